Context: an optimization exercise on an open-source flow, tuned for small area. The choices shown serve that exercise and are no tape-out recipe.
Where RTL was checked, it was by simulation tests only, not by an equivalence proof against the original.
The runs stand in the order in which they began. Some may have run side by side, so a run need not build on the results above it, and the first need not be the original design.
Some runs may be left out. An edit can pass the tests and still lose a function that they never use.
No functional check of the RTL was part of run 3.
Power is estimated from default activity; no workload was simulated.

<file path="design/flow/config.mk">
export PLATFORM = sky130hd
export DESIGN_NAME = mkvm_decoder
export DESIGN_NICKNAME = mkvm_decoder
export VERILOG_FILES = /design/flow/design.v
export SDC_FILE = /design/flow/constraint.sdc
export NUM_CORES = 4
export LEC_CHECK = 0
export CAP_MARGIN = 20
export CORE_AREA = 6 6 114 114
export DIE_AREA = 0 0 120 120
export SLEW_MARGIN = 20
</file>
<file path="design/flow/constraint.sdc">
create_clock -name core_clock -period 10.0 [get_ports {clk}]
set_input_delay 2.0000 -clock core_clock [delete_from_list [all_inputs] [get_ports {clk}]]
set_output_delay 2.0000 -clock core_clock [all_outputs]
set_load 0.01 [all_outputs]
</file>
<file path="design/flow/design.v">
module mkvm_cond (
    input  wire [31:0] dec_word,
    output wire        cond_valid,
    output wire [3:0]  cond_code,
    output wire        err_cond,
    input  wire [3:0]  enc_cond_in,
    output wire [3:0]  enc_cond_out
);
    wire [3:0] key = dec_word[31:28];
    assign cond_valid   = (key != 4'b1111);
    assign cond_code    = cond_valid ? key : 4'b0000;
    assign err_cond     = ~cond_valid;
    assign enc_cond_out = enc_cond_in;
endmodule
module mkvm_class #(
    parameter CLASS_11X_POLICY = 0       
) (
    input  wire [31:0] dec_word,
    output reg         class_valid,
    output reg  [2:0]  class_id,
    output wire        err_class
);
    localparam CLS_DP   = 3'd0;
    localparam CLS_LS   = 3'd1;
    localparam CLS_LSM  = 3'd2;
    localparam CLS_MED  = 3'd3;
    localparam CLS_BR   = 3'd4;
    localparam CLS_SVC  = 3'd5;
    wire [2:0] op  = dec_word[27:25];
    wire       op1 = dec_word[4];
    always @(*) begin
        class_valid = 1'b1;
        class_id    = CLS_DP;
        case (op)
            3'b000, 3'b001: class_id = CLS_DP;
            3'b010:         class_id = CLS_LS;
            3'b011:         class_id = op1 ? CLS_MED : CLS_LSM;
            3'b100, 3'b101: class_id = CLS_BR;
            default: begin
                if (CLASS_11X_POLICY == 0) begin
                    class_id = CLS_SVC;
                end else begin
                    class_valid = 1'b0;
                    class_id    = 3'd0;
                end
            end
        endcase
    end
    assign err_class = ~class_valid;
endmodule
module mkvm_class_enc (
    input  wire [2:0]  cls,
    input  wire [31:0] word_in,
    output reg  [31:0] word_out
);
    always @(*) begin
        word_out = word_in;
        case (cls)
            3'd0: word_out[27:25] = 3'b000;
            3'd1: word_out[27:25] = 3'b010;
            3'd2: begin word_out[27:25] = 3'b011; word_out[4] = 1'b0; end
            3'd3: begin word_out[27:25] = 3'b011; word_out[4] = 1'b1; end
            3'd4: word_out[27:25] = 3'b101;
            3'd5: word_out[27:25] = 3'b111;
            default: word_out = word_in;     
        endcase
    end
endmodule
module mkvm_subform (
    input  wire [31:0] dec_word,
    output reg         subform_valid,
    output reg  [3:0]  subform_id,
    output wire        subform_conflict,
    output wire        err_subform
);
    wire       dp_op  = dec_word[25];
    wire [4:0] dp_op1 = dec_word[24:20];
    wire [3:0] dp_op2 = dec_word[7:4];
    wire gate = (dec_word[27:26] == 2'b00);
    wire op1_10xx0 = (dp_op1[4:3] == 2'b10) && (dp_op1[0] == 1'b0);
    wire op1_0xx1x = (dp_op1[4] == 1'b0) && (dp_op1[1] == 1'b1);
    wire op2_extra = (dp_op2 == 4'b1011) || ((dp_op2[3:2] == 2'b11) && dp_op2[0]);
    wire [11:0] match;
    assign match[0]  = gate && !dp_op && !op1_10xx0 && !dp_op2[0];                       
    assign match[1]  = gate && !dp_op && !op1_10xx0 && !dp_op2[3] && dp_op2[0];          
    assign match[2]  = gate && !dp_op && op1_10xx0 && !dp_op2[3];                        
    assign match[3]  = gate && !dp_op && op1_10xx0 && dp_op2[3] && !dp_op2[0];           
    assign match[4]  = gate && !dp_op && !dp_op1[4] && (dp_op2 == 4'b1001);              
    assign match[5]  = gate && !dp_op && dp_op1[4] && (dp_op2 == 4'b1001);               
    assign match[6]  = gate && !dp_op && !op1_0xx1x && op2_extra;                        
    assign match[7]  = gate && !dp_op && op1_0xx1x && op2_extra;                         
    assign match[8]  = gate && dp_op && !op1_10xx0;                                      
    assign match[9]  = gate && dp_op && (dp_op1 == 5'b10000);                            
    assign match[10] = gate && dp_op && (dp_op1 == 5'b10100);                            
    assign match[11] = gate && dp_op && (dp_op1[4:3] == 2'b10) && (dp_op1[1:0] == 2'b10);  
    integer i;
    always @(*) begin
        subform_valid = 1'b0;
        subform_id    = 4'd0;
        for (i = 11; i >= 0; i = i - 1) begin
            if (match[i]) begin
                subform_valid = 1'b1;
                subform_id    = i[3:0];
            end
        end
    end
    reg [3:0] n_match;
    always @(*) begin
        n_match = 4'd0;
        for (i = 0; i < 12; i = i + 1)
            n_match = n_match + {3'd0, match[i]};
    end
    assign subform_conflict = (n_match > 4'd1);
    assign err_subform = gate && !subform_valid;
endmodule
module mkvm_subform_enc (
    input  wire [3:0]  form,
    input  wire [31:0] word_in,
    output wire [31:0] word_out
);
    reg [31:0] em, ev;
    always @(*) begin
        case (form)
            4'd0:    begin em = 32'h02000010; ev = 32'h00000000; end
            4'd1:    begin em = 32'h02000090; ev = 32'h00000010; end
            4'd2:    begin em = 32'h03900080; ev = 32'h01000000; end
            4'd3:    begin em = 32'h03900090; ev = 32'h01000080; end
            4'd4:    begin em = 32'h030000F0; ev = 32'h00000090; end
            4'd5:    begin em = 32'h030000F0; ev = 32'h01000090; end
            4'd6:    begin em = 32'h020000F0; ev = 32'h000000B0; end
            4'd7:    begin em = 32'h032000F0; ev = 32'h002000B0; end
            4'd8:    begin em = 32'h02000000; ev = 32'h02000000; end
            4'd9:    begin em = 32'h03F00000; ev = 32'h03000000; end
            4'd10:   begin em = 32'h03F00000; ev = 32'h03400000; end
            4'd11:   begin em = 32'h03B00000; ev = 32'h03200000; end
            default: begin em = 32'h00000000; ev = 32'h00000000; end    
        endcase
    end
    assign word_out = (word_in & ~em) | ev;
endmodule
module mkvm_mnemonic (
    input  wire [31:0] dec_word,
    input  wire        cond_valid,
    input  wire        class_valid,
    input  wire [2:0]  class_id,
    input  wire        subform_valid,
    input  wire [3:0]  subform_id,
    output reg  [4:0]  mnem_id,
    output wire [23:0] swi_imm24,
    output wire [31:0] undef_word,
    input  wire [4:0]  enc_mnem_in,
    input  wire [23:0] enc_swi_imm24,
    input  wire [31:0] enc_undef_word,
    input  wire [31:0] enc_operand_bits,
    output reg  [31:0] enc_word_out
);
    localparam M_LDR  = 5'd16;
    localparam M_STR  = 5'd17;
    localparam M_LDRB = 5'd18;
    localparam M_STRB = 5'd19;
    localparam M_B    = 5'd20;
    localparam M_BL   = 5'd21;
    localparam M_SWI  = 5'd22;
    localparam M_UND  = 5'd23;
    always @(*) begin
        mnem_id = M_UND;
        if (cond_valid && class_valid) begin
            case (class_id)
                3'd0: begin      
                    if (subform_valid &&
                        (subform_id == 4'd0 || subform_id == 4'd1 || subform_id == 4'd8))
                        mnem_id = {1'b0, dec_word[24:21]};
                    else
                        mnem_id = M_UND;
                end
                3'd1: begin      
                    case ({dec_word[22], dec_word[20]})
                        2'b01: mnem_id = M_LDR;
                        2'b00: mnem_id = M_STR;
                        2'b11: mnem_id = M_LDRB;
                        default: mnem_id = M_STRB;
                    endcase
                end
                3'd4:    mnem_id = dec_word[24] ? M_BL : M_B;   
                3'd5:    mnem_id = M_SWI;                        
                default: mnem_id = M_UND;                        
            endcase
        end
    end
    assign swi_imm24  = (mnem_id == M_SWI) ? dec_word[23:0] : 24'd0;
    assign undef_word = (mnem_id == M_UND) ? dec_word : 32'd0;
    wire [31:0] ob = enc_operand_bits;
    wire [31:0] base = {4'b1110, ob[27:0]};      
    wire [3:0] dp_form = ob[25] ? 4'd8 : (ob[4] ? 4'd1 : 4'd0);
    wire [31:0] dp_cls, dp_sub, ls_cls, br_cls, svc_cls;
    mkvm_class_enc    u_dp_cls  (.cls(3'd0), .word_in(base),   .word_out(dp_cls));
    mkvm_subform_enc  u_dp_sub  (.form(dp_form), .word_in(dp_cls), .word_out(dp_sub));
    mkvm_class_enc    u_ls_cls  (.cls(3'd1), .word_in(base),   .word_out(ls_cls));
    mkvm_class_enc    u_br_cls  (.cls(3'd4), .word_in(base),   .word_out(br_cls));
    mkvm_class_enc    u_svc_cls (.cls(3'd5), .word_in(base),   .word_out(svc_cls));
    always @(*) begin
        enc_word_out = 32'd0;
        if (enc_mnem_in <= 5'd15) begin
            enc_word_out = dp_sub;
            enc_word_out[24:21] = enc_mnem_in[3:0];
            if (enc_mnem_in[3:2] == 2'b10)       
                enc_word_out[20] = 1'b1;
        end else begin
            case (enc_mnem_in)
                M_LDR:  begin enc_word_out = ls_cls; enc_word_out[20] = 1'b1; enc_word_out[22] = 1'b0; end
                M_STR:  begin enc_word_out = ls_cls; enc_word_out[20] = 1'b0; enc_word_out[22] = 1'b0; end
                M_LDRB: begin enc_word_out = ls_cls; enc_word_out[20] = 1'b1; enc_word_out[22] = 1'b1; end
                M_STRB: begin enc_word_out = ls_cls; enc_word_out[20] = 1'b0; enc_word_out[22] = 1'b1; end
                M_B:    begin enc_word_out = br_cls; enc_word_out[24] = 1'b0; end
                M_BL:   begin enc_word_out = br_cls; enc_word_out[24] = 1'b1; end
                M_SWI:  begin enc_word_out = svc_cls; enc_word_out[24] = 1'b1; enc_word_out[23:0] = enc_swi_imm24; end
                M_UND:  enc_word_out = enc_undef_word;
                default: enc_word_out = 32'd0;      
            endcase
        end
    end
endmodule
module mkvm_decoder (
    input  wire        clk,
    input  wire [31:0] dec_word,
    output wire        cond_valid,
    output wire [3:0]  cond_code,
    output wire        class_valid,
    output wire [2:0]  class_id,
    output wire        subform_valid,
    output wire [3:0]  subform_id,
    output wire        subform_conflict,
    output wire        err_cond,
    output wire        err_class,
    output wire        err_subform,
    output wire [4:0]  mnem_id,
    output wire [23:0] swi_imm24,
    output wire [31:0] undef_word,
    output wire [31:0] word_out,
    input  wire [3:0]  enc_cond_in,
    output wire [3:0]  enc_cond_out,
    input  wire [2:0]  enc_class_in,
    input  wire [31:0] enc_class_word_in,
    output wire [31:0] enc_class_word_out,
    input  wire [3:0]  enc_subform_in,
    input  wire [31:0] enc_subform_word_in,
    output wire [31:0] enc_subform_word_out,
    input  wire [4:0]  enc_mnem_in,
    input  wire [23:0] enc_swi_imm24,
    input  wire [31:0] enc_undef_word,
    input  wire [31:0] enc_operand_bits,
    output wire [31:0] enc_word_out
);
    mkvm_cond u_cond (
        .dec_word     (dec_word),
        .cond_valid   (cond_valid),
        .cond_code    (cond_code),
        .err_cond     (err_cond),
        .enc_cond_in  (enc_cond_in),
        .enc_cond_out (enc_cond_out)
    );
    mkvm_class #(.CLASS_11X_POLICY(0)) u_class (
        .dec_word    (dec_word),
        .class_valid (class_valid),
        .class_id    (class_id),
        .err_class   (err_class)
    );
    mkvm_class_enc u_class_enc (
        .cls      (enc_class_in),
        .word_in  (enc_class_word_in),
        .word_out (enc_class_word_out)
    );
    mkvm_subform u_subform (
        .dec_word         (dec_word),
        .subform_valid    (subform_valid),
        .subform_id       (subform_id),
        .subform_conflict (subform_conflict),
        .err_subform      (err_subform)
    );
    mkvm_subform_enc u_subform_enc (
        .form     (enc_subform_in),
        .word_in  (enc_subform_word_in),
        .word_out (enc_subform_word_out)
    );
    mkvm_mnemonic u_mnem (
        .dec_word         (dec_word),
        .cond_valid       (cond_valid),
        .class_valid      (class_valid),
        .class_id         (class_id),
        .subform_valid    (subform_valid),
        .subform_id       (subform_id),
        .mnem_id          (mnem_id),
        .swi_imm24        (swi_imm24),
        .undef_word       (undef_word),
        .enc_mnem_in      (enc_mnem_in),
        .enc_swi_imm24    (enc_swi_imm24),
        .enc_undef_word   (enc_undef_word),
        .enc_operand_bits (enc_operand_bits),
        .enc_word_out     (enc_word_out)
    );
    assign word_out = dec_word;
endmodule
</file>
<file path="design/flow/run.sh">
#!/bin/bash
# synth_recipe.tcl (not shown) runs the flow's synth.tcl, then flattens the netlist and writes it again
# the make line also repeats each setting of config.mk as NAME=value (left out here)
make -C /OpenROAD-flow-scripts/flow DESIGN_CONFIG=/design/flow/config.mk WORK_HOME=/design/flow/orfs CLKGATE_MAP_FILE= SYNTH_SCRIPT=/design/flow/synth_recipe.tcl finish
</file>
==> results.py, run 1 <==
metrics = {
    "power_and_ir_drop": {
        "switching_share_pct": 44.79,
        "ir_drop_mv": 0.02404,
        "power_frac_seq_pct": 0,
        "power_leakage_nw": 2.121,
        "combPwrFrac_pct": 100.0,
        "power.density_nw_per_um2": 47.21,
        "clock_power_share_pct": 0,
        "power_switching_w": 0.0001147,
        "p_int_w": 0.0001413,
    },
    "timing": {
        "hold_viol": 0,
        "fmax_mhz": 113.8,
        "final.min_clock_period_ps": 8784,
        "worst_pin_slew_ps": 940.6,
        "finalCritPeriodShare_pct": 87.84,
        "drv_slew": 0,
        "whs_ps": 4000,
        "slew_headroom_pct": 37.29,
        "setup_tns_ps": 0,
        "setup_slack_ps": 1216,
        "setup_viol": 0,
        "rsz0062_at_grt": "no",
    },
    "synthesis": {
        "ys_top_cells_by_area": "buf_4 23%, a211oi_2 13%, inv_1 7.7%, a222oi_1 6.5%, nor3_2 6.2%",
        "yosysWarnings": 5,
        "syn_inst": 434,
        "synth_top_area_share_pct": 22.50,
        "netlist_area_sq_um": 3069,
        "synth_cell_types": 58,
        "yosysSeqAreaShare_pct": 0,
        "post-synth-top-area-cell": "buf_4",
        "synth.avg_cell_area_sq_um": 7.072,
    },
    "cells_and_area": {
        "layout.cells.non_filler": 754,
        "area_delta_synth_final_pct": 76.68,
        "seq_cell_count": 0,
        "mostFrequentLayoutCells": "294 x clkdlybuf4s50_1, 63 x inv_1, 31 x a211oi_2",
        "seq_area_sq_um": 0,
        "n_antenna_cell": 0,
        "final_cell_area_sq_um": 5423,
        "final_common_cell": "clkdlybuf4s50_1",
        "fillers": 1117,
        "drive_gt1_share_pct": 11.07,
        "n_clock_buffer": 0,
        "layout.nets": 831,
    },
    "route": {
        "ant_nets": 0,
        "dr_total_vias": 3830,
        "drt_iter0_drc": 320,
        "wl_mm": 16.68,
        "drc": 0,
        "wl_per_cell_um": 22.13,
        "first_pass_iters": 7,
        "viasPerCell": 5.080,
    },
    "cts": {
        "cts_resized": 0,
        "cts_hold_buf": 0,
        "post_cts_buffers": 0,
    },
    "global_routing": {
        "grt_usage_pct": 21.05,
        "grt_pass1_wl_mm": 24.50,
        "antenna_found_initial": 0,
        "grt_max_degree": 55,
        "grt_pass1_vias": 3945,
        "overflow": 0,
    },
    "run": {
        "maxCapViolCount": 0,
    },
    "outcome": {
        "status": "timing/DRC/antenna clean",
    },
    "worst_setup_path": {
        "cpPeakStageDelay_ps": 660,
        "cp_top_family": "adder cells",
        "required_ps": 8000,
        "crit_top_cell": "fa_1",
        "end_kind": "primary output",
        "cp_data_arrival_time_ps": 6780,
        "crit_type": "input port to primary output",
        "startpoint_type": "input port",
        "worst-path-buf-inv": 2,
        "crit_path_cell_trace": "clkdlybuf4s50_1 > or3_1 > nor2_2 > nand3_1 > fa_1 > fa_1 > fa_1 > fa_1 > fa_1 > nor2_1 > nand3_1 > o21ai_0 > nand3b_1 > clkdlybuf4s50_1",
        "critical_path.max_fanout": 15,
        "cpMaxStageDelayCell": "clkdlybuf4s50_1",
    },
    "floorplanning": {
        "ios": 412,
        "die_h_um": 120,
        "num_rows": 38,
        "dieWidth_um": 120,
        "start_util_pct": 27.70,
        "die_area_sq_um": 14400,
        "core_sq_um": 11080,
    },
    "placement": {
        "place_congestion": 0.8911,
        "dpl_worst_slack_ps": 1183,
        "dp_cells": 754,
        "hpwlAfterDp_mm": 14.26,
        "post_dp_cell_area_sq_um": 5423,
        "port_buffers": 294,
    },
    "worst_hold_path": {
        "hold_path_class": "input port to primary output",
    },
}
## final timing paths
check  cells past startpoint             startpoint  slack [ps]                endpoint
min                        0  enc_class_word_in[16]        4000  enc_class_word_out[16]
max                       14           dec_word[27]        1220        subform_conflict
## power by group through the flow
stage	logic [W]	registers [W]	clock network, W
finish	0.000256	0	0
global route	0.000272	0	0
CTS	0.000258	0	0
detailed placement	0.000257	0	0
global placement	0.000256	0	0
floorplan	0.000131	0	0
## area by class of cell
class	count	area, sq um	area share [%]
multi-input combinational	247	2008	37.03
inverter	68	255.2	4.707
timing repair buffer	299	2984	55.03
tap	140	175.2	3.230
## cell usage after synthesis, drive strengths merged (2+ instances only)
| library cell | n |
|---|---|
| and2 | 4 |
| a211oi | 34 |
| a22oi | 3 |
| inv | 67 |
| o21a | 5 |
| o22ai | 3 |
| ha | 7 |
| or3b | 3 |
| o31a | 2 |
| nor2 | 26 |
| a21oi | 8 |
| nor4 | 4 |
| a222oi | 20 |
| a21boi | 3 |
| o211ai | 4 |
| nand2b | 10 |
| clkbuf | 14 |
| nor2b | 3 |
| o21ai | 17 |
| or3 | 3 |
| nor3 | 28 |
| o31ai | 2 |
| nand3b | 2 |
| conb | 2 |
| nand3 | 11 |
| nand2 | 14 |
| or2 | 2 |
| fa | 7 |
| buf | 107 |
## per-stage QoR
step,power [W],utilization [%]
3_3_place_gp,0.0002559,48.85
4_1_cts,0.0002581,48.95
3_5_place_dp,0.0002565,48.95
2_1_floorplan,0.0001313,-
6_report,0.0002560,48.95
5_1_grt,0.0002724,48.95
## routing by layer
metal | up-vias | track usage, % | part of all wire [%]
met5 | - | 0 | 0
met4 | 0 | 5.579 | 3.1
met3 | 50 | 5.120 | 8.8
met2 | 224 | 37.95 | 51
met1 | 1774 | 24.70 | 37
li1 | 1782 | - | -
## kinds of logic after synthesis
logic type / Yosys count / share of synthesized area (%)
AND/OR/NAND/NOR: 117 / 23.60
buffers and inverters: 189 / 36.00
other: 2 / 0.2447
multiplexers: 2 / 0.6930
adder cells (fa/ha/maj): 14 / 7.419
AO/OA/AOI/OAI: 110 / 32.04
==> inputs of run 2 (changes only) <==
==> design/flow/design.v (replaced) <==
module mkvm_cond (
    input  wire [31:0] dec_word,
    output wire        cond_valid,
    output wire [3:0]  cond_code,
    output wire        err_cond,
    input  wire [3:0]  enc_cond_in,
    output wire [3:0]  enc_cond_out
);
    wire [3:0] key = dec_word[31:28];
    assign cond_valid   = ~&key;
    assign cond_code    = key & {4{cond_valid}};
    assign err_cond     = &key;
    assign enc_cond_out = enc_cond_in;
endmodule
module mkvm_class (
    input  wire [31:0] dec_word,
    output wire        class_valid,
    output wire [2:0]  class_id,
    output wire        err_class
);
    wire w27 = dec_word[27];
    wire w26 = dec_word[26];
    wire w25 = dec_word[25];
    wire w4  = dec_word[4];
    assign class_id[2] = w27;
    assign class_id[1] = ~w27 & w26 & w25;
    assign class_id[0] = w26 & (w27 | ~w25 | w4);
    assign class_valid = 1'b1;
    assign err_class   = 1'b0;
endmodule
module mkvm_class_enc (
    input  wire [2:0]  cls,
    input  wire [31:0] word_in,
    output wire [31:0] word_out
);
    assign word_out[31:28] = word_in[31:28];
    assign word_out[27]    = cls[2];
    assign word_out[26]    = cls[1] | cls[0];
    assign word_out[25]    = cls[2] | cls[1];
    assign word_out[24:5]  = word_in[24:5];
    assign word_out[4]     = cls[1] ? cls[0] : word_in[4];
    assign word_out[3:0]   = word_in[3:0];
endmodule
module mkvm_subform (
    input  wire [31:0] dec_word,
    output wire        subform_valid,
    output wire [3:0]  subform_id,
    output wire        subform_conflict,
    output wire        err_subform,
    output wire        dp_mnem           
);
    wire       op  = dec_word[25];
    wire [4:0] a   = dec_word[24:20];
    wire [3:0] b   = dec_word[7:4];
    wire gate = ~dec_word[27] & ~dec_word[26];
    wire m    = a[4] & ~a[3] & ~a[0];            
    wire b91  = b[3] & b[0];                     
    reg [3:0] id;
    always @(*) begin
        if (op) begin
            if (!m)                 id = 4'd8;
            else                    id = {2'b10, a[2] | a[1], ~a[2] | a[1]};
        end else if (!b91) begin
            if (!m)                 id = {3'b000, b[0]};
            else                    id = {3'b001, b[3]};
        end else if (!b[2] && !b[1]) begin
            id = {3'b010, a[4]};
        end else begin
            id = {3'b011, ~a[4] & a[1]};
        end
    end
    assign subform_valid    = gate;
    assign subform_id       = id & {4{gate}};
    assign subform_conflict = 1'b0;
    assign err_subform      = 1'b0;
    assign dp_mnem          = ~m & (op | ~b91);
endmodule
module mkvm_subform_enc (
    input  wire [3:0]  form,
    input  wire [31:0] word_in,
    output wire [31:0] word_out
);
    wire [3:0]  f = form;
    wire [31:0] w = word_in;
    assign word_out[31:26] = w[31:26];
    assign word_out[25] = f[3];
    assign word_out[24] = f[2] ? ((~f[1] & f[0]) | (f[1] & ~f[0] & w[24]))
                               : (f[1] | (f[3] & f[0]) | w[24]);
    assign word_out[23] = w[23] & ~((f[1] & ~f[2]) | (f[3] & f[0]));
    assign word_out[22] = (f[3] & f[1] & ~f[0]) | (w[22] & ~(f[3] & ~f[1] & f[0]));
    assign word_out[21] = (f[1] & f[0] & (f[3] | f[2])) | (w[21] & ~(f[3] & (f[1] ^ f[0])));
    assign word_out[20] = w[20] & ~((f[1] & ~f[2]) | (f[3] & f[0]));
    assign word_out[19:8] = w[19:8];
    assign word_out[7] = f[2] | (~f[3] & f[1] & f[0]) | (w[7] & (f[3] | ~(f[1] | f[0])));
    assign word_out[6] = w[6] & ~f[2];
    assign word_out[5] = f[2] ? f[1] : w[5];
    assign word_out[4] = f[2] | (~f[3] & ~f[1] & f[0]) | (w[4] & (f[3] | (f[1] & ~f[0])));
    assign word_out[3:0] = w[3:0];
endmodule
module mkvm_mnemonic (
    input  wire [31:0] dec_word,
    input  wire        cond_valid,
    input  wire        dp_mnem,          
    output reg  [4:0]  mnem_id,
    output wire [23:0] swi_imm24,
    output wire [31:0] undef_word,
    input  wire [4:0]  enc_mnem_in,
    input  wire [23:0] enc_swi_imm24,
    input  wire [31:0] enc_undef_word,
    input  wire [31:0] enc_operand_bits,
    output wire [31:0] enc_word_out
);
    localparam M_UND = 5'd23;
    wire [31:0] w = dec_word;
    always @(*) begin
        casez (w[27:25])
            3'b00?:  mnem_id = dp_mnem ? {1'b0, w[24:21]} : M_UND;      
            3'b010:  mnem_id = {3'b100, w[22], ~w[20]};                 
            3'b011:  mnem_id = M_UND;                                   
            3'b10?:  mnem_id = {4'b1010, w[24]};                        
            default: mnem_id = 5'd22;                                   
        endcase
        if (!cond_valid) mnem_id = M_UND;
    end
    wire is_swi = cond_valid & w[27] & w[26];
    wire is_und = ~cond_valid
                | (~w[27] & ~w[26] & ~dp_mnem)
                | (~w[27] & w[26] & w[25]);
    assign swi_imm24  = w[23:0] & {24{is_swi}};
    assign undef_word = w & {32{is_und}};
    wire [4:0]  m  = enc_mnem_in;
    wire [31:0] ob = enc_operand_bits;
    wire [23:0] s  = enc_swi_imm24;
    wire [31:0] u  = enc_undef_word;
    wire e_dp  = ~m[4];                          
    wire e_ls  = m[4] & ~m[2];                   
    wire e_br  = m[4] & m[2] & ~m[1];            
    wire e_hi  = m[4] & m[2] & m[1];             
    wire e_swi = e_hi & ~m[0];                   
    wire e_und = e_hi & m[0];                    
    wire e_ob  = ~e_hi;                          
    wire dp7 = ob[7] & (ob[25] | ~ob[4]);
    assign enc_word_out[31:29] = e_und ? u[31:29] : 3'b111;
    assign enc_word_out[28]    = e_und & u[28];
    assign enc_word_out[27]    = e_und ? u[27] : (e_br | e_swi);
    assign enc_word_out[26]    = e_und ? u[26] : (e_ls | e_swi);
    assign enc_word_out[25]    = e_und ? u[25] : (e_dp ? ob[25] : ~e_ls);
    assign enc_word_out[24]    = e_und ? u[24] : e_swi ? 1'b1 :
                                 e_dp ? m[3] : e_br ? m[0] : ob[24];
    assign enc_word_out[23]    = e_und ? u[23] : e_swi ? s[23] :
                                 e_dp ? m[2] : ob[23];
    assign enc_word_out[22]    = e_und ? u[22] : e_swi ? s[22] :
                                 e_br ? ob[22] : m[1];
    assign enc_word_out[21]    = e_und ? u[21] : e_swi ? s[21] :
                                 e_dp ? m[0] : ob[21];
    assign enc_word_out[20]    = e_und ? u[20] : e_swi ? s[20] :
                                 e_dp ? (ob[20] | (m[3] & ~m[2])) :
                                 e_ls ? ~m[0] : ob[20];
    assign enc_word_out[19:8]  = (ob[19:8] & {12{e_ob}}) | (s[19:8] & {12{e_swi}}) | (u[19:8] & {12{e_und}});
    assign enc_word_out[7]     = ((e_dp ? dp7 : ob[7]) & e_ob) | (s[7] & e_swi) | (u[7] & e_und);
    assign enc_word_out[6:0]   = (ob[6:0] & {7{e_ob}}) | (s[6:0] & {7{e_swi}}) | (u[6:0] & {7{e_und}});
endmodule
module mkvm_decoder (
    input  wire        clk,
    input  wire [31:0] dec_word,
    output wire        cond_valid,
    output wire [3:0]  cond_code,
    output wire        class_valid,
    output wire [2:0]  class_id,
    output wire        subform_valid,
    output wire [3:0]  subform_id,
    output wire        subform_conflict,
    output wire        err_cond,
    output wire        err_class,
    output wire        err_subform,
    output wire [4:0]  mnem_id,
    output wire [23:0] swi_imm24,
    output wire [31:0] undef_word,
    output wire [31:0] word_out,
    input  wire [3:0]  enc_cond_in,
    output wire [3:0]  enc_cond_out,
    input  wire [2:0]  enc_class_in,
    input  wire [31:0] enc_class_word_in,
    output wire [31:0] enc_class_word_out,
    input  wire [3:0]  enc_subform_in,
    input  wire [31:0] enc_subform_word_in,
    output wire [31:0] enc_subform_word_out,
    input  wire [4:0]  enc_mnem_in,
    input  wire [23:0] enc_swi_imm24,
    input  wire [31:0] enc_undef_word,
    input  wire [31:0] enc_operand_bits,
    output wire [31:0] enc_word_out
);
    wire dp_mnem;
    mkvm_cond u_cond (
        .dec_word     (dec_word),
        .cond_valid   (cond_valid),
        .cond_code    (cond_code),
        .err_cond     (err_cond),
        .enc_cond_in  (enc_cond_in),
        .enc_cond_out (enc_cond_out)
    );
    mkvm_class u_class (
        .dec_word    (dec_word),
        .class_valid (class_valid),
        .class_id    (class_id),
        .err_class   (err_class)
    );
    mkvm_class_enc u_class_enc (
        .cls      (enc_class_in),
        .word_in  (enc_class_word_in),
        .word_out (enc_class_word_out)
    );
    mkvm_subform u_subform (
        .dec_word         (dec_word),
        .subform_valid    (subform_valid),
        .subform_id       (subform_id),
        .subform_conflict (subform_conflict),
        .err_subform      (err_subform),
        .dp_mnem          (dp_mnem)
    );
    mkvm_subform_enc u_subform_enc (
        .form     (enc_subform_in),
        .word_in  (enc_subform_word_in),
        .word_out (enc_subform_word_out)
    );
    mkvm_mnemonic u_mnem (
        .dec_word         (dec_word),
        .cond_valid       (cond_valid),
        .dp_mnem          (dp_mnem),
        .mnem_id          (mnem_id),
        .swi_imm24        (swi_imm24),
        .undef_word       (undef_word),
        .enc_mnem_in      (enc_mnem_in),
        .enc_swi_imm24    (enc_swi_imm24),
        .enc_undef_word   (enc_undef_word),
        .enc_operand_bits (enc_operand_bits),
        .enc_word_out     (enc_word_out)
    );
    assign word_out = dec_word;
endmodule
==> run 2 against run 1 <==
Sequential share of layout area unchanged; critical path type unchanged; non-clock buffer count decreased by 8; largest power group unchanged; first-iteration DRC count decreased by 73%; worst hold slack unchanged; combinational power decreased by about 20%; via count decreased by 21%; highest routed layer unchanged.
==> results.py, run 2 <==
metrics = {
    "cells_and_area": {
        "seq_area_sq_um": 0,
        "n_clock_buffer": 0,
        "drive_gt1_share_pct": 5.039,
        "layout.cells.non_filler": 657,
        "mostFrequentLayoutCells": "288 x clkdlybuf4s50_1, 54 x and2_1, 19 x nor3b_1, 19 x a221o_1",
        "final_common_cell": "clkdlybuf4s50_1",
        "layout.nets": 723,
        "fillers": 1206,
        "multiInputGateArea_sq_um": 1451,
        "seq_cell_count": 0,
        "area_delta_synth_final_pct": 99.89,
    },
    "global_routing": {
        "grt_usage_pct": 17.15,
        "grt_max_degree": 38,
        "grt-busiest-layer": "met2",
        "antenna_found_initial": 1,
        "use_met1_pct": 15.64,
        "use_met3_pct": 8.877,
        "grtUsageMet2_pct": 34.01,
        "overflow": 0,
        "grt_pass1_vias": 3038,
        "grt_pass1_wl_mm": 19.60,
    },
    "timing": {
        "setup_tns_ps": 0,
        "setup_viol": 0,
        "hold_viol": 0,
        "rsz0062_at_grt": "no",
        "slew_headroom_pct": 52.01,
        "final.min_clock_period_ps": 6659,
        "finalCritPeriodShare_pct": 66.59,
        "fmax_mhz": 150.2,
        "drv_slew": 0,
        "worst_pin_slew_ps": 717.2,
    },
    "worst_hold_path": {
        "min_path_cells": 0,
        "hold_path_class": "input port to primary output",
        "hp-start": "enc_class_word_in[15]",
        "min_to": "enc_class_word_out[15]",
    },
    "route": {
        "dr_total_vias": 3012,
        "drt_iter0_drc": 85,
        "wl_mm": 13.77,
        "drc": 0,
        "ant_nets": 0,
        "viasPerCell": 4.584,
        "wl_per_cell_um": 20.95,
        "first_pass_iters": 4,
    },
    "worst_setup_path": {
        "crit_top_cell": "clkdlybuf4s50_1",
        "required_ps": 8000,
        "cp_data_arrival_time_ps": 4660,
        "cpPeakStageDelay_ps": 810,
        "worst-path-buf-inv": 3,
        "crit_path_cell_trace": "clkdlybuf4s50_1 > nand2_1 > nor2_1 > buf_4 > a221o_1 > clkdlybuf4s50_1",
        "critical_path.max_fanout": 18,
        "startpoint_type": "input port",
        "end_kind": "primary output",
        "cp_top_family": "buffers and inverters",
        "cpMaxStageDelayCell": "clkdlybuf4s50_1",
        "crit_type": "input port to primary output",
    },
    "synthesis": {
        "post-synth-top-area-cell": "buf_4",
        "yosysSeqAreaShare_pct": 0,
        "yosysWarnings": 2,
        "synth.avg_cell_area_sq_um": 6.815,
        "ys_top_cells_by_area": "buf_4 31%, and2_1 15%, a221o_1 8.3%, nor3b_1 6.2%, a21oi_1 3.3%",
        "synth_commonest_cells": "95 x buf_4, 54 x and2_1, 19 x a221o_1, 19 x nor3b_1",
        "netlist_area_sq_um": 2290,
        "yosysMostFrequentCell": "buf_4",
        "synth_top_area_share_pct": 31.15,
        "syn_inst": 336,
        "synth_cell_types": 49,
    },
    "floorplanning": {
        "ios": 412,
        "die_area_sq_um": 14400,
        "core_sq_um": 11080,
        "dieWidth_um": 120,
        "die_h_um": 120,
        "start_util_pct": 20.67,
        "num_rows": 38,
    },
    "power_and_ir_drop": {
        "power_frac_seq_pct": 0,
        "switching_share_pct": 38.89,
        "combPwrFrac_pct": 100.0,
        "power_switching_w": 0.00008004,
        "clock_power_share_pct": 0,
        "p_int_w": 0.0001258,
        "power_leakage_nw": 1.713,
        "power.density_nw_per_um2": 44.97,
        "ir_drop_mv": 0.02566,
    },
    "placement": {
        "dp_cells": 656,
        "hpwlAfterDp_mm": 11.99,
        "place_congestion": 0.8601,
        "port_buffers": 289,
    },
    "run": {
        "maxCapViolCount": 0,
    },
    "outcome": {
        "status": "timing/DRC/antenna clean",
    },
    "cts": {
        "post_cts_buffers": 0,
        "cts_resized": 0,
        "cts_hold_buf": 0,
    },
}
-- run 2: routing by layer --
| layer | wire length [um] | vias up |
|---|---|---|
| li1 | - | 1428 |
| met1 | 4278 | 1363 |
| met2 | 7461 | 201 |
| met3 | 1805 | 20 |
| met4 | 220 | 0 |
| met5 | 0 | - |
-- run 2: cells by family (layout without fill, tap and decap cells) --
kind of cell / after synthesis / count (layout) / share of synthesized area, %
AOI/OAI and AO/OA: 66 / 66 / 21.86
adders and majority gates: 4 / 4 / 2.186
buffers and inverters: 125 / 303 / 36.94
muxes: 6 / 6 / 2.787
other: 2 / 5 / 0.3280
and+or+nand+nor: 133 / 133 / 35.90
-- run 2: power by group through the flow --
| stage | clock [W] | sequential, W | combinational (W) |
|---|---|---|---|
| 6_report | 0.0000000000134 | 0 | 0.000206 |
| 5_1_grt | 0.0000000000134 | 0 | 0.000219 |
| 4_1_cts | 0 | 0 | 0.000209 |
| 3_5_place_dp | 0 | 0 | 0.000208 |
| 3_3_place_gp | 0 | 0 | 0.000208 |
| 2_1_floorplan | 0 | 0 | 0.000101 |
-- run 2: area by class of cell --
class | instances | share of cell area [%]
Timing Repair Buffer | 291 | 63.42
Multi-Input combinational cell | 213 | 31.71
Antenna cell | 1 | 0.05467
Inverter | 12 | 0.9841
Tap cell | 140 | 3.827
-- run 2: how the worst max path moves through the flow --
stage                         from               end  slack [ps]  depth (start not counted)
floorplan             dec_word[26]    undef_word[23]        4940                          7
global placement    enc_mnem_in[0]  enc_word_out[18]        2880                          6
detailed placement  enc_mnem_in[0]  enc_word_out[18]        2910                          6
CTS                 enc_mnem_in[0]  enc_word_out[18]        2900                          6
global route        enc_mnem_in[4]  enc_word_out[18]        3220                          6
finish              enc_mnem_in[4]  enc_word_out[14]        3340                          6
-- run 2: through the flow --
stage	hold slack [ps]	instance area (sq um)	power, W	worst slack [ps]	utilization (%)
after floorplan	4046	2297	0.0001011	4935	-
after detailed placement	4000	4579	0.0002082	2906	41.34
after global routing	4000	4577	0.0002189	3217	41.31
after global placement	4000	4579	0.0002077	2881	41.34
final	4000	4577	0.0002058	3341	41.31
after CTS	4000	4579	0.0002093	2900	41.34
==> inputs of run 3 (changes only) <==
--- a/design/flow/design.v
+++ b/design/flow/design.v
@@ -126,8 +126,8 @@
     wire is_und = ~cond_valid
                 | (~w[27] & ~w[26] & ~dp_mnem)
                 | (~w[27] & w[26] & w[25]);
-    assign swi_imm24  = w[23:0] & {24{is_swi}};
-    assign undef_word = w & {32{is_und}};
+    mkvm_gate #(.W(24)) u_swi (.en(is_swi), .d(w[23:0]), .q(swi_imm24));
+    mkvm_gate #(.W(32)) u_und (.en(is_und), .d(w),       .q(undef_word));
     wire [4:0]  m  = enc_mnem_in;
     wire [31:0] ob = enc_operand_bits;
     wire [23:0] s  = enc_swi_imm24;
@@ -156,9 +156,29 @@
     assign enc_word_out[20]    = e_und ? u[20] : e_swi ? s[20] :
                                  e_dp ? (ob[20] | (m[3] & ~m[2])) :
                                  e_ls ? ~m[0] : ob[20];
-    assign enc_word_out[19:8]  = (ob[19:8] & {12{e_ob}}) | (s[19:8] & {12{e_swi}}) | (u[19:8] & {12{e_und}});
-    assign enc_word_out[7]     = ((e_dp ? dp7 : ob[7]) & e_ob) | (s[7] & e_swi) | (u[7] & e_und);
-    assign enc_word_out[6:0]   = (ob[6:0] & {7{e_ob}}) | (s[6:0] & {7{e_swi}}) | (u[6:0] & {7{e_und}});
+    wire [19:0] ob_lo = {ob[19:8], e_dp ? dp7 : ob[7], ob[6:0]};
+    genvar i;
+    generate
+        for (i = 0; i < 20; i = i + 1) begin : g_lo
+            mkvm_sel3 u_sel (.a(ob_lo[i]), .ea(e_ob), .b(s[i]), .eb(e_swi), .c(u[i]), .ec(e_und),
+                             .q(enc_word_out[i]));
+        end
+    endgenerate
+endmodule
+module mkvm_gate #(parameter W = 1) (
+    input  wire         en,
+    input  wire [W-1:0] d,
+    output wire [W-1:0] q
+);
+    assign q = d & {W{en}};
+endmodule
+module mkvm_sel3 (
+    input  wire a, ea,
+    input  wire b, eb,
+    input  wire c, ec,
+    output wire q
+);
+    assign q = (a & ea) | (b & eb) | (c & ec);
 endmodule
 module mkvm_decoder (
     input  wire        clk,
==> design/flow/flow/run.sh (new file) <==
#!/bin/bash
# Layout flow: the standard ORFS flow (standard.sh) with three changes:
#  - synthesis keeps the design's module hierarchy through technology
#    mapping (each module mapped by ABC on its own, then flattened as
#    the standard flow's synthesis does) and maps with an area-oriented ABC script;
#  - the port buffers are the smallest buffer cell, sky130_fd_sc_hd__buf_1;
#  - the rest of standard.sh is unchanged.
set -euo pipefail
work=$(pwd)
flowdir=$work/flow

# Synthesis script: the standard flow's, with the ABC script swapped for ours.
{
  echo 'proc abc {args} {'
  echo '  set i [lsearch -exact $args -script]'
  echo '  if {$i >= 0} { lset args [expr {$i + 1}] $::env(MY_ABC_SCRIPT) }'
  echo '  yosys abc {*}$args'
  echo '}'
  cat "$work/synth_recipe.tcl"
} > "$work/my_synth.tcl"
export MY_ABC_SCRIPT=$flowdir/abc_area.script

sed "s#SYNTH_SCRIPT=[^ ]*#SYNTH_SCRIPT=$work/my_synth.tcl#" "$work/standard.sh" > "$work/my_standard.sh"

export SYNTH_HIERARCHICAL=1
export SYNTH_MINIMUM_KEEP_SIZE=0
export BUFFER_PORTS_ARGS="-buffer_cell sky130_fd_sc_hd__buf_1"

bash "$work/my_standard.sh" > "$work/flow.log" 2>&1
==> design/flow/flow/abc_area.script (new file) <==
strash
&get -n
&st
&dch
&nf
&put
==> design/flow/standard.sh (new file) <==
#!/bin/bash
# synth_recipe.tcl (not shown) runs the flow's synth.tcl, then flattens the netlist and writes it again
# the make line also repeats each setting of config.mk as NAME=value (left out here)
make -C /OpenROAD-flow-scripts/flow DESIGN_CONFIG=/design/flow/config.mk WORK_HOME=/design/flow/orfs CLKGATE_MAP_FILE= SYNTH_SCRIPT=/design/flow/synth_recipe.tcl "${@:-finish}"
removed: design/flow/run.sh
==> run 3 against run 2 <==
Sequential share of layout area is the same; fmax grew 0.31%; sequential cell count is the same.
==> results.py, run 3 <==
metrics = {
    "outcome": {
        "status": "timing/DRC/antenna clean",
    },
    "global_routing": {
        "overflow": 0,
        "grt_max_degree": 28,
        "grt_usage_pct": 13.77,
        "antenna_found_initial": 0,
        "grt_pass1_wl_mm": 16.10,
        "grt_pass1_vias": 2687,
    },
    "timing": {
        "worst_pin_slew_ps": 980.8,
        "fmax_mhz": 150.6,
        "setup_viol": 0,
        "rsz0062_at_grt": "no",
        "setup_tns_ps": 0,
        "drv_slew": 0,
        "finalCritPeriodShare_pct": 66.39,
        "slew_headroom_pct": 34.51,
        "final.min_clock_period_ps": 6639,
        "hold_viol": 0,
    },
    "synthesis": {
        "synth_xor_area_share_pct": 0,
        "ys_top_cells_by_area": "buf_4 34%, and2_0 19%, a222oi_1 9.7%, clkinv_1 5.5%, nor2_1 3.1%",
        "synth-simple-area-share_pct": 34.04,
        "synth_compound_area_share_pct": 21.50,
        "synth_comb_area_leader": "buffers and inverters",
        "synth_top_area_share_pct": 33.98,
        "yosysSeqAreaShare_pct": 0,
        "muxShareOfSynthArea_pct": 2.010,
        "synth.avg_cell_area_sq_um": 6.606,
        "synth-adder-area-share_pct": 2.436,
        "syn_inst": 311,
        "synth_cell_types": 37,
        "netlist_area_sq_um": 2054,
        "post-synth-top-area-cell": "buf_4",
        "synth_commonest_cells": "93 x buf_4, 62 x and2_0, 30 x clkinv_1",
        "yosysMostFrequentCell": "buf_4",
        "yosysWarnings": 8,
    },
    "cells_and_area": {
        "n_antenna_cell": 0,
        "area_delta_synth_final_pct": 28.62,
        "seq_cell_count": 0,
        "drive_gt1_share_pct": 0.5882,
        "final_common_cell": "buf_1",
        "layout.nets": 717,
        "multiInputGateArea_sq_um": 1255,
        "layout.cells.non_filler": 650,
        "mostFrequentLayoutCells": "289 x buf_1, 62 x and2_0, 30 x clkinv_1",
        "seq_area_sq_um": 0,
        "n_clock_buffer": 0,
        "fillers": 1308,
    },
    "route": {
        "first_pass_iters": 7,
        "ant_nets": 0,
        "drc": 0,
        "wl_mm": 11.53,
        "wl_per_cell_um": 17.74,
        "viasPerCell": 4.437,
        "dr_total_vias": 2884,
        "drt_iter0_drc": 260,
    },
    "power_and_ir_drop": {
        "combPwrFrac_pct": 100.0,
        "ir_drop_mv": 0.02492,
        "power_frac_seq_pct": 0,
        "power_w": 0.0001200,
        "p_int_w": 0.00004495,
        "power_switching_w": 0.00007503,
        "power.density_nw_per_um2": 45.40,
        "clock_power_share_pct": 0,
        "power_leakage_nw": 0.8207,
        "switching_share_pct": 62.53,
    },
    "cts": {
        "cts_hold_buf": 0,
        "cts_resized": 0,
        "post_cts_buffers": 0,
    },
    "floorplanning": {
        "dieWidth_um": 120,
        "start_util_pct": 18.55,
        "die_area_sq_um": 14400,
        "core_sq_um": 11080,
        "die_h_um": 120,
        "num_rows": 38,
        "ios": 412,
    },
    "placement": {
        "hpwlAfterDp_mm": 10.29,
        "place_congestion": 0.8492,
        "dp_cells": 650,
        "port_buffers": 289,
    },
    "worst_setup_path": {
        "crit_type": "input port to primary output",
        "end_kind": "primary output",
        "cp_data_arrival_time_ps": 4640,
        "critical_path.max_fanout": 26,
        "required_ps": 8000,
        "startpoint_type": "input port",
    },
    "run": {
        "maxCapViolCount": 0,
    },
    "worst_hold_path": {
        "hold_path_class": "input port to primary output",
    },
}
## run 3: logic make-up after synthesis
kind of cell / after synthesis
fa+ha+maj: 4
simple gates: 122
mux: 4
other cells: 3
buf+inv: 123
compound gates: 55
## run 3: worst paths after layout
path	from	endpoint	slack, ps	cells after the start
max	enc_mnem_in[4]	enc_word_out[5]	3360	8
min	enc_class_word_in[0]	enc_class_word_out[0]	4000	0
## run 3: modules after synthesis, one instance, submodules excluded, excerpt
module	cells inside	flops+latches	copies in the design
mkvm_mnemonic	60	0	1
mkvm_class_enc	32	0	1
mkvm_subform_enc	50	0	1
mkvm_decoder	32	0	1
mkvm_cond	10	0	1
mkvm_sel3	2	0	20
mkvm_subform	23	0	1
mkvm_class	8	0	1
## run 3: per-layer routing
metal | share of wire [%] | vias to the layer above | track usage [%]
li1 | - | 1383 | -
met1 | 29 | 1283 | 12.28
met2 | 58 | 190 | 29.31
met3 | 12 | 28 | 4.650
met4 | 1.8 | 0 | 2.260
met5 | 0 | - | 0
## run 3: stage by stage
step	setup WS, ps	area (sq um)	hold slack, ps	utilization, %
finish	3361	2643	4000	23.85
global route	3125	2643	4000	23.85
CTS	3352	2643	4000	23.85
detailed placement	3371	2643	4000	23.85
global placement	3331	2643	4000	23.85
floorplan	3132	2058	4046	-
## run 3: cell type report
| class | count | area share, % |
|---|---|---|
| Multi-Input combinational cell | 189 | 47.49 |
| Timing Repair Buffer | 291 | 41.62 |
| Inverter | 30 | 4.261 |
| Tap cell | 140 | 6.629 |
## run 3: power by group through the flow
stage / combinational (W) / sequential [W] / clock, W
after floorplan: 0.0000900 / 0 / 0
after global placement: 0.000121 / 0 / 0
after detailed placement: 0.000122 / 0 / 0
after CTS: 0.000122 / 0 / 0
after global routing: 0.000132 / 0 / 0
final: 0.000120 / 0 / 0
## run 3: worst max-delay path, stage by stage
cell	delay (ps)
buf_1	340
and3_1	310
clkinv_1	640
nor2_1	640
buf_4	310
a222oi_1	100
clkinv_1	80
buf_1	200
==> inputs of run 4 (changes only) <==
--- a/design/flow/design.v
+++ b/design/flow/design.v
@@ -101,7 +101,7 @@
     input  wire [31:0] dec_word,
     input  wire        cond_valid,
     input  wire        dp_mnem,          
-    output reg  [4:0]  mnem_id,
+    output wire [4:0]  mnem_id,
     output wire [23:0] swi_imm24,
     output wire [31:0] undef_word,
     input  wire [4:0]  enc_mnem_in,
@@ -110,53 +110,36 @@
     input  wire [31:0] enc_operand_bits,
     output wire [31:0] enc_word_out
 );
-    localparam M_UND = 5'd23;
-    wire [31:0] w = dec_word;
-    always @(*) begin
-        casez (w[27:25])
-            3'b00?:  mnem_id = dp_mnem ? {1'b0, w[24:21]} : M_UND;      
-            3'b010:  mnem_id = {3'b100, w[22], ~w[20]};                 
-            3'b011:  mnem_id = M_UND;                                   
-            3'b10?:  mnem_id = {4'b1010, w[24]};                        
-            default: mnem_id = 5'd22;                                   
-        endcase
-        if (!cond_valid) mnem_id = M_UND;
-    end
-    wire is_swi = cond_valid & w[27] & w[26];
-    wire is_und = ~cond_valid
-                | (~w[27] & ~w[26] & ~dp_mnem)
-                | (~w[27] & w[26] & w[25]);
-    mkvm_gate #(.W(24)) u_swi (.en(is_swi), .d(w[23:0]), .q(swi_imm24));
-    mkvm_gate #(.W(32)) u_und (.en(is_und), .d(w),       .q(undef_word));
-    wire [4:0]  m  = enc_mnem_in;
+    wire is_swi, is_und;
+    mkvm_mnem_dec u_dec (
+        .w(dec_word[27:20]), .cond_valid(cond_valid), .dp_mnem(dp_mnem),
+        .mnem_id(mnem_id), .is_swi(is_swi), .is_und(is_und)
+    );
+    mkvm_gate #(.W(24)) u_swi (.en(is_swi), .d(dec_word[23:0]), .q(swi_imm24));
+    mkvm_gate #(.W(32)) u_und (.en(is_und), .d(dec_word),       .q(undef_word));
     wire [31:0] ob = enc_operand_bits;
     wire [23:0] s  = enc_swi_imm24;
     wire [31:0] u  = enc_undef_word;
-    wire e_dp  = ~m[4];                          
-    wire e_ls  = m[4] & ~m[2];                   
-    wire e_br  = m[4] & m[2] & ~m[1];            
-    wire e_hi  = m[4] & m[2] & m[1];             
-    wire e_swi = e_hi & ~m[0];                   
-    wire e_und = e_hi & m[0];                    
-    wire e_ob  = ~e_hi;                          
-    wire dp7 = ob[7] & (ob[25] | ~ob[4]);
-    assign enc_word_out[31:29] = e_und ? u[31:29] : 3'b111;
-    assign enc_word_out[28]    = e_und & u[28];
-    assign enc_word_out[27]    = e_und ? u[27] : (e_br | e_swi);
-    assign enc_word_out[26]    = e_und ? u[26] : (e_ls | e_swi);
-    assign enc_word_out[25]    = e_und ? u[25] : (e_dp ? ob[25] : ~e_ls);
-    assign enc_word_out[24]    = e_und ? u[24] : e_swi ? 1'b1 :
-                                 e_dp ? m[3] : e_br ? m[0] : ob[24];
-    assign enc_word_out[23]    = e_und ? u[23] : e_swi ? s[23] :
-                                 e_dp ? m[2] : ob[23];
-    assign enc_word_out[22]    = e_und ? u[22] : e_swi ? s[22] :
-                                 e_br ? ob[22] : m[1];
-    assign enc_word_out[21]    = e_und ? u[21] : e_swi ? s[21] :
-                                 e_dp ? m[0] : ob[21];
-    assign enc_word_out[20]    = e_und ? u[20] : e_swi ? s[20] :
-                                 e_dp ? (ob[20] | (m[3] & ~m[2])) :
-                                 e_ls ? ~m[0] : ob[20];
-    wire [19:0] ob_lo = {ob[19:8], e_dp ? dp7 : ob[7], ob[6:0]};
+    wire e_ob, e_swi, e_und, n_und, e_dp, e_ls, e_br, e_lsbr, e_dpbr;
+    wire k27, k26, k24, nk23, nk22, nk21, nk20;
+    mkvm_enc_ctl u_ctl (
+        .m(enc_mnem_in),
+        .e_ob(e_ob), .e_swi(e_swi), .e_und(e_und), .n_und(n_und),
+        .e_dp(e_dp), .e_ls(e_ls), .e_br(e_br), .e_lsbr(e_lsbr), .e_dpbr(e_dpbr),
+        .k27(k27), .k26(k26), .k24(k24), .nk23(nk23), .nk22(nk22), .nk21(nk21), .nk20(nk20)
+    );
+    assign enc_word_out[31:29] = u[31:29] | {3{n_und}};
+    assign enc_word_out[28]    = u[28] & e_und;
+    assign enc_word_out[27]    = (u[27] & e_und) | k27;
+    assign enc_word_out[26]    = (u[26] & e_und) | k26;
+    assign enc_word_out[25]    = (u[25] & e_und) | (ob[25] & e_dp) | k27;
+    assign enc_word_out[24]    = (u[24] & e_und) | (ob[24] & e_ls) | k24;
+    mkvm_sel4 u_b23 (.a(ob[23]), .ea(e_lsbr), .b(s[23]), .eb(e_swi), .c(u[23]), .ec(e_und), .nk(nk23), .q(enc_word_out[23]));
+    mkvm_sel4 u_b22 (.a(ob[22]), .ea(e_br),   .b(s[22]), .eb(e_swi), .c(u[22]), .ec(e_und), .nk(nk22), .q(enc_word_out[22]));
+    mkvm_sel4 u_b21 (.a(ob[21]), .ea(e_lsbr), .b(s[21]), .eb(e_swi), .c(u[21]), .ec(e_und), .nk(nk21), .q(enc_word_out[21]));
+    mkvm_sel4 u_b20 (.a(ob[20]), .ea(e_dpbr), .b(s[20]), .eb(e_swi), .c(u[20]), .ec(e_und), .nk(nk20), .q(enc_word_out[20]));
+    wire ob7 = ob[7] & ~(e_dp & ~ob[25] & ob[4]);
+    wire [19:0] ob_lo = {ob[19:8], ob7, ob[6:0]};
     genvar i;
     generate
         for (i = 0; i < 20; i = i + 1) begin : g_lo
@@ -165,6 +148,61 @@
         end
     endgenerate
 endmodule
+module mkvm_mnem_dec (
+    input  wire [27:20] w,
+    input  wire         cond_valid,
+    input  wire         dp_mnem,
+    output reg  [4:0]   mnem_id,
+    output wire         is_swi,
+    output wire         is_und
+);
+    always @(*) begin
+        casez (w[27:25])
+            3'b00?:  mnem_id = dp_mnem ? {1'b0, w[24:21]} : 5'd23;      
+            3'b010:  mnem_id = {3'b100, w[22], ~w[20]};                 
+            3'b011:  mnem_id = 5'd23;                                   
+            3'b10?:  mnem_id = {4'b1010, w[24]};                        
+            default: mnem_id = 5'd22;                                   
+        endcase
+        if (!cond_valid) mnem_id = 5'd23;
+    end
+    assign is_swi = cond_valid & w[27] & w[26];
+    assign is_und = ~cond_valid
+                  | (~w[27] & ~w[26] & ~dp_mnem)
+                  | (~w[27] & w[26] & w[25]);
+endmodule
+module mkvm_enc_ctl (
+    input  wire [4:0] m,
+    output wire e_ob,        
+    output wire e_swi,       
+    output wire e_und,       
+    output wire n_und,
+    output wire e_dp,        
+    output wire e_ls,        
+    output wire e_br,        
+    output wire e_lsbr,      
+    output wire e_dpbr,      
+    output wire k27, k26, k24,
+    output wire nk23, nk22, nk21, nk20
+);
+    wire hi = m[4] & m[2] & m[1];                
+    assign e_dp   = ~m[4];
+    assign e_ls   = m[4] & ~m[2];
+    assign e_br   = m[4] & m[2] & ~m[1];
+    assign e_lsbr = m[4] & ~hi;
+    assign e_dpbr = ~m[4] | e_br;
+    assign e_swi  = hi & ~m[0];
+    assign e_und  = hi & m[0];
+    assign n_und  = ~e_und;
+    assign e_ob   = ~hi;
+    assign k27  = e_br | e_swi;                                  
+    assign k26  = e_ls | e_swi;                                  
+    assign k24  = e_swi | (e_dp & m[3]) | (e_br & m[0]);         
+    assign nk23 = ~(e_dp & m[2]);
+    assign nk22 = ~((e_dp | e_ls) & m[1]);                       
+    assign nk21 = ~(e_dp & m[0]);
+    assign nk20 = ~((e_dp & m[3] & ~m[2]) | (e_ls & ~m[0]));     
+endmodule
 module mkvm_gate #(parameter W = 1) (
     input  wire         en,
     input  wire [W-1:0] d,
@@ -179,6 +217,15 @@
     output wire q
 );
     assign q = (a & ea) | (b & eb) | (c & ec);
+endmodule
+module mkvm_sel4 (
+    input  wire a, ea,
+    input  wire b, eb,
+    input  wire c, ec,
+    input  wire nk,
+    output wire q
+);
+    assign q = (a & ea) | (b & eb) | (c & ec) | ~nk;
 endmodule
 module mkvm_decoder (
     input  wire        clk,
--- a/design/flow/flow/run.sh
+++ b/design/flow/flow/run.sh
@@ -3,6 +3,7 @@
 #  - synthesis keeps the design's module hierarchy through technology
 #    mapping (each module mapped by ABC on its own, then flattened as
 #    the standard flow's synthesis does) and maps with an area-oriented ABC script;
+#  - no adder extraction before mapping;
 #  - the port buffers are the smallest buffer cell, sky130_fd_sc_hd__buf_1;
 #  - the rest of standard.sh is unchanged.
 set -euo pipefail
==> design/flow/flow/abc_area.script (replaced) <==
strash
&get -n
&st
&dch -f
&nf -R 1000
&put
mfs2 -a
strash
&get -n
&st
&dch -f
&nf -R 1000
&put
==> run 4 against run 3 <==
Highest routed layer unchanged; critical path depth decreased by 1; count of clock-buffer cells in the layout unchanged; sequential cell count unchanged; worst hold slack unchanged; still clean.
==> results.py, run 4 <==
metrics = {
    "synthesis": {
        "yosysMostFrequentCell": "buf_4",
        "yosysWarnings": 8,
        "post-synth-top-area-cell": "buf_4",
        "synth_top_area_share_pct": 34.55,
        "synth_comb_area_leader": "buffers and inverters",
        "muxShareOfSynthArea_pct": 1.053,
        "synth-simple-area-share_pct": 33.07,
        "synth.avg_cell_area_sq_um": 6.539,
        "synth-adder-area-share_pct": 2.477,
        "synth_cell_types": 31,
        "synth_compound_area_share_pct": 22.54,
        "ys_top_cells_by_area": "buf_4 35%, and2_0 20%, a222oi_1 12%, clkinv_1 5.8%, nand2_1 3.3%",
        "netlist_area_sq_um": 2021,
        "yosysSeqAreaShare_pct": 0,
        "synth_xor_area_share_pct": 0,
        "synth_commonest_cells": "93 x buf_4, 64 x and2_0, 31 x clkinv_1",
        "syn_inst": 309,
    },
    "floorplanning": {
        "start_util_pct": 18.24,
        "num_rows": 38,
        "ios": 412,
        "dieWidth_um": 120,
        "core_sq_um": 11080,
        "die_h_um": 120,
        "die_area_sq_um": 14400,
    },
    "cells_and_area": {
        "final_cell_area_sq_um": 2594,
        "seq_area_sq_um": 0,
        "area_delta_synth_final_pct": 28.36,
        "mostFrequentLayoutCells": "289 x buf_1, 64 x and2_0, 31 x clkinv_1",
        "n_clock_buffer": 0,
        "fillers": 1330,
        "utilization_pct": 23.41,
        "final_common_cell": "buf_1",
        "n_antenna_cell": 0,
        "layout.nets": 714,
        "multiInputGateArea_sq_um": 1210,
        "seq_cell_count": 0,
        "drive_gt1_share_pct": 0.1972,
    },
    "route": {
        "first_pass_iters": 11,
        "dr_total_vias": 2833,
        "wl_per_cell_um": 19.91,
        "wl_mm": 12.88,
        "drt_iter0_drc": 221,
        "viasPerCell": 4.379,
        "ant_nets": 0,
        "drc": 0,
    },
    "worst_setup_path": {
        "cpMaxStageDelayCell": "nand3_1",
        "crit_top_cell": "buf_1",
        "crit_path_cell_trace": "buf_1 > nand3_1 > nor2_1 > buf_4 > a222oi_1 > nand2_1 > buf_1",
        "end_kind": "primary output",
        "critical_path.max_fanout": 22,
        "crit_type": "input port to primary output",
        "cpPeakStageDelay_ps": 650,
        "required_ps": 8000,
        "startpoint_type": "input port",
        "cp_data_arrival_time_ps": 4200,
        "worst-path-buf-inv": 3,
        "cp_top_family": "simple AND/OR/NAND/NOR gates",
    },
    "global_routing": {
        "grt_pass1_wl_mm": 17.35,
        "grt_usage_pct": 15.64,
        "grt_pass1_vias": 2652,
        "grt_max_degree": 34,
        "antenna_found_initial": 0,
        "overflow": 0,
    },
    "worst_hold_path": {
        "hold_path_class": "input port to primary output",
    },
    "placement": {
        "port_buffers": 289,
        "hpwlAfterDp_mm": 11.70,
        "place_congestion": 0.8640,
        "post_dp_cell_area_sq_um": 2594,
        "dpl_worst_slack_ps": 3600,
    },
    "timing": {
        "fmax_mhz": 161.4,
        "setup_slack_ps": 3804,
        "slew_headroom_pct": 44.56,
        "hold_viol": 0,
        "rsz0062_at_grt": "no",
        "finalCritPeriodShare_pct": 61.96,
        "setup_viol": 0,
        "worst_pin_slew_ps": 829.3,
        "setup_tns_ps": 0,
        "final.min_clock_period_ps": 6196,
        "drv_slew": 0,
    },
    "cts": {
        "cts_hold_buf": 0,
        "cts_resized": 0,
        "post_cts_buffers": 0,
    },
    "power_and_ir_drop": {
        "power_leakage_nw": 0.8049,
        "power_w": 0.0001234,
        "power.density_nw_per_um2": 47.56,
        "ir_drop_mv": 0.02447,
    },
    "run": {
        "maxCapViolCount": 0,
    },
    "outcome": {
        "status": "timing/DRC/antenna clean",
    },
}
[run 4: stage by stage]
stage	cells	hold slack, ps
6_report	647	4000
5_1_grt	647	4000
4_1_cts	647	4000
3_5_place_dp	647	4000
3_3_place_gp	647	4000
2_1_floorplan	310	4046
[run 4: final cells by class]
type / count / area share (%)
Inverter: 31 / 4.486
Multi-Input combinational cell: 186 / 46.65
Tap cell: 140 / 6.753
Timing Repair Buffer: 290 / 42.11
[run 4: worst paths after layout]
| path | endpoint | cells past startpoint | from |
|---|---|---|---|
| setup / recovery | enc_word_out[22] | 7 | enc_mnem_in[4] |
| hold / removal | enc_class_word_out[21] | 0 | enc_class_word_in[21] |
[run 4: cell families after synthesis]
| group | after synthesis |
|---|---|
| muxes | 2 |
| adders and majority gates | 4 |
| and+or+nand+nor | 119 |
| AOI/OAI and AO/OA | 57 |
| other | 3 |
| buffers and inverters | 124 |
[run 4: Yosys stat by module, one instance, submodules excluded, excerpt]
| module | cell area [sq um] | copies in the design | flip-flops and latches |
|---|---|---|---|
| mkvm_decoder | 240.2 | 1 | 0 |
| mkvm_class_enc | 241.5 | 1 | 0 |
| mkvm_sel3 | 13.76 | 20 | 0 |
| mkvm_mnem_dec | 102.6 | 1 | 0 |
| mkvm_class | 50.05 | 1 | 0 |
| mkvm_cond | 65.06 | 1 | 0 |
| mkvm_subform | 125.1 | 1 | 0 |
[run 4: per-layer routing]
layer	track usage, %	vias up	part of all wire (%)
li1	-	1360	-
met1	13.12	1264	27
met2	34.36	185	60
met3	5.308	24	12
met4	2.472	0	1.5
met5	0	-	0
[run 4: power by group]
group / leakage, nW / internal, W / switching (W) / total [W]
combinational: 0.805 / 0.0000440 / 0.0000793 / 0.000123
sequential: 0 / 0 / 0 / 0
clock: 0 / 0 / 0 / 0
total: 0.805 / 0.0000440 / 0.0000793 / 0.000123
==> inputs of run 5 (changes only) <==
--- a/design/flow/design.v
+++ b/design/flow/design.v
@@ -99,9 +99,8 @@
 endmodule
 module mkvm_mnemonic (
     input  wire [31:0] dec_word,
-    input  wire        cond_valid,
-    input  wire        dp_mnem,          
-    output wire [4:0]  mnem_id,
+    input  wire        is_swi,
+    input  wire        is_und,
     output wire [23:0] swi_imm24,
     output wire [31:0] undef_word,
     input  wire [4:0]  enc_mnem_in,
@@ -110,35 +109,23 @@
     input  wire [31:0] enc_operand_bits,
     output wire [31:0] enc_word_out
 );
-    wire is_swi, is_und;
-    mkvm_mnem_dec u_dec (
-        .w(dec_word[27:20]), .cond_valid(cond_valid), .dp_mnem(dp_mnem),
-        .mnem_id(mnem_id), .is_swi(is_swi), .is_und(is_und)
-    );
-    mkvm_gate #(.W(24)) u_swi (.en(is_swi), .d(dec_word[23:0]), .q(swi_imm24));
-    mkvm_gate #(.W(32)) u_und (.en(is_und), .d(dec_word),       .q(undef_word));
+    mkvm_gate24 u_swi (.en(is_swi), .d(dec_word[23:0]), .q(swi_imm24));
+    mkvm_gate32 u_und (.en(is_und), .d(dec_word),       .q(undef_word));
     wire [31:0] ob = enc_operand_bits;
     wire [23:0] s  = enc_swi_imm24;
     wire [31:0] u  = enc_undef_word;
-    wire e_ob, e_swi, e_und, n_und, e_dp, e_ls, e_br, e_lsbr, e_dpbr;
-    wire k27, k26, k24, nk23, nk22, nk21, nk20;
+    wire e_ob, e_swi, e_und, e_br, e_lsbr, e_dpbr;
+    wire nk23, nk22, nk21, nk20, ob7;
     mkvm_enc_ctl u_ctl (
-        .m(enc_mnem_in),
-        .e_ob(e_ob), .e_swi(e_swi), .e_und(e_und), .n_und(n_und),
-        .e_dp(e_dp), .e_ls(e_ls), .e_br(e_br), .e_lsbr(e_lsbr), .e_dpbr(e_dpbr),
-        .k27(k27), .k26(k26), .k24(k24), .nk23(nk23), .nk22(nk22), .nk21(nk21), .nk20(nk20)
+        .m(enc_mnem_in), .u_hi(u[31:24]), .ob25(ob[25]), .ob24(ob[24]), .ob7_in(ob[7]), .ob4(ob[4]),
+        .q_hi(enc_word_out[31:24]), .ob7(ob7),
+        .e_ob(e_ob), .e_swi(e_swi), .e_und(e_und), .e_br(e_br), .e_lsbr(e_lsbr), .e_dpbr(e_dpbr),
+        .nk23(nk23), .nk22(nk22), .nk21(nk21), .nk20(nk20)
     );
-    assign enc_word_out[31:29] = u[31:29] | {3{n_und}};
-    assign enc_word_out[28]    = u[28] & e_und;
-    assign enc_word_out[27]    = (u[27] & e_und) | k27;
-    assign enc_word_out[26]    = (u[26] & e_und) | k26;
-    assign enc_word_out[25]    = (u[25] & e_und) | (ob[25] & e_dp) | k27;
-    assign enc_word_out[24]    = (u[24] & e_und) | (ob[24] & e_ls) | k24;
     mkvm_sel4 u_b23 (.a(ob[23]), .ea(e_lsbr), .b(s[23]), .eb(e_swi), .c(u[23]), .ec(e_und), .nk(nk23), .q(enc_word_out[23]));
     mkvm_sel4 u_b22 (.a(ob[22]), .ea(e_br),   .b(s[22]), .eb(e_swi), .c(u[22]), .ec(e_und), .nk(nk22), .q(enc_word_out[22]));
     mkvm_sel4 u_b21 (.a(ob[21]), .ea(e_lsbr), .b(s[21]), .eb(e_swi), .c(u[21]), .ec(e_und), .nk(nk21), .q(enc_word_out[21]));
     mkvm_sel4 u_b20 (.a(ob[20]), .ea(e_dpbr), .b(s[20]), .eb(e_swi), .c(u[20]), .ec(e_und), .nk(nk20), .q(enc_word_out[20]));
-    wire ob7 = ob[7] & ~(e_dp & ~ob[25] & ob[4]);
     wire [19:0] ob_lo = {ob[19:8], ob7, ob[6:0]};
     genvar i;
     generate
@@ -172,43 +159,57 @@
                   | (~w[27] & w[26] & w[25]);
 endmodule
 module mkvm_enc_ctl (
-    input  wire [4:0] m,
-    output wire e_ob,        
-    output wire e_swi,       
-    output wire e_und,       
-    output wire n_und,
-    output wire e_dp,        
-    output wire e_ls,        
-    output wire e_br,        
-    output wire e_lsbr,      
-    output wire e_dpbr,      
-    output wire k27, k26, k24,
-    output wire nk23, nk22, nk21, nk20
-);
-    wire hi = m[4] & m[2] & m[1];                
-    assign e_dp   = ~m[4];
-    assign e_ls   = m[4] & ~m[2];
+    input  wire [4:0]  m,
+    input  wire [31:24] u_hi,        
+    input  wire        ob25, ob24,   
+    input  wire        ob7_in, ob4,  
+    output wire [31:24] q_hi,
+    output wire        ob7,          
+    output wire        e_ob,         
+    output wire        e_swi,        
+    output wire        e_und,        
+    output wire        e_br,         
+    output wire        e_lsbr,       
+    output wire        e_dpbr,       
+    output wire        nk23, nk22, nk21, nk20
+);
+    wire hi   = m[4] & m[2] & m[1];              
+    wire e_dp = ~m[4];                           
+    wire e_ls = m[4] & ~m[2];                    
     assign e_br   = m[4] & m[2] & ~m[1];
     assign e_lsbr = m[4] & ~hi;
     assign e_dpbr = ~m[4] | e_br;
     assign e_swi  = hi & ~m[0];
     assign e_und  = hi & m[0];
-    assign n_und  = ~e_und;
     assign e_ob   = ~hi;
-    assign k27  = e_br | e_swi;                                  
-    assign k26  = e_ls | e_swi;                                  
-    assign k24  = e_swi | (e_dp & m[3]) | (e_br & m[0]);         
+    wire k27 = e_br | e_swi;                                     
+    wire k26 = e_ls | e_swi;                                     
+    wire k24 = e_swi | (e_dp & m[3]) | (e_br & m[0]);            
     assign nk23 = ~(e_dp & m[2]);
     assign nk22 = ~((e_dp | e_ls) & m[1]);                       
     assign nk21 = ~(e_dp & m[0]);
     assign nk20 = ~((e_dp & m[3] & ~m[2]) | (e_ls & ~m[0]));     
+    assign q_hi[31:29] = u_hi[31:29] | {3{~e_und}};
+    assign q_hi[28]    = u_hi[28] & e_und;
+    assign q_hi[27]    = (u_hi[27] & e_und) | k27;
+    assign q_hi[26]    = (u_hi[26] & e_und) | k26;
+    assign q_hi[25]    = (u_hi[25] & e_und) | (ob25 & e_dp) | k27;
+    assign q_hi[24]    = (u_hi[24] & e_und) | (ob24 & e_ls) | k24;
+    assign ob7 = ob7_in & ~(e_dp & ~ob25 & ob4);
 endmodule
-module mkvm_gate #(parameter W = 1) (
-    input  wire         en,
-    input  wire [W-1:0] d,
-    output wire [W-1:0] q
+module mkvm_gate24 (
+    input  wire        en,
+    input  wire [23:0] d,
+    output wire [23:0] q
 );
-    assign q = d & {W{en}};
+    assign q = d & {24{en}};
+endmodule
+module mkvm_gate32 (
+    input  wire        en,
+    input  wire [31:0] d,
+    output wire [31:0] q
+);
+    assign q = d & {32{en}};
 endmodule
 module mkvm_sel3 (
     input  wire a, ea,
@@ -258,34 +259,19 @@
     input  wire [31:0] enc_operand_bits,
     output wire [31:0] enc_word_out
 );
-    wire dp_mnem;
-    mkvm_cond u_cond (
-        .dec_word     (dec_word),
-        .cond_valid   (cond_valid),
-        .cond_code    (cond_code),
-        .err_cond     (err_cond),
-        .enc_cond_in  (enc_cond_in),
-        .enc_cond_out (enc_cond_out)
-    );
-    mkvm_class u_class (
-        .dec_word    (dec_word),
-        .class_valid (class_valid),
-        .class_id    (class_id),
-        .err_class   (err_class)
+    wire is_swi, is_und;
+    mkvm_dec_ctl u_dec (
+        .dec_word(dec_word), .cond_valid(cond_valid), .cond_code(cond_code), .err_cond(err_cond),
+        .class_valid(class_valid), .class_id(class_id), .err_class(err_class),
+        .subform_valid(subform_valid), .subform_id(subform_id), .subform_conflict(subform_conflict),
+        .err_subform(err_subform), .mnem_id(mnem_id), .is_swi(is_swi), .is_und(is_und)
     );
+    assign enc_cond_out = enc_cond_in;
     mkvm_class_enc u_class_enc (
         .cls      (enc_class_in),
         .word_in  (enc_class_word_in),
         .word_out (enc_class_word_out)
     );
-    mkvm_subform u_subform (
-        .dec_word         (dec_word),
-        .subform_valid    (subform_valid),
-        .subform_id       (subform_id),
-        .subform_conflict (subform_conflict),
-        .err_subform      (err_subform),
-        .dp_mnem          (dp_mnem)
-    );
     mkvm_subform_enc u_subform_enc (
         .form     (enc_subform_in),
         .word_in  (enc_subform_word_in),
@@ -293,9 +279,8 @@
     );
     mkvm_mnemonic u_mnem (
         .dec_word         (dec_word),
-        .cond_valid       (cond_valid),
-        .dp_mnem          (dp_mnem),
-        .mnem_id          (mnem_id),
+        .is_swi           (is_swi),
+        .is_und           (is_und),
         .swi_imm24        (swi_imm24),
         .undef_word       (undef_word),
         .enc_mnem_in      (enc_mnem_in),
@@ -306,3 +291,68 @@
     );
     assign word_out = dec_word;
 endmodule
+module mkvm_dec_ctl (
+    input  wire [31:0] dec_word,
+    output wire        cond_valid,
+    output wire [3:0]  cond_code,
+    output wire        err_cond,
+    output wire        class_valid,
+    output wire [2:0]  class_id,
+    output wire        err_class,
+    output wire        subform_valid,
+    output wire [3:0]  subform_id,
+    output wire        subform_conflict,
+    output wire        err_subform,
+    output wire [4:0]  mnem_id,
+    output wire        is_swi,
+    output wire        is_und
+);
+    wire [31:0] w = dec_word;
+    assign cond_valid = ~&w[31:28];
+    assign cond_code  = w[31:28] & {4{cond_valid}};
+    assign err_cond   = &w[31:28];
+    assign class_id[2]  = w[27];
+    assign class_id[1]  = ~w[27] & w[26] & w[25];
+    assign class_id[0]  = w[26] & (w[27] | ~w[25] | w[4]);
+    assign class_valid  = 1'b1;
+    assign err_class    = 1'b0;
+    wire       op   = w[25];
+    wire [4:0] a    = w[24:20];
+    wire [3:0] b    = w[7:4];
+    wire       gate = ~w[27] & ~w[26];
+    wire       m    = a[4] & ~a[3] & ~a[0];
+    wire       b91  = b[3] & b[0];
+    reg  [3:0] id;
+    always @(*) begin
+        if (op) begin
+            if (!m)                 id = 4'd8;
+            else                    id = {2'b10, a[2] | a[1], ~a[2] | a[1]};
+        end else if (!b91) begin
+            if (!m)                 id = {3'b000, b[0]};
+            else                    id = {3'b001, b[3]};
+        end else if (!b[2] && !b[1]) begin
+            id = {3'b010, a[4]};
+        end else begin
+            id = {3'b011, ~a[4] & a[1]};
+        end
+    end
+    assign subform_valid    = gate;
+    assign subform_id       = id & {4{gate}};
+    assign subform_conflict = 1'b0;
+    assign err_subform      = 1'b0;
+    wire dp_mnem = ~m & (op | ~b91);
+    reg [4:0] mn;
+    always @(*) begin
+        casez (w[27:25])
+            3'b00?:  mn = dp_mnem ? {1'b0, w[24:21]} : 5'd23;
+            3'b010:  mn = {3'b100, w[22], ~w[20]};
+            3'b011:  mn = 5'd23;
+            3'b10?:  mn = {4'b1010, w[24]};
+            default: mn = 5'd22;
+        endcase
+        if (!cond_valid) mn = 5'd23;
+    end
+    assign mnem_id = mn;
+    assign is_swi = cond_valid & w[27] & w[26];
+    assign is_und = ~cond_valid | (gate & ~dp_mnem) | (~w[27] & w[26] & w[25]);
+endmodule
==> design/flow/flow/run.sh (replaced) <==
#!/bin/bash
# Layout flow: the standard ORFS flow (standard.sh) with these changes:
#  - synthesis keeps the design's module hierarchy through technology
#    mapping (SYNTH_HIERARCHICAL=1, SYNTH_MINIMUM_KEEP_SIZE=0); the standard flow's
#    synthesis script then flattens it as usual;
#  - each module is mapped by ABC with several area-oriented scripts
#    (flow/abc_*.script) and keeps the mapping with the least cell area
#    (flow/abc_best.tcl);
#  - no half/full adder extraction before mapping (ADDER_MAP_FILE empty);
#  - the port buffers are the smallest buffer cell, sky130_fd_sc_hd__buf_1.
# Everything else is standard.sh unchanged. The make output goes to
# flow.log; ORFS's per-step logs are under orfs/logs/.
set -euo pipefail
work=$(pwd)
flowdir=$work/flow

# Synthesis script: the standard flow's, with the abc command replaced.
cat "$flowdir/abc_best.tcl" "$work/synth_recipe.tcl" > "$work/my_synth.tcl"
MY_ABC_SCRIPTS=$(ls "$flowdir"/abc_*.script | tr '\n' ':' | sed 's/:$//')
export MY_ABC_SCRIPTS

sed "s#SYNTH_SCRIPT=[^ ]*#SYNTH_SCRIPT=$work/my_synth.tcl#" "$work/standard.sh" > "$work/my_standard.sh"

export SYNTH_HIERARCHICAL=1
export SYNTH_MINIMUM_KEEP_SIZE=0
export ADDER_MAP_FILE=
export BUFFER_PORTS_ARGS="-buffer_cell sky130_fd_sc_hd__buf_1"

bash "$work/my_standard.sh" > "$work/flow.log" 2>&1
==> design/flow/flow/abc_amap.script (new file) <==
strash
dch -f
amap
==> design/flow/flow/abc_best.tcl (new file) <==
# ABC with the best of several scripts, chosen module by module by mapped
# cell area. MY_ABC_SCRIPTS lists the scripts, separated by ':'.
proc abc {args} {
  set scripts [split $::env(MY_ABC_SCRIPTS) ":"]
  set si [lsearch -exact $args -script]
  set li [lsearch -exact $args -liberty]
  set lib [lindex $args [expr {$li + 1}]]
  set statf $::env(OBJECTS_DIR)/abc_best_stat.txt
  yosys design -save abc_best_pre
  set best [dict create]
  set k 0
  foreach sc $scripts {
    yosys design -load abc_best_pre
    set a $args
    lset a [expr {$si + 1}] $sc
    if {[catch {yosys abc {*}$a}]} { incr k; continue }
    yosys tee -q -o $statf stat -liberty $lib
    set fh [open $statf r]
    set mod ""
    foreach line [split [read $fh] "\n"] {
      if {[regexp {^=== (\S+) ===} $line -> m]} { set mod $m }
      if {[regexp {Chip area for module '([^']+)': ([0-9.]+)} $line -> m area]} {
        if {![dict exists $best $m] || $area < [lindex [dict get $best $m] 1] - 1e-6} {
          dict set best $m [list $k $area]
        }
      }
    }
    close $fh
    incr k
  }
  yosys design -load abc_best_pre
  dict for {m v} $best {
    set sc [lindex $scripts [lindex $v 0]]
    puts "abc_best: $m [lindex $v 1] [file tail $sc]"
    set a $args
    lset a [expr {$si + 1}] $sc
    set sel $m
    if {[string index $m 0] eq "\\"} { set sel [string range $m 1 end] }
    yosys abc {*}$a $sel
  }
}
==> design/flow/flow/abc_nf.script (new file) <==
strash
&get -n
&st
&dch
&nf
&put
==> design/flow/flow/abc_p1.script (new file) <==
strash
&get -n
&st
&synch2
&nf -R 1000
&put
==> design/flow/flow/abc_p10.script (new file) <==
strash
refactor -z
rewrite -z
balance
&get -n
&st
&dch -f
&nf -R 1000
&put
==> design/flow/flow/abc_p11.script (new file) <==
strash
&get -n
&st
&dch -f
&nf -R 1000 -a
&put
==> design/flow/flow/abc_p12.script (new file) <==
strash
&get -n
&st
&if -K 4 -a
&mfs
&st
&dch -f
&nf -R 1000
&put
==> design/flow/flow/abc_p2.script (new file) <==
strash
dc2
balance
rewrite
refactor
balance
rewrite
rewrite -z
balance
refactor -z
rewrite -z
balance
&get -n
&st
&dch -f
&nf -R 1000
&put
==> design/flow/flow/abc_p3.script (new file) <==
strash
balance -l
resub -K 6 -l
rewrite -l
resub -K 6 -N 2 -l
refactor -l
resub -K 8 -l
balance -l
resub -K 8 -N 2 -l
rewrite -l
resub -K 10 -l
rewrite -z -l
resub -K 10 -N 2 -l
balance -l
resub -K 12 -l
refactor -z -l
resub -K 12 -N 2 -l
rewrite -z -l
balance -l
&get -n
&st
&dch -f
&nf -R 1000
&put
==> design/flow/flow/abc_p4.script (new file) <==
strash
&get -n
&st
&dc2
&dch
&nf -R 1000
&put
mfs2 -a
==> design/flow/flow/abc_p5.script (new file) <==
strash
balance
rewrite
refactor
balance
rewrite
rewrite -z
balance
refactor -z
rewrite -z
balance
dch -f
amap
==> design/flow/flow/abc_p6.script (new file) <==
strash
balance -l
resub -K 6 -l
rewrite -l
resub -K 6 -N 2 -l
refactor -l
resub -K 8 -l
balance -l
resub -K 8 -N 2 -l
rewrite -l
resub -K 10 -l
rewrite -z -l
resub -K 10 -N 2 -l
balance -l
resub -K 12 -l
refactor -z -l
resub -K 12 -N 2 -l
rewrite -z -l
balance -l
dch -f
map -a
mfs2 -a
==> design/flow/flow/abc_p7.script (new file) <==
strash
&get -n
&st
&syn3
&dch -f
&nf -R 1000
&put
==> design/flow/flow/abc_p8.script (new file) <==
strash
&get -n
&st
&syn4
&dch -f
&nf -R 1000
&put
==> design/flow/flow/abc_s1.script (new file) <==
strash
&get -n
&st
&syn2
&dch -f
&nf -R 1000
&put
==> design/flow/flow/abc_s3.script (new file) <==
strash
&get -n
&st
&dch -f
&nf -R 1000
&put
mfs2 -a
strash
&get -n
&st
&dch -f
&nf -R 1000
&put
==> design/flow/flow/abc_s5.script (new file) <==
strash
&get -n
&st
&dch -f
&nf -R 1000 -p
&put
removed: design/flow/flow/abc_area.script
==> run 5 against run 4 <==
Highest routed layer unchanged; sequential share of layout area is the same; count of clock-buffer cells in the layout is the same; wire length grew 7.4%; core utilization shrank 0.79 points; global-route usage grew 1.3 points; synthesized cell count shrank 3.6%.
==> results.py, run 5 <==
metrics = {
    "worst_setup_path": {
        "crit_path_cell_trace": "buf_1 > nand3_1 > nor2_1 > buf_4 > a222oi_1 > clkinv_1 > buf_1",
        "required_ps": 8000,
        "startpoint_type": "input port",
        "cpPeakStageDelay_ps": 950,
        "critical_path.max_fanout": 26,
        "cpMaxStageDelayCell": "nor2_1",
        "cp_data_arrival_time_ps": 4800,
        "crit_top_cell": "buf_1",
        "crit_type": "input port to primary output",
        "end_kind": "primary output",
    },
    "cts": {
        "cts_resized": 0,
        "post_cts_buffers": 0,
        "cts_hold_buf": 0,
    },
    "route": {
        "drt_iter0_drc": 240,
        "wl_mm": 13.83,
        "wl_per_cell_um": 21.72,
        "viasPerCell": 4.611,
        "drc": 0,
        "ant_nets": 0,
        "dr_total_vias": 2937,
        "first_pass_iters": 10,
    },
    "cells_and_area": {
        "area_delta_synth_final_pct": 30.40,
        "layout.nets": 700,
        "seq_cell_count": 0,
        "final_common_cell": "buf_1",
        "final_cell_area_sq_um": 2506,
        "fillers": 1338,
        "mostFrequentLayoutCells": "289 x buf_1, 61 x and2_0, 30 x clkinv_1",
        "n_antenna_cell": 0,
        "seq_area_sq_um": 0,
        "utilization_pct": 22.62,
        "n_clock_buffer": 0,
        "drive_gt1_share_pct": 0.4024,
    },
    "power_and_ir_drop": {
        "power_w": 0.0001221,
        "ir_drop_mv": 0.02418,
        "power.density_nw_per_um2": 48.72,
        "power_leakage_nw": 0.7670,
    },
    "timing": {
        "slew_headroom_pct": 30.54,
        "drv_slew": 0,
        "setup_slack_ps": 3197,
        "hold_viol": 0,
        "rsz0062_at_grt": "no",
        "worst_pin_slew_ps": 1039,
        "fmax_mhz": 147.0,
        "final.min_clock_period_ps": 6803,
        "setup_viol": 0,
        "finalCritPeriodShare_pct": 68.03,
        "setup_tns_ps": 0,
    },
    "worst_hold_path": {
        "hold_path_class": "input port to primary output",
        "hp-start": "enc_class_word_in[0]",
        "min_path_cells": 0,
        "min_to": "enc_class_word_out[0]",
    },
    "synthesis": {
        "yosysSeqAreaShare_pct": 0,
        "synth_commonest_cells": "93 x buf_4, 61 x and2_0, 30 x clkinv_1",
        "synth.avg_cell_area_sq_um": 6.449,
        "netlist_area_sq_um": 1922,
        "ys_top_cells_by_area": "buf_4 36%, and2_0 20%, a222oi_1 13%, clkinv_1 5.9%, nand2_1 3.3%",
        "synth_top_area_share_pct": 36.33,
        "synth_cell_types": 30,
        "post-synth-top-area-cell": "buf_4",
        "yosysWarnings": 7,
        "yosysMostFrequentCell": "buf_4",
        "syn_inst": 298,
    },
    "placement": {
        "dpl_worst_slack_ps": 3425,
        "place_congestion": 0.8869,
        "port_buffers": 289,
        "hpwlAfterDp_mm": 12.44,
        "post_dp_cell_area_sq_um": 2501,
    },
    "floorplanning": {
        "dieWidth_um": 120,
        "die_area_sq_um": 14400,
        "num_rows": 38,
        "core_sq_um": 11080,
        "ios": 412,
        "start_util_pct": 17.35,
        "die_h_um": 120,
    },
    "global_routing": {
        "overflow": 0,
        "grt_pass1_vias": 2762,
        "grt_pass1_wl_mm": 18.75,
        "antenna_found_initial": 0,
        "grt_max_degree": 34,
        "grt_usage_pct": 16.98,
    },
    "run": {
        "maxCapViolCount": 0,
    },
    "outcome": {
        "status": "timing/DRC/antenna clean",
    },
}
run 5: critical path, delay by kind of cell:
family | cells | cell delay, ps
AO/OA/AOI/OAI | 1 | 140
AND/OR/NAND/NOR | 2 | 1730
buffers and inverters | 4 | 920
run 5: stage by stage:
stage	std cells	hold WS, ps
finish	637	4000
global placement	637	4000
CTS	637	4000
detailed placement	637	4000
floorplan	300	4046
global route	637	4000
run 5: area by class of cell:
cell class | instances | area [sq um] | share of cell area, %
Multi-Input combinational cell | 177 | 1126 | 44.93
Timing Repair Buffer | 290 | 1092 | 43.58
Tap cell | 140 | 175.2 | 6.990
Inverter | 30 | 112.6 | 4.493
run 5: cell families (layout without fill, tap and decap cells):
logic type,Yosys count,after routing,share of synthesized area [%]
simple gates,117,117,33.46
other cells,2,4,0.3908
mux,3,3,1.628
buf+inv,123,320,42.19
compound gates,53,53,22.33
run 5: per-module statistics from Yosys (local to each module, per instance), excerpt:
module / cells inside / times used
mkvm_subform_enc: 48 / 1
mkvm_enc_ctl: 28 / 1
mkvm_decoder: 36 / 1
mkvm_gate32: 32 / 1
mkvm_dec_ctl: 50 / 1
mkvm_sel3: 2 / 20
run 5: how the worst max path moves through the flow:
stage                              start               end  slack (ps)
after floorplan           enc_mnem_in[1]  enc_word_out[20]        4220
after global placement    enc_mnem_in[4]  enc_word_out[13]        3420
after detailed placement  enc_mnem_in[4]  enc_word_out[13]        3420
after CTS                 enc_mnem_in[4]  enc_word_out[13]        3420
after global routing      enc_mnem_in[4]  enc_word_out[13]        3020
final                     enc_mnem_in[4]  enc_word_out[13]        3200
run 5: layer usage:
metal	track usage [%]	wire, um
met1	16.17	4129
met2	34.60	7779
met3	5.073	1561
met4	4.379	363
met5	0	0
run 5: report_power, final:
part	total (W)	switching (W)	internal, W
clock network	0	0	0
registers	0	0	0
logic	0.000122	0.0000801	0.0000420
==> inputs of run 6 (changes only) <==
--- a/design/flow/flow/abc_best.tcl
+++ b/design/flow/flow/abc_best.tcl
@@ -16,8 +16,12 @@
     if {[catch {yosys abc {*}$a}]} { incr k; continue }
     yosys tee -q -o $statf stat -liberty $lib
     set fh [open $statf r]
+    set txt [read $fh]
+    close $fh
+    # A script that leaves cells without a liberty area is not a mapping.
+    if {[string first "is unknown" $txt] >= 0} { incr k; continue }
     set mod ""
-    foreach line [split [read $fh] "\n"] {
+    foreach line [split $txt "\n"] {
       if {[regexp {^=== (\S+) ===} $line -> m]} { set mod $m }
       if {[regexp {Chip area for module '([^']+)': ([0-9.]+)} $line -> m area]} {
         if {![dict exists $best $m] || $area < [lindex [dict get $best $m] 1] - 1e-6} {
@@ -25,7 +29,6 @@
         }
       }
     }
-    close $fh
     incr k
   }
   yosys design -load abc_best_pre
==> design/flow/flow/abc_da0.script (new file) <==
strash
&get -n
&st
&deepsyn -J 50 -S 0
&nf -R 1000
&put
==> design/flow/flow/abc_da1.script (new file) <==
strash
&get -n
&st
&deepsyn -J 50 -S 1
&nf -R 1000
&put
==> design/flow/flow/abc_da2.script (new file) <==
strash
&get -n
&st
&deepsyn -J 50 -S 2
&nf -R 1000
&put
==> design/flow/flow/abc_da3.script (new file) <==
strash
&get -n
&st
&deepsyn -J 50 -S 3
&nf -R 1000
&put
==> design/flow/flow/abc_da4.script (new file) <==
strash
&get -n
&st
&deepsyn -J 50 -S 4
&nf -R 1000
&put
==> design/flow/flow/abc_da5.script (new file) <==
strash
&get -n
&st
&deepsyn -J 50 -S 5
&nf -R 1000
&put
==> design/flow/flow/abc_db2.script (new file) <==
strash
&get -n
&st
&deepsyn -J 50 -S 2
&dch -f
&nf -R 1000
&put
==> design/flow/flow/abc_db3.script (new file) <==
strash
&get -n
&st
&deepsyn -J 50 -S 3
&dch -f
&nf -R 1000
&put
removed: design/flow/flow/abc_p4.script
removed: design/flow/flow/abc_p6.script
==> run 6 against run 5 <==
Core utilization fell by 0.090 points; critical path depth did not move; fmax fell by 3.7%; area after synthesis fell by 0.78%; wire length fell by 8.1%; worst hold slack did not move; sequential share of layout area did not move; non-clock buffer count rose by 1; die area did not move; cell area fell by 0.40%; sequential cell count did not move; critical endpoint is now undef_word[22]; largest power group unchanged.
==> results.py, run 6 <==
metrics = {
    "outcome": {
        "status": "timing/DRC/antenna clean",
    },
    "worst_setup_path": {
        "critical_path.max_fanout": 32,
        "startpoint_type": "input port",
        "cp_data_arrival_time_ps": 5060,
        "crit_type": "input port to primary output",
        "end_kind": "primary output",
        "required_ps": 8000,
    },
    "cells_and_area": {
        "seq_cell_count": 0,
        "n_clock_buffer": 0,
        "drive_gt1_share_pct": 0.6073,
        "layout.nets": 697,
        "final_common_cell": "buf_1",
        "fillers": 1318,
        "mostFrequentLayoutCells": "289 x buf_1, 61 x and2_0, 29 x clkinv_1",
        "seq_area_sq_um": 0,
        "area_delta_synth_final_pct": 30.91,
    },
    "route": {
        "wl_per_cell_um": 20.03,
        "ant_nets": 0,
        "wl_mm": 12.72,
        "first_pass_iters": 8,
        "drt_iter0_drc": 378,
        "viasPerCell": 4.561,
        "drc": 0,
        "dr_total_vias": 2896,
    },
    "power_and_ir_drop": {
        "p_int_w": 0.00004211,
        "power_switching_w": 0.00007786,
        "ir_drop_mv": 0.02601,
        "clock_power_share_pct": 0,
        "power_leakage_nw": 0.7670,
        "combPwrFrac_pct": 100.0,
        "power.density_nw_per_um2": 48.06,
        "power_frac_seq_pct": 0,
        "switching_share_pct": 64.90,
    },
    "synthesis": {
        "synth_commonest_cells": "93 x buf_4, 61 x and2_0, 29 x clkinv_1",
        "syn_inst": 294,
        "yosysSeqAreaShare_pct": 0,
        "synth_top_area_share_pct": 36.61,
        "post-synth-top-area-cell": "buf_4",
        "yosysMostFrequentCell": "buf_4",
        "ys_top_cells_by_area": "buf_4 37%, and2_0 20%, a222oi_1 13%, clkinv_1 5.7%, nand2_1 3.3%",
        "synth_cell_types": 31,
        "yosysWarnings": 7,
        "synth.avg_cell_area_sq_um": 6.486,
        "netlist_area_sq_um": 1907,
    },
    "cts": {
        "cts_hold_buf": 0,
        "cts_resized": 0,
        "post_cts_buffers": 0,
    },
    "timing": {
        "hold_viol": 0,
        "slew_headroom_pct": 30.60,
        "finalCritPeriodShare_pct": 70.63,
        "rsz0062_at_grt": "no",
        "setup_tns_ps": 0,
        "whs_ps": 4000,
        "setup_viol": 0,
        "worst_pin_slew_ps": 1038,
        "final.min_clock_period_ps": 7063,
        "fmax_mhz": 141.6,
        "drv_slew": 0,
    },
    "global_routing": {
        "grt_max_degree": 33,
        "overflow": 0,
        "grt_pass1_vias": 2612,
        "antenna_found_initial": 6,
        "grt_usage_pct": 15.38,
        "grt_pass1_wl_mm": 17.33,
    },
    "floorplanning": {
        "die_area_sq_um": 14400,
        "core_sq_um": 11080,
        "num_rows": 38,
        "die_h_um": 120,
        "dieWidth_um": 120,
        "start_util_pct": 17.21,
        "ios": 412,
    },
    "placement": {
        "port_buffers": 289,
        "place_congestion": 0.9549,
        "hpwlAfterDp_mm": 11.46,
    },
    "run": {
        "maxCapViolCount": 0,
    },
    "worst_hold_path": {
        "hold_path_class": "input port to primary output",
    },
}
==> run 6: power groups by stage <==
stage	combinational, W	clock (W)	sequential (W)
global route	0.000130	0	0
detailed placement	0.000120	0	0
global placement	0.000119	0	0
floorplan	0.0000869	0	0
CTS	0.000120	0	0
finish	0.000120	0.0000000000135	0
==> run 6: final timing paths <==
kind	start	endpoint	depth (start not counted)	slack, ps
setup / recovery	dec_word[27]	undef_word[22]	7	2940
hold / removal	enc_class_word_in[12]	enc_class_word_out[12]	0	4000
==> run 6: Yosys stat by module, one instance, submodules excluded, a selection <==
module            cells inside  copies in the design  area, sq um  flops+latches
mkvm_gate24                 24                     1        150.1              0
mkvm_gate32                 32                     1        200.2              0
mkvm_dec_ctl                47                     1        269.0              0
mkvm_sel3                    2                    20        13.76              0
mkvm_sel4                    2                     4        13.76              0
mkvm_subform_enc            47                     1        294.0              0
mkvm_enc_ctl                28                     1        151.4              0
mkvm_class_enc              32                     1        241.5              0
mkvm_decoder                36                     1        270.3              0
==> run 6: metrics by stage <==
stage	instance area, sq um	cells	total power, W	setup slack (ps)	util (%)
global route	2494	634	0.0001300	2615	22.51
finish	2496	635	0.0001200	2937	22.53
detailed placement	2494	634	0.0001196	2991	22.51
global placement	2491	634	0.0001190	3029	22.49
CTS	2494	634	0.0001201	2970	22.51
floorplan	1914	296	0.00008692	4145	-
==> run 6: layout make-up <==
class                      count  area, sq um  share of cell area, %
multi-input combinational    174         1110                  44.46
timing repair buffer         291         1100                  44.06
inverter                      29        108.9                  4.361
tap                          140        175.2                  7.018
antenna                        1        2.502                 0.1003
==> run 6: cells by family after synthesis <==
kind of cell           count (synthesis)  synth area share [%]
AND/OR/NAND/NOR                      115                 33.66
other                                  2                0.3938
AO/OA/AOI/OAI                         54                 23.03
buffers and inverters                122                 42.32
multiplexers                           1                0.5905
==> run 6: critical path, stage by stage <==
cell and delay, ps:
buf_1 430, nor2_1 200, and3_1 260, nor4_1 710, clkinv_1 890, and2_0 390, buf_1 160
==> run 6: per-layer routing <==
metal  GRT usage [%]  vias to the layer above  part of all wire (%)
met5               0                        -                  0.64
met4           2.189                       12                   1.6
met3           9.629                       38                    18
met2           24.58                      221                    45
met1           17.83                     1294                    35
li1                -                     1331                     -
==> inputs of run 7 (changes only) <==
--- a/design/flow/flow/run.sh
+++ b/design/flow/flow/run.sh
@@ -7,7 +7,9 @@
 #    (flow/abc_*.script) and keeps the mapping with the least cell area
 #    (flow/abc_best.tcl);
 #  - no half/full adder extraction before mapping (ADDER_MAP_FILE empty);
-#  - the port buffers are the smallest buffer cell, sky130_fd_sc_hd__buf_1.
+#  - the port buffers are the smallest buffer cell, sky130_fd_sc_hd__buf_1;
+#  - the tie cells stay as synthesis made them (one for the constant 1
+#    outputs, one for the constant 0 outputs; SKIP_REPAIR_TIE_FANOUT=1).
 # Everything else is standard.sh unchanged. The make output goes to
 # flow.log; ORFS's per-step logs are under orfs/logs/.
 set -euo pipefail
@@ -25,5 +27,6 @@
 export SYNTH_MINIMUM_KEEP_SIZE=0
 export ADDER_MAP_FILE=
 export BUFFER_PORTS_ARGS="-buffer_cell sky130_fd_sc_hd__buf_1"
+export SKIP_REPAIR_TIE_FANOUT=1
 
 bash "$work/my_standard.sh" > "$work/flow.log" 2>&1
==> run 7 against run 6 <==
Still clean on timing, DRC and antenna; sequential cell count unchanged; final cell count down 0.16%; first-iteration DRC count down 49%; die area unchanged; fmax down 0.61%; core utilization about the same; worst hold slack unchanged; setup slack worse by 44 ps; synthesized cell count unchanged; combinational power about the same; critical path depth unchanged; largest cell class unchanged; total power down 2.8%.
==> results.py, run 7 <==
metrics = {
    "power_and_ir_drop": {
        "switching_share_pct": 63.93,
        "power_frac_seq_pct": 0,
        "ir_drop_mv": 0.01914,
        "power_leakage_nw": 0.7553,
        "clock_power_share_pct": 0,
        "power.density_nw_per_um2": 46.76,
        "p_int_w": 0.00004206,
        "combPwrFrac_pct": 100.0,
        "power_switching_w": 0.00007455,
    },
    "worst_setup_path": {
        "crit_top_cell": "buf_1",
        "crit_path_cell_trace": "buf_1 > nor2_1 > and3_1 > nor4_1 > clkinv_1 > and2_0 > buf_1",
        "cpPeakStageDelay_ps": 890,
        "startpoint_type": "input port",
        "cpMaxStageDelayCell": "clkinv_1",
        "end_kind": "primary output",
        "critical_path.max_fanout": 32,
        "required_ps": 8000,
        "crit_type": "input port to primary output",
        "cp_data_arrival_time_ps": 5110,
    },
    "synthesis": {
        "synth_top_area_share_pct": 36.61,
        "synth.avg_cell_area_sq_um": 6.486,
        "post-synth-top-area-cell": "buf_4",
        "yosysMostFrequentCell": "buf_4",
        "yosysWarnings": 7,
        "synth_commonest_cells": "93 x buf_4, 61 x and2_0, 29 x clkinv_1",
        "synth_cell_types": 31,
        "syn_inst": 294,
        "yosysSeqAreaShare_pct": 0,
        "netlist_area_sq_um": 1907,
        "ys_top_cells_by_area": "buf_4 37%, and2_0 20%, a222oi_1 13%, clkinv_1 5.7%, nand2_1 3.3%",
    },
    "timing": {
        "worst_pin_slew_ps": 1023,
        "slew_headroom_pct": 31.63,
        "setup_tns_ps": 0,
        "setup_viol": 0,
        "drv_slew": 0,
        "finalCritPeriodShare_pct": 71.06,
        "rsz0062_at_grt": "no",
        "hold_viol": 0,
        "final.min_clock_period_ps": 7106,
        "fmax_mhz": 140.7,
    },
    "cts": {
        "post_cts_buffers": 0,
        "cts_resized": 0,
        "cts_hold_buf": 0,
    },
    "route": {
        "wl_mm": 11.67,
        "top_layer": "met4",
        "wl_met3_mm": 1.102,
        "viasPerCell": 4.426,
        "drt_iter0_drc": 193,
        "ant_nets": 0,
        "wl_per_cell_um": 18.41,
        "wirelength_met1_mm": 3.395,
        "first_pass_iters": 9,
        "dr_wl_met2_mm": 6.626,
        "dr_total_vias": 2806,
        "drc": 0,
    },
    "worst_hold_path": {
        "min_to": "enc_class_word_out[24]",
        "hold_path_class": "input port to primary output",
        "hp-start": "enc_class_word_in[24]",
        "min_path_cells": 0,
    },
    "cells_and_area": {
        "drive_gt1_share_pct": 0.6110,
        "utilization_pct": 22.51,
        "fillers": 1314,
        "final_common_cell": "buf_1",
        "n_clock_buffer": 0,
        "mostFrequentLayoutCells": "289 x buf_1, 61 x and2_0, 29 x clkinv_1",
        "seq_area_sq_um": 0,
        "area_delta_synth_final_pct": 30.77,
        "seq_cell_count": 0,
        "layout.nets": 694,
    },
    "placement": {
        "hpwlAfterDp_mm": 10.42,
        "port_buffers": 289,
        "place_congestion": 0.8179,
    },
    "global_routing": {
        "overflow": 0,
        "grt_pass1_vias": 2626,
        "grt_max_degree": 33,
        "grt_usage_pct": 13.89,
        "grt_pass1_wl_mm": 15.95,
        "antenna_found_initial": 3,
    },
    "floorplanning": {
        "ios": 412,
        "num_rows": 38,
        "core_sq_um": 11080,
        "start_util_pct": 17.21,
        "die_area_sq_um": 14400,
        "dieWidth_um": 120,
        "die_h_um": 120,
    },
    "run": {
        "maxCapViolCount": 0,
    },
    "outcome": {
        "status": "timing/DRC/antenna clean",
    },
}
-- run 7: cell counts after synthesis --
No cell type changed its count.
-- run 7: logic make-up after synthesis --
family / count (synthesis) / synth area share (%)
multiplexers: 1 / 0.5905
AND/OR/NAND/NOR: 115 / 33.66
AO/OA/AOI/OAI: 54 / 23.03
buffers and inverters: 122 / 42.32
other: 2 / 0.3938
-- run 7: power groups by stage --
stage | combinational [W] | clock (W) | sequential, W
after floorplan | 0.0000869 | 0 | 0
after global placement | 0.000118 | 0 | 0
after detailed placement | 0.000118 | 0 | 0
after CTS | 0.000119 | 0 | 0
after global routing | 0.000128 | 0.0000000000401 | 0
final | 0.000117 | 0.0000000000402 | 0
-- run 7: area by class of cell --
type | instances | area (sq um) | share of cell area, %
well taps | 140 | 175.2 | 7.025
inverters | 29 | 108.9 | 4.365
repair buffers | 290 | 1092 | 43.80
multi-input cells | 172 | 1110 | 44.51
diodes | 3 | 7.507 | 0.3011
-- run 7: how the worst max path moves through the flow --
stage | from | to | slack [ps] | cells after the start
after global routing | dec_word[27] | undef_word[0] | 2710 | 7
after CTS | dec_word[27] | undef_word[6] | 3060 | 7
after floorplan | dec_word[30] | undef_word[0] | 4150 | 5
after detailed placement | dec_word[27] | undef_word[2] | 3060 | 7
final | dec_word[27] | undef_word[0] | 2890 | 7
after global placement | dec_word[27] | undef_word[7] | 3090 | 7
-- run 7: per-module statistics from Yosys (local to each module, per instance), excerpt --
| module | cell area (sq um) | copies in the design | flops+latches | cells |
|---|---|---|---|---|
| mkvm_sel3 | 13.76 | 20 | 0 | 2 |
| mkvm_subform_enc | 294.0 | 1 | 0 | 47 |
| mkvm_sel4 | 13.76 | 4 | 0 | 2 |
| mkvm_gate32 | 200.2 | 1 | 0 | 32 |
| mkvm_dec_ctl | 269.0 | 1 | 0 | 47 |
| mkvm_gate24 | 150.1 | 1 | 0 | 24 |
| mkvm_class_enc | 241.5 | 1 | 0 | 32 |
| mkvm_decoder | 270.3 | 1 | 0 | 36 |
| mkvm_enc_ctl | 151.4 | 1 | 0 | 28 |
-- run 7: routing by layer --
| layer | vias up | track usage, % |
|---|---|---|
| met4 | 0 | 5.932 |
| met1 | 1264 | 11.58 |
| met3 | 40 | 3.335 |
| met5 | - | 0 |
| li1 | 1329 | - |
| met2 | 173 | 29.80 |
-- run 7: worst max-delay path: cells and delay by family --
family                 cells  cell delay (ps)
and+or+nand+nor            4             1600
buffers and inverters      3             1490
-- run 7: metrics by stage --
| stage | power [W] | hold slack, ps | cells | setup WS, ps | instance area, sq um |
|---|---|---|---|---|---|
| after detailed placement | 0.0001180 | 4000 | 631 | 3062 | 2479 |
| after global routing | 0.0001276 | 4000 | 634 | 2712 | 2494 |
| after global placement | 0.0001177 | 4000 | 631 | 3091 | 2479 |
| after CTS | 0.0001185 | 4000 | 631 | 3056 | 2479 |
| final | 0.0001166 | 4000 | 634 | 2894 | 2494 |
| after floorplan | 0.00008692 | 4046 | 294 | 4145 | 1907 |
==> inputs of run 8 (changes only) <==
--- a/design/flow/design.v
+++ b/design/flow/design.v
@@ -1,61 +1,35 @@
-module mkvm_cond (
+module mkvm_dec_ctl (
     input  wire [31:0] dec_word,
     output wire        cond_valid,
     output wire [3:0]  cond_code,
     output wire        err_cond,
-    input  wire [3:0]  enc_cond_in,
-    output wire [3:0]  enc_cond_out
-);
-    wire [3:0] key = dec_word[31:28];
-    assign cond_valid   = ~&key;
-    assign cond_code    = key & {4{cond_valid}};
-    assign err_cond     = &key;
-    assign enc_cond_out = enc_cond_in;
-endmodule
-module mkvm_class (
-    input  wire [31:0] dec_word,
     output wire        class_valid,
     output wire [2:0]  class_id,
-    output wire        err_class
-);
-    wire w27 = dec_word[27];
-    wire w26 = dec_word[26];
-    wire w25 = dec_word[25];
-    wire w4  = dec_word[4];
-    assign class_id[2] = w27;
-    assign class_id[1] = ~w27 & w26 & w25;
-    assign class_id[0] = w26 & (w27 | ~w25 | w4);
-    assign class_valid = 1'b1;
-    assign err_class   = 1'b0;
-endmodule
-module mkvm_class_enc (
-    input  wire [2:0]  cls,
-    input  wire [31:0] word_in,
-    output wire [31:0] word_out
-);
-    assign word_out[31:28] = word_in[31:28];
-    assign word_out[27]    = cls[2];
-    assign word_out[26]    = cls[1] | cls[0];
-    assign word_out[25]    = cls[2] | cls[1];
-    assign word_out[24:5]  = word_in[24:5];
-    assign word_out[4]     = cls[1] ? cls[0] : word_in[4];
-    assign word_out[3:0]   = word_in[3:0];
-endmodule
-module mkvm_subform (
-    input  wire [31:0] dec_word,
+    output wire        err_class,
     output wire        subform_valid,
     output wire [3:0]  subform_id,
     output wire        subform_conflict,
     output wire        err_subform,
-    output wire        dp_mnem           
+    output wire [4:0]  mnem_id,
+    output wire        is_swi,
+    output wire        is_und
 );
-    wire       op  = dec_word[25];
-    wire [4:0] a   = dec_word[24:20];
-    wire [3:0] b   = dec_word[7:4];
-    wire gate = ~dec_word[27] & ~dec_word[26];
-    wire m    = a[4] & ~a[3] & ~a[0];            
-    wire b91  = b[3] & b[0];                     
-    reg [3:0] id;
+    wire [31:0] w = dec_word;
+    assign cond_valid = ~&w[31:28];
+    assign cond_code  = w[31:28] & {4{cond_valid}};
+    assign err_cond   = &w[31:28];
+    assign class_id[2]  = w[27];
+    assign class_id[1]  = ~w[27] & w[26] & w[25];
+    assign class_id[0]  = w[26] & (w[27] | ~w[25] | w[4]);
+    assign class_valid  = 1'b1;
+    assign err_class    = 1'b0;
+    wire       op   = w[25];
+    wire [4:0] a    = w[24:20];
+    wire [3:0] b    = w[7:4];
+    wire       gate = ~w[27] & ~w[26];
+    wire       m    = a[4] & ~a[3] & ~a[0];      
+    wire       b91  = b[3] & b[0];               
+    reg  [3:0] id;
     always @(*) begin
         if (op) begin
             if (!m)                 id = 4'd8;
@@ -73,7 +47,34 @@
     assign subform_id       = id & {4{gate}};
     assign subform_conflict = 1'b0;
     assign err_subform      = 1'b0;
-    assign dp_mnem          = ~m & (op | ~b91);
+    wire dp_mnem = ~m & (op | ~b91);             
+    reg [4:0] mn;
+    always @(*) begin
+        casez (w[27:25])
+            3'b00?:  mn = dp_mnem ? {1'b0, w[24:21]} : 5'd23;   
+            3'b010:  mn = {3'b100, w[22], ~w[20]};              
+            3'b011:  mn = 5'd23;                                
+            3'b10?:  mn = {4'b1010, w[24]};                     
+            default: mn = 5'd22;                                
+        endcase
+        if (!cond_valid) mn = 5'd23;
+    end
+    assign mnem_id = mn;
+    assign is_swi = cond_valid & w[27] & w[26];
+    assign is_und = ~cond_valid | (gate & ~dp_mnem) | (~w[27] & w[26] & w[25]);
+endmodule
+module mkvm_class_enc (
+    input  wire [2:0]  cls,
+    input  wire [31:0] word_in,
+    output wire [31:0] word_out
+);
+    assign word_out[31:28] = word_in[31:28];
+    assign word_out[27]    = cls[2];
+    assign word_out[26]    = cls[1] | cls[0];
+    assign word_out[25]    = cls[2] | cls[1];
+    assign word_out[24:5]  = word_in[24:5];
+    assign word_out[4]     = cls[1] ? cls[0] : word_in[4];
+    assign word_out[3:0]   = word_in[3:0];
 endmodule
 module mkvm_subform_enc (
     input  wire [3:0]  form,
@@ -135,29 +136,6 @@
         end
     endgenerate
 endmodule
-module mkvm_mnem_dec (
-    input  wire [27:20] w,
-    input  wire         cond_valid,
-    input  wire         dp_mnem,
-    output reg  [4:0]   mnem_id,
-    output wire         is_swi,
-    output wire         is_und
-);
-    always @(*) begin
-        casez (w[27:25])
-            3'b00?:  mnem_id = dp_mnem ? {1'b0, w[24:21]} : 5'd23;      
-            3'b010:  mnem_id = {3'b100, w[22], ~w[20]};                 
-            3'b011:  mnem_id = 5'd23;                                   
-            3'b10?:  mnem_id = {4'b1010, w[24]};                        
-            default: mnem_id = 5'd22;                                   
-        endcase
-        if (!cond_valid) mnem_id = 5'd23;
-    end
-    assign is_swi = cond_valid & w[27] & w[26];
-    assign is_und = ~cond_valid
-                  | (~w[27] & ~w[26] & ~dp_mnem)
-                  | (~w[27] & w[26] & w[25]);
-endmodule
 module mkvm_enc_ctl (
     input  wire [4:0]  m,
     input  wire [31:24] u_hi,        
@@ -291,68 +269,3 @@
     );
     assign word_out = dec_word;
 endmodule
-module mkvm_dec_ctl (
-    input  wire [31:0] dec_word,
-    output wire        cond_valid,
-    output wire [3:0]  cond_code,
-    output wire        err_cond,
-    output wire        class_valid,
-    output wire [2:0]  class_id,
-    output wire        err_class,
-    output wire        subform_valid,
-    output wire [3:0]  subform_id,
-    output wire        subform_conflict,
-    output wire        err_subform,
-    output wire [4:0]  mnem_id,
-    output wire        is_swi,
-    output wire        is_und
-);
-    wire [31:0] w = dec_word;
-    assign cond_valid = ~&w[31:28];
-    assign cond_code  = w[31:28] & {4{cond_valid}};
-    assign err_cond   = &w[31:28];
-    assign class_id[2]  = w[27];
-    assign class_id[1]  = ~w[27] & w[26] & w[25];
-    assign class_id[0]  = w[26] & (w[27] | ~w[25] | w[4]);
-    assign class_valid  = 1'b1;
-    assign err_class    = 1'b0;
-    wire       op   = w[25];
-    wire [4:0] a    = w[24:20];
-    wire [3:0] b    = w[7:4];
-    wire       gate = ~w[27] & ~w[26];
-    wire       m    = a[4] & ~a[3] & ~a[0];
-    wire       b91  = b[3] & b[0];
-    reg  [3:0] id;
-    always @(*) begin
-        if (op) begin
-            if (!m)                 id = 4'd8;
-            else                    id = {2'b10, a[2] | a[1], ~a[2] | a[1]};
-        end else if (!b91) begin
-            if (!m)                 id = {3'b000, b[0]};
-            else                    id = {3'b001, b[3]};
-        end else if (!b[2] && !b[1]) begin
-            id = {3'b010, a[4]};
-        end else begin
-            id = {3'b011, ~a[4] & a[1]};
-        end
-    end
-    assign subform_valid    = gate;
-    assign subform_id       = id & {4{gate}};
-    assign subform_conflict = 1'b0;
-    assign err_subform      = 1'b0;
-    wire dp_mnem = ~m & (op | ~b91);
-    reg [4:0] mn;
-    always @(*) begin
-        casez (w[27:25])
-            3'b00?:  mn = dp_mnem ? {1'b0, w[24:21]} : 5'd23;
-            3'b010:  mn = {3'b100, w[22], ~w[20]};
-            3'b011:  mn = 5'd23;
-            3'b10?:  mn = {4'b1010, w[24]};
-            default: mn = 5'd22;
-        endcase
-        if (!cond_valid) mn = 5'd23;
-    end
-    assign mnem_id = mn;
-    assign is_swi = cond_valid & w[27] & w[26];
-    assign is_und = ~cond_valid | (gate & ~dp_mnem) | (~w[27] & w[26] & w[25]);
-endmodule
==> run 8 against run 7 <==
Cell area is the same; global-route usage is the same; synthesized cell count is the same; critical endpoint unchanged; largest cell class unchanged.
==> results.py, run 8 <==
metrics = {
    "power_and_ir_drop": {
        "power.density_nw_per_um2": 46.76,
        "power_switching_w": 0.00007455,
        "combPwrFrac_pct": 100.0,
        "ir_drop_mv": 0.01914,
        "switching_share_pct": 63.93,
        "p_int_w": 0.00004206,
        "power_leakage_nw": 0.7553,
        "power_frac_seq_pct": 0,
        "clock_power_share_pct": 0,
    },
    "route": {
        "drt_iter0_drc": 193,
        "drc": 0,
        "ant_nets": 0,
        "first_pass_iters": 9,
        "dr_total_vias": 2806,
        "wl_mm": 11.67,
        "viasPerCell": 4.426,
        "wl_per_cell_um": 18.41,
        "wl_met3_mm": 1.102,
        "top_layer": "met4",
        "dr_wl_met2_mm": 6.626,
        "wirelength_met1_mm": 3.395,
    },
    "synthesis": {
        "synth_cell_types": 31,
        "syn_inst": 294,
        "ys_top_cells_by_area": "buf_4 37%, and2_0 20%, a222oi_1 13%, clkinv_1 5.7%, nand2_1 3.3%",
        "yosysSeqAreaShare_pct": 0,
        "synth.avg_cell_area_sq_um": 6.486,
        "netlist_area_sq_um": 1907,
        "post-synth-top-area-cell": "buf_4",
        "synth_commonest_cells": "93 x buf_4, 61 x and2_0, 29 x clkinv_1",
        "yosysWarnings": 7,
        "yosysMostFrequentCell": "buf_4",
        "synth_top_area_share_pct": 36.61,
    },
    "timing": {
        "finalCritPeriodShare_pct": 71.06,
        "worst_pin_slew_ps": 1023,
        "hold_viol": 0,
        "slew_headroom_pct": 31.63,
        "setup_viol": 0,
        "final.min_clock_period_ps": 7106,
        "setup_tns_ps": 0,
        "rsz0062_at_grt": "no",
        "fmax_mhz": 140.7,
        "drv_slew": 0,
    },
    "cts": {
        "cts_resized": 0,
        "post_cts_buffers": 0,
        "cts_hold_buf": 0,
    },
    "cells_and_area": {
        "area_delta_synth_final_pct": 30.77,
        "layout.nets": 694,
        "seq_area_sq_um": 0,
        "n_clock_buffer": 0,
        "seq_cell_count": 0,
        "drive_gt1_share_pct": 0.6110,
        "mostFrequentLayoutCells": "289 x buf_1, 61 x and2_0, 29 x clkinv_1",
        "final_common_cell": "buf_1",
        "layout.cells.non_filler": 634,
    },
    "worst_hold_path": {
        "hold_path_class": "input port to primary output",
        "min_to": "enc_class_word_out[24]",
        "min_path_cells": 0,
        "hp-start": "enc_class_word_in[24]",
    },
    "worst_setup_path": {
        "cp_top_family": "simple AND/OR/NAND/NOR gates",
        "cpPeakStageDelay_ps": 890,
        "crit_path_cell_trace": "buf_1 > nor2_1 > and3_1 > nor4_1 > clkinv_1 > and2_0 > buf_1",
        "required_ps": 8000,
        "critical_path.max_fanout": 32,
        "worst-path-buf-inv": 3,
        "end_kind": "primary output",
        "startpoint_type": "input port",
        "cp_data_arrival_time_ps": 5110,
        "crit_type": "input port to primary output",
        "crit_top_cell": "buf_1",
        "cpMaxStageDelayCell": "clkinv_1",
    },
    "global_routing": {
        "antenna_found_initial": 3,
        "grt_pass1_wl_mm": 15.95,
        "grt_max_degree": 33,
        "grt_pass1_vias": 2626,
        "overflow": 0,
        "grt_usage_pct": 13.89,
    },
    "placement": {
        "place_congestion": 0.8179,
        "hpwlAfterDp_mm": 10.42,
        "port_buffers": 289,
        "dp_cells": 631,
    },
    "outcome": {
        "status": "timing/DRC/antenna clean",
    },
    "floorplanning": {
        "start_util_pct": 17.21,
        "ios": 412,
        "dieWidth_um": 120,
        "num_rows": 38,
        "die_area_sq_um": 14400,
        "core_sq_um": 11080,
        "die_h_um": 120,
    },
    "run": {
        "maxCapViolCount": 0,
    },
}
## run 8: worst max path at each step
stage | start | end | slack (ps) | cells past startpoint
3_5_place_dp | dec_word[27] | undef_word[2] | 3060 | 7
5_1_grt | dec_word[27] | undef_word[0] | 2710 | 7
4_1_cts | dec_word[27] | undef_word[6] | 3060 | 7
3_3_place_gp | dec_word[27] | undef_word[7] | 3090 | 7
6_report | dec_word[27] | undef_word[0] | 2890 | 7
2_1_floorplan | dec_word[30] | undef_word[0] | 4150 | 5
## run 8: kinds of logic (layout without fill, tap and decap cells)
logic type             Yosys count  count (layout)  share of synthesized area, %
buffers and inverters          122             319                         42.32
muxes                            1               1                        0.5905
other                            2               5                        0.3938
and+or+nand+nor                115             115                         33.66
AOI/OAI and AO/OA               54              54                         23.03
## run 8: metal layers
metal | vias to the layer above | GRT usage [%]
met4 | 0 | 5.932
met3 | 40 | 3.335
met1 | 1264 | 11.58
met2 | 173 | 29.80
met5 | - | 0
li1 | 1329 | -
## run 8: modules after synthesis (local to each module, per instance), excerpt
module	cells inside	flip-flops and latches	times used
mkvm_gate32	32	0	1
mkvm_sel3	2	0	20
mkvm_subform_enc	47	0	1
mkvm_gate24	24	0	1
mkvm_decoder	36	0	1
mkvm_class_enc	32	0	1
mkvm_sel4	2	0	4
mkvm_enc_ctl	28	0	1
mkvm_dec_ctl	47	0	1
## run 8: power groups by stage
stage | clock (W) | sequential [W] | combinational, W
finish | 0.0000000000402 | 0 | 0.000117
global route | 0.0000000000401 | 0 | 0.000128
CTS | 0 | 0 | 0.000119
detailed placement | 0 | 0 | 0.000118
global placement | 0 | 0 | 0.000118
floorplan | 0 | 0 | 0.0000869
## run 8: through the flow
step | setup slack, ps | area, sq um | utilization [%] | hold slack (ps) | total power (W)
CTS | 3056 | 2479 | 22.37 | 4000 | 0.0001185
global placement | 3091 | 2479 | 22.37 | 4000 | 0.0001177
finish | 2894 | 2494 | 22.51 | 4000 | 0.0001166
detailed placement | 3062 | 2479 | 22.37 | 4000 | 0.0001180
floorplan | 4145 | 1907 | - | 4046 | 0.00008692
global route | 2712 | 2494 | 22.51 | 4000 | 0.0001276
## run 8: final cells by class
class / count / area [sq um]
fillers: 1314 / 8584
multi-input cells: 172 / 1110
repair buffers: 290 / 1092
well taps: 140 / 175.2
inverters: 29 / 108.9
diodes: 3 / 7.507
